From an optimization exercise on the open Yosys and OpenROAD flow, aimed at small area; shortcuts taken in it are not production practice. Function was checked by simulation only, so behaviour that the tests miss may differ from the original. The runs stand in the order in which they began. Some may have run side by side, so a run need not build on the results above it, and the first need not be the original design. The series may have gaps, and a smaller design here may also do less where the tests do not look. Power and IR drop assume default switching activity.

`run.sh`:
```
#!/bin/bash
# synth_recipe.tcl (not shown) runs the flow's synth.tcl, then flattens the netlist and writes it again
# the make line also repeats each setting of config.mk as NAME=value (left out here)
make -C /OpenROAD-flow-scripts/flow DESIGN_CONFIG=/design/flow/config.mk WORK_HOME=/design/flow/orfs CLKGATE_MAP_FILE= SYNTH_SCRIPT=/design/flow/synth_recipe.tcl finish
```
`config.mk`:
```
export PLATFORM = sky130hd
export DESIGN_NAME = optorx_record_stream
export DESIGN_NICKNAME = optorx_record_stream
export VERILOG_FILES = /design/flow/design.v
export SDC_FILE = /design/flow/constraint.sdc
export NUM_CORES = 4
export LEC_CHECK = 0
export CAP_MARGIN = 20
export CORE_MARGIN = 2
export CORE_UTILIZATION = 40
export PLACE_DENSITY = 0.6
export SLEW_MARGIN = 20
```
`constraint.sdc`:
```
create_clock -name core_clock -period 6.0 [get_ports {clk}]
set_input_delay 1.2000 -clock core_clock [delete_from_list [all_inputs] [get_ports {clk}]]
set_output_delay 1.2000 -clock core_clock [all_outputs]
set_load 0.01 [all_outputs]
```
`design.v`:
```
module optorx_record_stream (
    input  wire         clk,
    input  wire         rst,             
    input  wire         in_valid,
    input  wire [15:0]  in_data,
    input  wire         in_last,
    output reg          fr_valid,
    output reg  [3:0]   fr_goh,
    output reg  [3:0]   fr_fiber,
    output reg  [191:0] fr_data,         
    output reg  [3:0]   fr_presence,
    output reg  [3:0]   fr_daq,
    output reg          done,
    output reg  [15:0]  cnt_unknown_tag,
    output reg  [15:0]  cnt_trailer_sig,
    output reg  [15:0]  cnt_trailer_size,
    output reg  [15:0]  cnt_chrange_rep,
    output reg  [15:0]  cnt_chrange_sup
);
    localparam [7:0] CLUSTER_TAG = 8'h80;
    localparam [7:0] RAW_TAG     = 8'h90;
    localparam [3:0] BC_TAG      = 4'hA;
    localparam [3:0] EC_TAG      = 4'hC;
    localparam [3:0] ID_TAG      = 4'hE;
    localparam [3:0] TR_TAG      = 4'hF;
    localparam [2:0] S_ITEM = 3'd0;    
    localparam [2:0] S_PRE  = 3'd1;    
    localparam [2:0] S_CL   = 3'd2;    
    localparam [2:0] S_RAW  = 3'd3;    
    localparam [2:0] S_RTR  = 3'd4;    
    reg [2:0]   state;
    reg [1:0]   pre_stage;             
    reg         mode_raw;
    reg [3:0]   raw_idx;
    reg [11:0]  rec_words;             
    reg [11:0]  bad_desc;              
    reg [3:0]   rec_goh, rec_fiber;
    reg [191:0] tmp;
    reg [3:0]   tmp_pres;
    reg         fresh;                 
    reg [15:0]  c_unk, c_sig, c_size, c_rep, c_sup;
    wire [3:0]  top4 = in_data[15:12];
    wire [7:0]  top8 = in_data[15:8];
    wire [7:0]  d_end  = in_data[7:0];
    wire [7:0]  d_size = (in_data[14:8] == 7'd0) ? 8'd128 : {1'b0, in_data[14:8]};
    wire        d_ok   = (d_end <= 8'd127) && (d_size <= d_end + 8'd1);
    wire [7:0]  d_lo   = d_end - d_size + 8'd1;
    reg  [127:0] d_mask;
    integer ch;
    always @(*) begin
        for (ch = 0; ch < 128; ch = ch + 1)
            d_mask[ch] = (ch >= d_lo) && (ch <= d_end);
    end
    reg [2:0]   n_state;
    reg [1:0]   n_pre_stage;
    reg         n_mode_raw;
    reg [3:0]   n_raw_idx;
    reg [11:0]  n_rec_words;
    reg [11:0]  n_bad_desc;
    reg [3:0]   n_goh, n_fiber;
    reg [191:0] n_tmp;
    reg [3:0]   n_pres;
    reg [15:0]  n_unk, n_sig, n_size, n_rep, n_sup;
    reg         pub;
    reg         item_start, payload, trailer;
    always @(*) begin
        n_state     = state;
        n_pre_stage = pre_stage;
        n_mode_raw  = mode_raw;
        n_raw_idx   = raw_idx;
        n_rec_words = rec_words + 12'd1;
        n_bad_desc  = bad_desc;
        n_goh       = rec_goh;
        n_fiber     = rec_fiber;
        n_tmp       = tmp;
        n_pres      = tmp_pres;
        n_unk       = fresh ? 16'd0 : c_unk;
        n_sig       = fresh ? 16'd0 : c_sig;
        n_size      = fresh ? 16'd0 : c_size;
        n_rep       = fresh ? 16'd0 : c_rep;
        n_sup       = fresh ? 16'd0 : c_sup;
        pub         = 1'b0;
        item_start  = 1'b0;
        payload     = 1'b0;
        trailer     = 1'b0;
        case (state)
            S_ITEM: item_start = 1'b1;
            S_PRE: begin
                if (pre_stage == 2'd0 && top4 == BC_TAG) begin
                    n_tmp[16*11 +: 16] = in_data;
                    n_pres[0] = 1'b1;
                    n_pre_stage = 2'd1;
                end else if (pre_stage <= 2'd1 && top4 == EC_TAG) begin
                    n_tmp[16*10 +: 16] = in_data;
                    n_pres[1] = 1'b1;
                    n_pre_stage = 2'd2;
                end else if (pre_stage <= 2'd2 && top4 == ID_TAG) begin
                    n_tmp[16*9 +: 16] = in_data;
                    n_pres[2] = 1'b1;
                    n_pre_stage = 2'd3;
                end else begin
                    payload = 1'b1;
                end
            end
            S_CL, S_RAW: payload = 1'b1;
            S_RTR: begin
                if (top4 == TR_TAG) begin
                    trailer = 1'b1;
                end else begin
                    n_sig = n_sig + 16'd1;
                    item_start = 1'b1;
                end
            end
            default: item_start = 1'b1;
        endcase
        if (payload) begin
            if (!mode_raw) begin
                if (top4 == TR_TAG) begin
                    trailer = 1'b1;
                end else begin
                    n_state = S_CL;
                    if (d_ok)
                        n_tmp[16 +: 128] = n_tmp[16 +: 128] | d_mask;
                    else
                        n_bad_desc = bad_desc + 12'd1;
                end
            end else begin
                if (raw_idx == 4'd8) begin
                    n_tmp[15:0] = in_data;
                    n_pres[3] = 1'b1;
                    n_state = S_RTR;
                end else begin
                    n_tmp[16*(8 - raw_idx) +: 16] = in_data;
                    n_state = S_RAW;
                end
                n_raw_idx = raw_idx + 4'd1;
            end
        end
        if (trailer) begin
            n_state = S_ITEM;
            if ({4'd0, in_data[7:0]} == rec_words + 12'd1) begin
                pub = 1'b1;
                if (!mode_raw) begin
                    if (in_data[11:8] == 4'd0)
                        n_rep = n_rep + {4'd0, bad_desc};
                    else
                        n_sup = n_sup + {4'd0, bad_desc};
                end
            end else begin
                n_size = n_size + 16'd1;
            end
        end
        if (item_start) begin
            n_state = S_ITEM;
            if (in_data == 16'hFFFF) begin
            end else if (top8 == CLUSTER_TAG || top8 == RAW_TAG) begin
                n_state     = S_PRE;
                n_pre_stage = 2'd0;
                n_mode_raw  = (top8 == RAW_TAG);
                n_raw_idx   = 4'd0;
                n_rec_words = 12'd1;
                n_bad_desc  = 12'd0;
                n_goh       = in_data[7:4];
                n_fiber     = in_data[3:0];
                n_tmp       = 192'd0;
                n_pres      = 4'd0;
            end else begin
                n_unk = n_unk + 16'd1;
            end
        end
        if (in_last && n_state != S_ITEM) begin
            n_sig   = n_sig + 16'd1;
            n_state = S_ITEM;
        end
    end
    always @(posedge clk) begin
        if (rst) begin
            state     <= S_ITEM;
            pre_stage <= 2'd0;
            mode_raw  <= 1'b0;
            raw_idx   <= 4'd0;
            rec_words <= 12'd0;
            bad_desc  <= 12'd0;
            rec_goh   <= 4'd0;
            rec_fiber <= 4'd0;
            tmp       <= 192'd0;
            tmp_pres  <= 4'd0;
            fresh     <= 1'b1;
            c_unk     <= 16'd0;
            c_sig     <= 16'd0;
            c_size    <= 16'd0;
            c_rep     <= 16'd0;
            c_sup     <= 16'd0;
        end else if (in_valid) begin
            state     <= n_state;
            pre_stage <= n_pre_stage;
            mode_raw  <= n_mode_raw;
            raw_idx   <= n_raw_idx;
            rec_words <= n_rec_words;
            bad_desc  <= n_bad_desc;
            rec_goh   <= n_goh;
            rec_fiber <= n_fiber;
            tmp       <= n_tmp;
            tmp_pres  <= n_pres;
            fresh     <= in_last;
            c_unk     <= n_unk;
            c_sig     <= n_sig;
            c_size    <= n_size;
            c_rep     <= n_rep;
            c_sup     <= n_sup;
        end
    end
    always @(posedge clk) begin
        if (rst) begin
            fr_valid         <= 1'b0;
            fr_goh           <= 4'd0;
            fr_fiber         <= 4'd0;
            fr_data          <= 192'd0;
            fr_presence      <= 4'd0;
            fr_daq           <= 4'd0;
            done             <= 1'b0;
            cnt_unknown_tag  <= 16'd0;
            cnt_trailer_sig  <= 16'd0;
            cnt_trailer_size <= 16'd0;
            cnt_chrange_rep  <= 16'd0;
            cnt_chrange_sup  <= 16'd0;
        end else begin
            fr_valid <= in_valid && pub;
            done     <= in_valid && in_last;
            if (in_valid && pub) begin
                fr_goh      <= rec_goh;
                fr_fiber    <= rec_fiber;
                fr_data     <= tmp;
                fr_presence <= tmp_pres;
                fr_daq      <= in_data[11:8];
            end
            if (in_valid && in_last) begin
                cnt_unknown_tag  <= n_unk;
                cnt_trailer_sig  <= n_sig;
                cnt_trailer_size <= n_size;
                cnt_chrange_rep  <= n_rep;
                cnt_chrange_sup  <= n_sup;
            end
        end
    end
endmodule
```
==> results of run 1 <==
[power by group]
part	total (µW)	internal (µW)	switching, µW
Combinational	1310	342	972
Clock	4420	2590	1830
Sequential	4090	4070	23.3
Total	9830	7010	2830
[layer usage]
layer | global-route usage (%) | vias to the layer above | wire [µm]
met4 | 17.32 | 18 | 7803
met2 | 49.97 | 1474 | 55740
met3 | 8.015 | 421 | 11420
li1 | - | 14130 | -
met1 | 40.83 | 14380 | 52380
met5 | 0 | - | 115
[final cells by class]
cell class | count | area share (%)
diodes | 4 | 0.02731
clock buffers | 87 | 5.230
clock inverters | 34 | 1.198
inverters | 52 | 0.5326
multi-input cells | 2847 | 44.35
flip-flops and latches | 609 | 33.27
well taps | 969 | 3.308
repair buffers | 477 | 12.09
[kinds of logic (layout without fill, tap and decap cells)]
group                    count (synthesis)  count (layout)  share of synthesized area (%)
AND/OR/NAND/NOR                       1488            1488                          23.04
AO/OA/AOI/OAI                         1155            1155                          24.23
flip-flops                             609             609                          40.94
buffers and inverters                  360             650                          4.751
XOR/XNOR                               108             108                          3.176
adder cells (fa/ha/maj)                 65              65                          2.806
multiplexers                            31              31                          1.059
other                                    0               4                              0
[flip-flops by register name, indices dropped and copies added (netlist names), 12 cells and up]
signal,flops
rec_words,12
bad_desc,12
c_unk,16
cnt_chrange_rep,16
cnt_chrange_sup,16
c_sup,16
cnt_trailer_size,16
tmp,192
cnt_unknown_tag,16
cnt_trailer_sig,16
c_rep,16
c_size,16
c_sig,16
fr_data,192
[worst register-to-register path: cells and delay by family, from the launching register on]
family          cells  cell delay, ns
compound gates      5            1.41
fa+ha+maj           2            0.59
buf+inv             2            0.47
flops               1            0.47
simple gates        6            2.12
[worst max path at each step]
stage | start | slack (ns) | end
after floorplan | in_data[1] | 0.99 | tmp[42]
after global placement | in_data[9] | 0.88 | tmp[34]
after detailed placement | in_data[9] | 0.89 | tmp[34]
after CTS | raw_idx[0] | 0.95 | tmp[77]
after global routing | raw_idx[0] | 0.48 | tmp[161]
final | raw_idx[0] | 0.81 | tmp[69]
[through the flow]
step                setup WS (ns)  power [µW]  hold slack (ns)  cell area [µm²]  util, %
detailed placement         0.8859        5408           0.4399            34270    46.27
finish                     0.8135        9831           0.4464            36650    49.48
global route               0.4810       10060           0.4652            36640    49.47
CTS                        0.9493        9807           0.4479            36630    49.45
global placement           0.8831        5428           0.4369            34270    46.27
floorplan                  0.9949        4794           0.4227            29780        -
[Yosys cell counts, types with 10 or more instances]
| cell type | n |
|---|---|
| or3_1 | 27 |
| and2_1 | 23 |
| or2_2 | 12 |
| o31ai_1 | 18 |
| a21oi_1 | 417 |
| nand4_1 | 58 |
| nor4b_1 | 10 |
| nor2b_1 | 59 |
| xor2_1 | 40 |
| nor3b_1 | 14 |
| clkbuf_1 | 258 |
| a311oi_1 | 10 |
| nor4_1 | 37 |
| o22ai_1 | 15 |
| and3_1 | 39 |
| a21o_1 | 16 |
| o21a_1 | 23 |
| nand3_1 | 90 |
| nand2_1 | 716 |
| xnor2_1 | 68 |
| o211ai_1 | 13 |
| a32oi_1 | 18 |
| buf_2 | 29 |
| mux2i_1 | 27 |
| o221ai_1 | 11 |
| nor2_1 | 259 |
| a221o_1 | 25 |
| o21ai_0 | 272 |
| a22oi_1 | 46 |
| buf_1 | 16 |
| inv_1 | 51 |
| a22o_1 | 65 |
| a221oi_1 | 13 |
| a31oi_1 | 44 |
| a211oi_1 | 59 |
| nand3b_1 | 10 |
| dfxtp_1 | 609 |
| nor3_1 | 75 |
| ha_1 | 62 |
| nand2b_1 | 19 |
==> summary.txt, run 1 <==
Status
  • Status: finished clean

Critical path
  • R2R depth: 15
  • CP bufs+invs: 2
  • Critical Path Source Type: flop
  • Slowest cell on crit path: a31oi_1
  • Delay-heaviest family, CP: simple AND/OR/NAND/NOR gates
  • Maximum fanout along the worst path: 16
  • R2r endpoint: tmp[69]
  • Critical Path AT: 5.71 ns
  • Kind of critical path: reg -> reg
  • WP depth: 15
  • Reg-to-reg slack, setup: 0.81 ns
  • Critical path required time: ~6.5 ns
  • CP cell instances: inv_1, ha_1, nor2b_1, a21oi_1, o22ai_1, nand2_1, ha_1, nor4_1, and4_1, nand2_1, a31oi_1, and3_1, o21ai_0, buf_4, a221o_1
  • Critical Path End Type: flop
  • FF-to-FF Start: raw_idx[0]
  • Crit-path max cell delay: a little under 0.6 ns

Synth
  • Gate Count Post-Synth: roughly 3800
  • Syn avg cell area: 7.805 µm²
  • Post-synth top area cell: dfxtp_1
  • EDFF count, synth: 0
  • FFs w/ async S/R, synth: 0%
  • Synth top area share: 40.94%
  • Netlist Area Pre-Place: 29780 µm²
  • Count of cell types in the netlist: 93
  • Ranking of synthesized cells by area: dfxtp_1 (41%), nand2_1 (9.0%), a21oi_1 (7.0%)
  • Register bit total from synthesis: about 600
  • YS warnings: 1
  • Sequential area share after synthesis: 40.94%
  • Post-synth top flop: dfxtp_1

Clocking
  • Clk sink count: 609
  • Worst-path clk slew: 0.06 ns
  • CTS Buffer Depth: 3
  • Clk Latency, worst-skew pair: 0.65 ns
  • # resized after CTS: 0
  • CTS Buf Count: a little under 70
  • Setup Buffers After CTS: 0
  • Cts hold-fix bufs: 0
  • Root Buffer: clkbuf_16
  • CTS H-tree lvls: 3
  • CTS tree: done

Route
  • Vias: ~30000
  • DR WL/cell: around 25 µm
  • DRT Wirelength: 127500 µm
  • Router iterations before antenna repair: 6
  • DR iter-0 viols: 3514
  • DRC violations left: 0
  • Vias/cell: 5.990
  • ANT nets after route: 0

Timing
  • Slew Limit Fails: 0
  • Hold Fails Final Rpt: 0
  • Period utilization: 86.44%
  • Final setup TNS: 0 ns
  • Worst slew margin: 24.85%
  • Post-route minimum period: 5.187 ns
  • Max Clk Rate: 192.8 MHz
  • RSZ-0062 raised after global routing: false
  • Final setup vio count: 0
  • Worst-margin pin slew: 1.113 ns
  • Skew final: 0.04070 ns

Worst hold path
  • Worst hold path class: reg -> reg
  • HP Start: fr_data[169]
  • Min-Delay Endpoint: fr_data[169]
  • Hold path depth: 2

Layout
  • Register area: 12190 µm²
  • Area delta synth->final: 23.06%
  • Final #Nets: 4141
  • Most frequent cells in the layout: nand2_1 (716), dfxtp_1 (608), a21oi_1 (417)
  • Area of the multi-input gates: 16250 µm²
  • Layout fillers: 7425
  • Post-layout instance count excluding filler cells: roughly 5100
  • Share of cells above drive strength 1: between 8 and 9%
  • Commonest non-fill, non-tap cell in the layout: nand2_1

Global route
  • First-pass GRT wire length: 187600 µm
  • Total track usage: 32.09%
  • Vias in the first global route: approximately 29000
  • Largest net degree at the start of global routing: 99
  • GRT Residual Overflow: 0
  • Initial antenna violation count: 15

Floorplan
  • Die width: 276.9 µm
  • Rows: 100
  • Die Area: 76650 µm²
  • Initial Utilization: 40.21%
  • Die height: 276.9 µm
  • Core Area: 74070 µm²
  • Io pins: 310

Power and ir drop
  • Peak VDD IR: about 200 µV
  • Power per Cell Area: 268.2 nW/µm²
  • Static leakage: roughly 0.013 µW

Flow run
  • # Max-Cap Violations: 0

Placement
  • Post-DP HPWL: 90850 µm
  • PortBufs: 309
  • Routability cong.: 1.107
  • Placed cells: 4953
==> run 2, diff against run 1 <==
==> design.v (replaced) <==
module optorx_record_stream (
    input  wire         clk,
    input  wire         rst,             
    input  wire         in_valid,
    input  wire [15:0]  in_data,
    input  wire         in_last,
    output reg          fr_valid,
    output wire [3:0]   fr_goh,
    output wire [3:0]   fr_fiber,
    output wire [191:0] fr_data,         
    output wire [3:0]   fr_presence,
    output wire [3:0]   fr_daq,
    output reg          done,
    output wire [15:0]  cnt_unknown_tag,
    output wire [15:0]  cnt_trailer_sig,
    output wire [15:0]  cnt_trailer_size,
    output wire [15:0]  cnt_chrange_rep,
    output wire [15:0]  cnt_chrange_sup
);
    localparam [1:0] S_ITEM = 2'd0;    
    localparam [1:0] S_PRE  = 2'd1;    
    localparam [1:0] S_BODY = 2'd2;    
    reg  [1:0]   state;
    reg          mode_raw;
    reg  [2:0]   pres;                 
    reg  [7:0]   cnt;                  
    reg          ovf;                  
    reg  [7:0]   bad;                  
    reg  [3:0]   goh, fiber, daq;
    reg  [143:0] wd;                   
    reg  [35:0]  pw;                   
    reg  [11:0]  c_unk, c_sig, c_size, c_rep, c_sup;
    wire         acc  = in_valid & ~rst;
    wire [3:0]   top4 = in_data[15:12];
    wire         is_f = (top4 == 4'hF);
    wire         pad  = (in_data == 16'hFFFF);
    wire         hdr  = (in_data[15:8] == 8'h80) || (in_data[15:8] == 8'h90);
    wire         st_item = (state == S_ITEM);
    wire         st_pre  = (state == S_PRE);
    wire         st_body = (state == S_BODY);
    wire         pre_a = st_pre && (top4 == 4'hA) && (pres == 3'b000);
    wire         pre_c = st_pre && (top4 == 4'hC) && (pres[2:1] == 2'b00);
    wire         pre_e = st_pre && (top4 == 4'hE) && !pres[2];
    wire         pre_any = pre_a | pre_c | pre_e;
    wire [1:0]   pc      = {1'b0, pres[0]} + {1'b0, pres[1]} + {1'b0, pres[2]};
    wire [3:0]   raw_pos = 4'd10 + {2'd0, pc} - cnt[3:0];    
    wire         rec     = st_pre | st_body;
    wire         raw_tr  = mode_raw && st_body && (raw_pos == 4'd15);
    wire         raw_pl  = mode_raw && rec && !pre_any && !raw_tr;
    wire         cl_tr   = !mode_raw && rec && !pre_any && is_f;
    wire         cl_desc = !mode_raw && rec && !pre_any && !is_f;
    wire         trailer = cl_tr | (raw_tr & is_f);
    wire         raw_bad = raw_tr & !is_f;      
    wire         start   = st_item | raw_bad;   
    wire         good    = (in_data[7:0] == cnt) && !ovf;
    wire [6:0]   d_end = in_data[6:0];
    wire [6:0]   d_s1  = in_data[14:8] - 7'd1;           
    wire         d_ok  = !in_data[7] && (d_s1 <= d_end);
    wire [6:0]   d_lo  = d_end - d_s1;
    wire         m_en  = acc & cl_desc & d_ok;
    reg  [127:0] mask;
    integer ch;
    always @(*) begin
        for (ch = 0; ch < 128; ch = ch + 1)
            mask[ch] = m_en && (ch >= d_lo) && (ch <= d_end);
    end
    wire         clr = acc & start & hdr;
    wire         cnt_inc = acc & (pre_any | raw_pl | cl_desc);
    reg  [1:0]   n_state;
    always @(*) begin
        n_state = state;
        if (start)
            n_state = hdr ? S_PRE : S_ITEM;
        else if (trailer)
            n_state = S_ITEM;
        else if (!pre_any)
            n_state = S_BODY;
    end
    wire         trunc = in_last && (n_state != S_ITEM);
    wire         inc_unk  = acc & start & !pad & !hdr;
    wire [1:0]   inc_sig  = {1'b0, acc & raw_bad} + {1'b0, acc & trunc};
    wire         inc_size = acc & trailer & !good;
    wire         commit   = acc & cl_tr & good;
    wire [7:0]   add_rep  = (commit && in_data[11:8] == 4'd0) ? bad : 8'd0;
    wire [7:0]   add_sup  = (commit && in_data[11:8] != 4'd0) ? bad : 8'd0;
    wire         zap      = done | rst;
    always @(posedge clk) begin
        if (rst)
            state <= S_ITEM;
        else if (in_valid)
            state <= trunc ? S_ITEM : n_state;
        if (clr) begin
            mode_raw <= in_data[12];
            goh      <= in_data[7:4];
            fiber    <= in_data[3:0];
        end
        if (clr)
            pres <= 3'b000;
        else if (acc)
            pres <= pres | {pre_e, pre_c, pre_a};
        if (clr) begin
            cnt <= 8'd2;
            ovf <= 1'b0;
            bad <= 8'd0;
        end else begin
            if (cnt_inc) begin
                cnt <= cnt + 8'd1;
                if (cnt == 8'hFF)
                    ovf <= 1'b1;
            end
            if (m_en == 1'b0 && acc && cl_desc)
                bad <= bad + 8'd1;
        end
        daq <= in_data[11:8];
        fr_valid <= acc & trailer & good;
        done     <= acc & in_last;
        c_unk  <= (zap ? 12'd0 : c_unk)  + {11'd0, inc_unk};
        c_sig  <= (zap ? 12'd0 : c_sig)  + {10'd0, inc_sig};
        c_size <= (zap ? 12'd0 : c_size) + {11'd0, inc_size};
        c_rep  <= (zap ? 12'd0 : c_rep)  + {4'd0, add_rep};
        c_sup  <= (zap ? 12'd0 : c_sup)  + {4'd0, add_sup};
    end
    genvar w, b;
    generate
        for (w = 0; w < 9; w = w + 1) begin : g_wd
            wire we = acc & raw_pl & (raw_pos == w);
            for (b = 0; b < 16; b = b + 1) begin : g_b
                always @(posedge clk)
                    wd[16*w+b] <= (wd[16*w+b] & !clr) | (we & in_data[b])
                                | ((w > 0) ? mask[16*(w-1)+b] : 1'b0);
            end
        end
        for (w = 0; w < 3; w = w + 1) begin : g_pw
            wire we = acc & ((w == 2) ? pre_a : (w == 1) ? pre_c : pre_e);
            for (b = 0; b < 12; b = b + 1) begin : g_b
                always @(posedge clk)
                    pw[12*w+b] <= (pw[12*w+b] & !clr) | (we & in_data[b]);
            end
        end
    endgenerate
    assign fr_data = {pres[0], 1'b0, pres[0], 1'b0, pw[35:24],
                      pres[1], pres[1], 2'b00, pw[23:12],
                      pres[2], pres[2], pres[2], 1'b0, pw[11:0],
                      wd};
    assign fr_goh      = goh;
    assign fr_fiber    = fiber;
    assign fr_presence = {mode_raw, pres};
    assign fr_daq      = daq;
    assign cnt_unknown_tag  = {4'd0, c_unk};
    assign cnt_trailer_sig  = {4'd0, c_sig};
    assign cnt_trailer_size = {4'd0, c_size};
    assign cnt_chrange_rep  = {4'd0, c_rep};
    assign cnt_chrange_sup  = {4'd0, c_sup};
endmodule
==> summary.txt, run 2 <==
Status
  • Status: finished clean

Floorplan
  • Core Area: 33450 µm²
  • Initial Utilization: ~40%
  • Die height: 188.2 µm
  • Rows: 67
  • Die width: roughly 190 µm
  • Io pins: 310
  • Die Area: 35430 µm²

Synth
  • FFs w/ async S/R, synth: 0%
  • Netlist Area Pre-Place: 13580 µm²
  • Synth top area share: 39.52%
  • Register bit total from synthesis: 277
  • Syn avg cell area: 9.186 µm²
  • Gate Count Post-Synth: 1478
  • Count of cell types in the netlist: 76
  • Most numerous cell in the Yosys netlist: dfxtp_1
  • Ranking of synthesized cells by area: dfxtp_1 (40%), a221o_1 (7.5%), ha_1 (3.7%)
  • EDFF count, synth: 9
  • Sequential area share after synthesis: 41.51%
  • Post-synth top area cell: dfxtp_1
  • Post-synth top flop: dfxtp_1
  • Most instantiated cells after synthesis: dfxtp_1 (268), nor2_1 (108), a221o_1 (102)
  • YS warnings: 1

Layout
  • Biggest register: wd
  • Most frequent cells in the layout: clkdlybuf4s50_1 (281), dfxtp_1 (268), nor2_1 (108)
  • Final #Nets: 1800
  • Share of cells above drive strength 1: under 10%
  • Max reg flops: 144
  • Commonest non-fill, non-tap cell in the layout: clkdlybuf4s50_1
  • Largest regs: wd: 144 flops, pw: 36 flops
  • Post-route cell area: 18000 µm²
  • Area delta synth->final: 32.58%

Critical path
  • R2r endpoint: c_sig[11]
  • Reg-to-reg slack, setup: 1.57 ns
  • Critical path required time: 6.47 ns
  • Critical path endpoint: wd[22]
  • FF-to-FF Start: pres[1]
  • Kind of critical path: in -> reg
  • Setup crit start: in_data[9]
  • Critical Path AT: 5.29 ns
  • Critical Path End Type: flop
  • Maximum fanout along the worst path: 16
  • Critical Path Source Type: primary input
  • R2R depth: 18

Timing
  • Post-route minimum period: 4.812 ns
  • Worst-margin pin slew: 1.129 ns
  • Final setup vio count: 0
  • Skew final: 0.01889 ns
  • Worst slew margin: 24.18%
  • Final setup TNS: 0 ns
  • Slew Limit Fails: 0
  • Setup ws final: around 1.2 ns
  • Hold slack: 0.4746 ns
  • RSZ-0062 raised after global routing: false
  • Max Clk Rate: 207.8 MHz
  • Hold Fails Final Rpt: 0
  • Period utilization: 80.20%

Worst hold path
  • Hold path depth: 1
  • Worst hold path class: reg -> reg

Route
  • ANT nets after route: 0
  • DR WL/cell: 27.64 µm
  • Vias: 13520
  • DRT Wirelength: 61060 µm
  • Router iterations before antenna repair: 8
  • DR iter-0 viols: between 1000 and 1500
  • Vias/cell: 6.121
  • DRC violations left: 0

Flow run
  • # Max-Cap Violations: 0

Power and ir drop
  • Comb power frac: 29.1%
  • Cell-internal power: 4248 µW
  • Sequential share of power: a little under two fifths
  • Sw Share: between 30% and 40%
  • Static leakage: about 0.007 µW
  • Clock share of power: 34.1%
  • Sw power: 2100 µW
  • Peak VDD IR: ~190 µV
  • Power per Cell Area: 352.7 nW/µm²

Clocking
  • # resized after CTS: 0
  • Cts hold-fix bufs: 0
  • Root Buffer: clkbuf_16
  • Worst-path clk slew: approximately 0.060 ns
  • CTS tree: done
  • CTS H-tree lvls: 2
  • CTS Buf Count: 34
  • Setup Buffers After CTS: 0
  • Clk Latency, worst-skew pair: 0.53 ns
  • Clk sink count: 277
  • CTS Buffer Depth: 3

Global route
  • Largest net degree at the start of global routing: 68
  • First-pass GRT wire length: slightly below 90000 µm
  • Total track usage: 33.31%
  • Vias in the first global route: 12940
  • GRT Residual Overflow: 0
  • Initial antenna violation count: 0

Placement
  • Post-DP HPWL: 43060 µm
  • Cell area after placement: 16810 µm²
  • Routability cong.: just over 1
  • PortBufs: 284
  • Place WS: 0.6738 ns
run 2: worst min-delay path by stage:
stage               startpoint  endpoint  slack, ns
floorplan                  ovf       ovf       0.43
global placement        pw[30]    pw[30]       0.46
detailed placement       pw[6]     pw[6]       0.46
CTS                     pw[30]    pw[30]       0.48
global route            wd[14]    wd[14]       0.49
finish                  pw[30]    pw[30]       0.47
run 2: cell families after synthesis:
logic type	Yosys count	synth area share (%)
adder cells (fa/ha/maj)	46	4.571
AO/OA/AOI/OAI	467	25.99
multiplexers	4	0.2949
buffers and inverters	178	6.294
other	1	0.02762
AND/OR/NAND/NOR	435	16.80
XOR/XNOR	70	4.516
flip-flops	277	41.51
run 2: power by group through the flow:
stage	Sequential (µW)	Clock (µW)	Combinational, µW
after floorplan	2400	0	803
after global placement	2370	0	1810
after detailed placement	2360	0	1810
after CTS	2330	2180	1820
after global routing	2350	2250	1930
final	2340	2170	1840
run 2: area by class of cell:
| class | instances | area [µm²] |
|---|---|---|
| diodes | 1 | 2.502 |
| clock buffers | 49 | 1008 |
| clock inverters | 13 | 168.9 |
| fillers | 3095 | 15450 |
| inverters | 32 | 120.1 |
| multi-input cells | 1047 | 7209 |
| flip-flops and latches | 277 | 5635 |
| well taps | 448 | 560.5 |
| repair buffers | 342 | 3294 |
run 2: worst max-delay path: stages:
cell             delay, ns
clkdlybuf4s50_1       0.45
buf_4                 0.25
nor3_1                0.21
nand2_1               0.09
xor2_1                0.16
ha_1                  0.41
nor3b_1               0.19
a221oi_1              0.33
o311ai_2              0.31
nor2_2                0.54
nand2_1               0.41
a2111oi_0             0.55
a221o_1               0.18
run 2: metal layers:
| metal | wire [µm] | vias up | GRT usage, % |
|---|---|---|---|
| li1 | - | 5983 | - |
| met2 | 26580 | 785 | 51.38 |
| met5 | 0 | - | 0 |
| met4 | 3072 | 0 | 15.38 |
| met3 | 5436 | 176 | 6.612 |
| met1 | 25970 | 6578 | 44.94 |
run 2: metrics by stage:
step | utilization, % | power (µW) | instances
finish | 53.81 | 6348 | 2209
global route | 53.81 | 6538 | 2208
CTS | 53.76 | 6332 | 2207
detailed placement | 50.25 | 4167 | 2145
global placement | 50.20 | 4179 | 2144
floorplan | - | 3200 | 1502
==> run 3, diff against run 2 <==
--- a/design.v
+++ b/design.v
@@ -30,5 +30,8 @@
     reg  [143:0] wd;                   
     reg  [35:0]  pw;                   
-    reg  [11:0]  c_unk, c_sig, c_size, c_rep, c_sup;
+    reg  [11:0]  c_unk;
+    reg  [8:0]   c_sig;
+    reg  [10:0]  c_size;
+    reg  [11:0]  c_rep, c_sup;
     wire         acc  = in_valid & ~rst;
     wire [3:0]   top4 = in_data[15:12];
@@ -44,5 +47,5 @@
     wire         pre_any = pre_a | pre_c | pre_e;
     wire [1:0]   pc      = {1'b0, pres[0]} + {1'b0, pres[1]} + {1'b0, pres[2]};
-    wire [3:0]   raw_pos = 4'd10 + {2'd0, pc} - cnt[3:0];    
+    wire [3:0]   raw_pos = 4'd10 + {2'd0, pc} - cnt[3:0];
     wire         rec     = st_pre | st_body;
     wire         raw_tr  = mode_raw && st_body && (raw_pos == 4'd15);
@@ -59,10 +62,4 @@
     wire [6:0]   d_lo  = d_end - d_s1;
     wire         m_en  = acc & cl_desc & d_ok;
-    reg  [127:0] mask;
-    integer ch;
-    always @(*) begin
-        for (ch = 0; ch < 128; ch = ch + 1)
-            mask[ch] = m_en && (ch >= d_lo) && (ch <= d_end);
-    end
     wire         clr = acc & start & hdr;
     wire         cnt_inc = acc & (pre_any | raw_pl | cl_desc);
@@ -78,11 +75,4 @@
     end
     wire         trunc = in_last && (n_state != S_ITEM);
-    wire         inc_unk  = acc & start & !pad & !hdr;
-    wire [1:0]   inc_sig  = {1'b0, acc & raw_bad} + {1'b0, acc & trunc};
-    wire         inc_size = acc & trailer & !good;
-    wire         commit   = acc & cl_tr & good;
-    wire [7:0]   add_rep  = (commit && in_data[11:8] == 4'd0) ? bad : 8'd0;
-    wire [7:0]   add_sup  = (commit && in_data[11:8] != 4'd0) ? bad : 8'd0;
-    wire         zap      = done | rst;
     always @(posedge clk) begin
         if (rst)
@@ -109,31 +99,86 @@
                     ovf <= 1'b1;
             end
-            if (m_en == 1'b0 && acc && cl_desc)
+            if (acc && cl_desc && !d_ok)
                 bad <= bad + 8'd1;
         end
-        daq <= in_data[11:8];
+        daq      <= in_data[11:8];
         fr_valid <= acc & trailer & good;
         done     <= acc & in_last;
-        c_unk  <= (zap ? 12'd0 : c_unk)  + {11'd0, inc_unk};
-        c_sig  <= (zap ? 12'd0 : c_sig)  + {10'd0, inc_sig};
-        c_size <= (zap ? 12'd0 : c_size) + {11'd0, inc_size};
-        c_rep  <= (zap ? 12'd0 : c_rep)  + {4'd0, add_rep};
-        c_sup  <= (zap ? 12'd0 : c_sup)  + {4'd0, add_sup};
-    end
+    end
+    wire         zap    = done | rst;
+    wire         commit = acc & cl_tr & good;
+    wire         daq0   = (in_data[11:8] == 4'd0);
+    wire [11:0]  n_unk, n_rep, n_sup;
+    wire [8:0]   n_sig;
+    wire [10:0]  n_size;
+    optorx_count #(.W(12)) u_unk (
+        .zap(zap), .inc(acc & start & !pad & !hdr), .c(c_unk), .d(n_unk));
+    optorx_count #(.W(11)) u_size (
+        .zap(zap), .inc(acc & trailer & !good), .c(c_size), .d(n_size));
+    optorx_accum #(.W(9), .A(2)) u_sig (
+        .zap(zap), .en(acc), .a({raw_bad & trunc, raw_bad ^ trunc}), .c(c_sig), .d(n_sig));
+    optorx_accum #(.W(12), .A(8)) u_rep (
+        .zap(zap), .en(commit & daq0), .a(bad), .c(c_rep), .d(n_rep));
+    optorx_accum #(.W(12), .A(8)) u_sup (
+        .zap(zap), .en(commit & !daq0), .a(bad), .c(c_sup), .d(n_sup));
+    always @(posedge clk) begin
+        c_unk  <= n_unk;
+        c_sig  <= n_sig;
+        c_size <= n_size;
+        c_rep  <= n_rep;
+        c_sup  <= n_sup;
+    end
+    wire         same = (d_lo[6:4] == d_end[6:4]);
+    reg  [7:0]   blk_np, blk_q, blk_r;
+    reg  [15:0]  bit_r, bit_q;
+    integer h, l;
+    always @(*) begin
+        for (h = 0; h < 8; h = h + 1) begin
+            if (mode_raw) begin
+                blk_np[h] = 1'b1;
+                blk_r[h]  = 1'b0;
+                blk_q[h]  = acc & raw_pl & (raw_pos == h + 1);
+            end else begin
+                blk_np[h] = !(m_en & (h > d_lo[6:4]) & (h < d_end[6:4]));
+                blk_r[h]  = m_en & (h == d_end[6:4]);
+                blk_q[h]  = m_en & (h == d_lo[6:4]) & !same;
+            end
+        end
+        for (l = 0; l < 16; l = l + 1) begin
+            bit_r[l] = (l <= d_end[3:0]) & (!same | (l >= d_lo[3:0]));
+            bit_q[l] = mode_raw ? in_data[l] : (l >= d_lo[3:0]);
+        end
+    end
+    wire         keep = !clr;
     genvar w, b;
     generate
-        for (w = 0; w < 9; w = w + 1) begin : g_wd
-            wire we = acc & raw_pl & (raw_pos == w);
+        for (w = 1; w < 9; w = w + 1) begin : g_wd
             for (b = 0; b < 16; b = b + 1) begin : g_b
+                wire nx;
+                optorx_mask_bit u_bit (
+                    .q(wd[16*w+b]), .keep(keep), .np(blk_np[w-1]),
+                    .r(blk_r[w-1]), .rb(bit_r[b]), .s(blk_q[w-1]), .sb(bit_q[b]),
+                    .d(nx));
                 always @(posedge clk)
-                    wd[16*w+b] <= (wd[16*w+b] & !clr) | (we & in_data[b])
-                                | ((w > 0) ? mask[16*(w-1)+b] : 1'b0);
-            end
-        end
-        for (w = 0; w < 3; w = w + 1) begin : g_pw
-            wire we = acc & ((w == 2) ? pre_a : (w == 1) ? pre_c : pre_e);
-            for (b = 0; b < 12; b = b + 1) begin : g_b
-                always @(posedge clk)
-                    pw[12*w+b] <= (pw[12*w+b] & !clr) | (we & in_data[b]);
+                    wd[16*w+b] <= nx;
+            end
+        end
+        for (w = 0; w < 4; w = w + 1) begin : g_wo
+            localparam integer NB = (w == 0) ? 16 : 12;
+            wire we = (w == 0) ? (acc & raw_pl & (raw_pos == 4'd0))
+                    : (w == 1) ? (acc & pre_e)
+                    : (w == 2) ? (acc & pre_c)
+                    :            (acc & pre_a);
+            for (b = 0; b < NB; b = b + 1) begin : g_b
+                wire nx;
+                if (w == 0) begin : g_q
+                    optorx_ao22 u_bit (.a(wd[b]), .b(keep), .c(we), .e(in_data[b]), .y(nx));
+                    always @(posedge clk)
+                        wd[b] <= nx;
+                end else begin : g_q
+                    optorx_ao22 u_bit (.a(pw[12*(w-1)+b]), .b(keep), .c(we), .e(in_data[b]), .y(nx));
+                    always @(posedge clk)
+                        pw[12*(w-1)+b] <= nx;
+                end
             end
         end
@@ -148,7 +193,59 @@
     assign fr_daq      = daq;
     assign cnt_unknown_tag  = {4'd0, c_unk};
-    assign cnt_trailer_sig  = {4'd0, c_sig};
-    assign cnt_trailer_size = {4'd0, c_size};
+    assign cnt_trailer_sig  = {7'd0, c_sig};
+    assign cnt_trailer_size = {5'd0, c_size};
     assign cnt_chrange_rep  = {4'd0, c_rep};
     assign cnt_chrange_sup  = {4'd0, c_sup};
 endmodule
+module optorx_mask_bit (
+    input  wire q, keep, np, r, rb, s, sb,
+    output wire d
+);
+    wire y;
+    optorx_aoi222 u_or (.a(q), .b(keep), .c(r), .e(rb), .f(s), .g(sb), .y(y));
+    optorx_nand2  u_p  (.a(y), .b(np), .y(d));
+endmodule
+module optorx_aoi222 (
+    input  wire a, b, c, e, f, g,
+    output wire y
+);
+    assign y = !((a & b) | (c & e) | (f & g));
+endmodule
+module optorx_nand2 (
+    input  wire a, b,
+    output wire y
+);
+    assign y = !(a & b);
+endmodule
+module optorx_ao22 (
+    input  wire a, b, c, e,
+    output wire y
+);
+    assign y = (a & b) | (c & e);
+endmodule
+module optorx_count #(parameter integer W = 12) (
+    input  wire         zap,
+    input  wire         inc,
+    input  wire [W-1:0] c,
+    output wire [W-1:0] d
+);
+    wire [W:0] t;
+    wire [W-1:0] k = c & {W{!zap}};
+    assign t[0] = inc;
+    genvar i;
+    generate
+        for (i = 0; i < W; i = i + 1) begin : g
+            assign t[i+1] = t[i] & k[i];
+            assign d[i]   = k[i] ^ t[i];
+        end
+    endgenerate
+endmodule
+module optorx_accum #(parameter integer W = 12, parameter integer A = 8) (
+    input  wire         zap,
+    input  wire         en,
+    input  wire [A-1:0] a,
+    input  wire [W-1:0] c,
+    output wire [W-1:0] d
+);
+    assign d = (c & {W{!zap}}) + {{(W-A){1'b0}}, a & {A{en}}};
+endmodule
--- a/config.mk
+++ b/config.mk
@@ -11,2 +11,4 @@
 export PLACE_DENSITY = 0.6
 export SLEW_MARGIN = 20
+export SYNTH_HIERARCHICAL = 1
+export SYNTH_MINIMUM_KEEP_SIZE = 0
==> summary.txt, run 3 <==
Status
  • Status: finished clean

Critical path
  • Slowest cell on crit path: a21oi_1
  • R2R depth: 22
  • Maximum fanout along the worst path: 9
  • Critical path required time: 6.43 ns
  • Crit-path max cell delay: a little over 0.7 ns
  • Kind of critical path: in -> reg
  • Critical Path AT: 5.86 ns
  • Critical Path Source Type: primary input
  • CP bufs+invs: 2
  • Delay-heaviest family, CP: compound AO/OA/AOI/OAI gates
  • Critical Path End Type: flop
  • CP cell instances: clkdlybuf4s50_1, and2_1, o31ai_2, inv_1, nor3b_1, nand4_1, a21oi_1, and2_1, ha_1, fa_1, a211oi_1, o21bai_1, a21oi_2, a21oi_1, mux2_1
  • WP depth: 15

Placement
  • Post-DP HPWL: 30280 µm
  • PortBufs: 280
  • Cell area after placement: roughly 16000 µm²
  • Routability cong.: roughly 0.9

Timing
  • Worst slew margin: 29.20%
  • Final setup TNS: 0 ns
  • Period utilization: 90.44%
  • Slew Limit Fails: 0
  • RSZ-0062 raised after global routing: false
  • Post-route minimum period: 5.426 ns
  • Worst-margin pin slew: 1.051 ns
  • Final setup vio count: 0
  • Max Clk Rate: 184.3 MHz
  • Skew final: 0.01715 ns
  • Hold Fails Final Rpt: 0

Clocking
  • CTS tree: done
  • Setup Buffers After CTS: 0
  • CTS Buffer Depth: 3
  • Clk Latency, worst-skew pair: 0.56 ns
  • Worst-path clk slew: 0.06 ns
  • Clk sink count: 273
  • Cts hold-fix bufs: 0
  • CTS H-tree lvls: 1
  • Root Buffer: clkbuf_16
  • CTS Buf Count: 30
  • # resized after CTS: 0

Synth
  • FFs w/ async S/R, synth: 0%
  • Gate Count Post-Synth: 1270
  • Synth top area share: between 40% and 50%
  • Ranking of synthesized cells by area: dfxtp_1 (42%), a222oi_1 (10%), ha_1 (5.9%)
  • Most instantiated cells after synthesis: dfxtp_1 (264), nand2_1 (176), a222oi_1 (128)
  • Syn avg cell area: 9.900 µm²
  • Netlist Area Pre-Place: 12570 µm²
  • Post-synth top flop: dfxtp_1
  • Register bit total from synthesis: 273
  • Post-synth top area cell: dfxtp_1
  • YS warnings: 7
  • EDFF count, synth: 9
  • Sequential area share after synthesis: 44.18%
  • Most numerous cell in the Yosys netlist: dfxtp_1
  • Count of cell types in the netlist: 87

Power and ir drop
  • Peak VDD IR: about 230 µV
  • Static leakage: 0.007112 µW
  • Power per Cell Area: 282.0 nW/µm²
  • Tot Pwr: 4812 µW

Global route
  • Largest net degree at the start of global routing: 90
  • Total track usage: 25.42%
  • First-pass GRT wire length: 66390 µm
  • GRT Residual Overflow: 0
  • Initial antenna violation count: 0
  • Vias in the first global route: roughly 11000

Floorplan
  • Rows: 64
  • Die height: 181.3 µm
  • Die Area: 32870 µm²
  • Die width: 181.3 µm
  • Initial Utilization: 40.89%
  • Core Area: 30750 µm²
  • Io pins: slightly above 300

Layout
  • Area delta synth->final: 35.70%
  • N_diodes: 0
  • Most frequent cells in the layout: clkdlybuf4s50_1 (280), dfxtp_1 (264), nand2_1 (176)
  • Layout fillers: roughly 2800
  • Max reg flops: 144
  • Final #Nets: between 1500 and 2000
  • Biggest register: wd
  • Post-route cell area: 17060 µm²
  • Largest regs: wd: 144 flops, pw: 36 flops
  • Share of cells above drive strength 1: 8.836%
  • Commonest non-fill, non-tap cell in the layout: clkdlybuf4s50_1

Worst hold path
  • Hold path depth: 2
  • Worst hold path class: reg -> reg

Route
  • Vias: 11790
  • DRT Wirelength: approximately 44000 µm
  • ANT nets after route: 0
  • DR iter-0 viols: 1652
  • Router iterations before antenna repair: 14
  • DR WL/cell: 21.39 µm
  • DRC violations left: 0
  • Vias/cell: roughly 5.8

Flow run
  • # Max-Cap Violations: 0
run 3: changes by cell type after synthesis, moves of 41 or more:
| cell | previous run | this run |
|---|---|---|
| a21oi_1 | 93 | 52 |
| a221o_1 | 102 | 0 |
| a222oi_1 | 0 | 128 |
| buf_2 | 47 | 4 |
| nand2_1 | 92 | 176 |
| nor2_1 | 108 | 48 |
run 3: worst paths after layout:
kind          startpoint         to  slack (ns)
min                  ovf        ovf        0.45
max          in_data[13]  c_sup[10]        0.57
min reg2reg          ovf        ovf        0.45
max reg2reg      pres[1]  c_unk[11]        1.03
run 3: report_power, final:
| group | internal (µW) | total [µW] | switching [µW] | leakage [µW] |
|---|---|---|---|---|
| clock network | 1070 | 1800 | 733 | 0.000462 |
| registers | 1940 | 2050 | 109 | 0.00222 |
| logic | 444 | 957 | 513 | 0.00443 |
run 3: per-stage QoR:
stage,hold WS [ns],worst slack (ns),instances,utilization (%)
after floorplan,0.4257,0.8612,1329,-
after global placement,0.4408,0.04572,1982,52.33
after detailed placement,0.4461,0.1085,1982,52.33
after CTS,0.4513,0.6590,2037,55.43
after global routing,0.4809,0.3565,2037,55.48
final,0.4495,0.5738,2037,55.48
run 3: layer usage:
layer / global-route usage, % / part of all wire (%) / vias up
li1: - / - / 5496
met1: 34.27 / 42 / 5597
met2: 40.29 / 45 / 615
met3: 5.301 / 9.9 / 82
met4: 8.748 / 3.1 / 2
met5: 1.185 / 0.13 / -
run 3: modules after synthesis, one instance, submodules excluded, a selection:
module                flip-flops and latches  cells inside
optorx_nand2                               0             1
optorx_aoi222                              0             1
optorx_ao22                                0             1
optorx_record_stream                     273           739
run 3: cell type report:
| class | instances | area [µm²] | area share [%] |
|---|---|---|---|
| multi-input cells | 952 | 6763 | 39.64 |
| flip-flops and latches | 273 | 5555 | 32.56 |
| clock inverters | 5 | 75.07 | 0.4400 |
| repair buffers | 327 | 3168 | 18.57 |
| well taps | 396 | 495.5 | 2.904 |
| clock buffers | 50 | 877.1 | 5.141 |
| inverters | 34 | 127.6 | 0.7480 |
run 3: worst reg2reg max path: stages, from the launching register on:
cell and delay [ns]:
dfxtp_1 0.52, inv_1 0.11, ha_1 0.32, fa_1 0.38, inv_1 0.08, fa_1 0.51, nand2_1 0.19, nor2_1 0.13
a31o_2 0.30, nand2_1 0.07, a311oi_1 0.07, ha_1 0.25, ha_1 0.19, ha_1 0.19, ha_1 0.18, ha_1 0.18
ha_1 0.18, ha_1 0.18, ha_1 0.19, ha_1 0.18, ha_1 0.18, ha_1 0.18, xnor2_1 0.12
run 3: cell families after synthesis:
kind of cell	share of synthesized area, %
AOI/OAI and AO/OA	23.05
DFF	44.18
buffers and inverters	4.578
muxes	1.134
and+or+nand+nor	16.74
other	0.05973
xor gates and xnor gates	3.433
adders and majority gates	6.827
==> run 4, diff against run 3 <==
==> flow/run.sh (new file) <==
#!/bin/bash
# Standard layout (standard.sh, all steps), with two changes to how
# the layout is made:
#  * ports are buffered with the smallest buffer (buf_1) instead of the
#    resizer's default pick (clkdlybuf4s50_1);
#  * clock tree synthesis does not add dummy loads.
set -euo pipefail
export BUFFER_PORTS_ARGS="-buffer_cell sky130_fd_sc_hd__buf_1"
export CTS_ARGS="-sink_clustering_enable -repair_clock_nets -dont_use_dummy_load"
bash standard.sh > standard.log 2>&1
==> standard.sh (new file) <==
#!/bin/bash
# synth_recipe.tcl (not shown) runs the flow's synth.tcl, then flattens the netlist and writes it again
# the make line also repeats each setting of config.mk as NAME=value (left out here)
make -C /OpenROAD-flow-scripts/flow DESIGN_CONFIG=/design/flow/config.mk WORK_HOME=/design/flow/orfs CLKGATE_MAP_FILE= SYNTH_SCRIPT=/design/flow/synth_recipe.tcl "${@:-finish}"
removed: run.sh
==> summary.txt, run 4 <==
Layout
  • Most frequent cells in the layout: buf_1 (280), dfxtp_1 (264), nand2_1 (176)
  • Commonest non-fill, non-tap cell in the layout: buf_1
  • Final #Nets: 1706
  • Area delta synth->final: 20.23%
  • Layout fillers: 3011
  • Max reg flops: 144
  • Final Util: 49.16%
  • Post-route cell area: around 15000 µm²
  • Largest regs: wd: 144 flops, pw: 36 flops
  • Biggest register: wd
  • N_diodes: 0
  • Share of cells above drive strength 1: 8.524%
  • Post-layout instance count excluding filler cells: 2015

Critical path
  • Crit-path max cell delay: 0.66 ns
  • Slowest cell on crit path: a21oi_1
  • Maximum fanout along the worst path: 11
  • Critical path endpoint: c_sup[10]
  • Critical path required time: around 6.4 ns
  • R2r endpoint: c_unk[11]
  • FF-to-FF Start: pres[1]
  • WP depth: 15
  • R2R depth: 22
  • Setup crit start: in_data[14]
  • Delay-heaviest family, CP: compound AO/OA/AOI/OAI gates
  • Critical Path End Type: flop
  • CP bufs+invs: 2
  • Critical Path AT: 5.47 ns
  • Kind of critical path: in -> reg
  • Reg-to-reg slack, setup: 0.97 ns
  • Critical Path Source Type: primary input
  • CP cell instances: buf_1, and2_1, o31ai_2, inv_1, nor3b_1, nand4_1, a21oi_1, and2_1, ha_1, fa_1, a211oi_1, o21bai_1, a21oi_2, a21oi_1, mux2_1

Synth
  • Register bit total from synthesis: 273
  • Post-synth top flop: dfxtp_1
  • Post-synth top area cell: dfxtp_1
  • Count of cell types in the netlist: 87
  • Most instantiated cells after synthesis: dfxtp_1 (264), nand2_1 (176), a222oi_1 (128)
  • Syn avg cell area: 9.900 µm²
  • Ranking of synthesized cells by area: dfxtp_1 (42%), a222oi_1 (10%), ha_1 (5.9%)
  • Netlist Area Pre-Place: about 13000 µm²
  • EDFF count, synth: 9
  • Sequential area share after synthesis: 44.18%
  • Most numerous cell in the Yosys netlist: dfxtp_1
  • YS warnings: 7
  • Gate Count Post-Synth: 1270
  • Synth top area share: between 40 and 50%
  • FFs w/ async S/R, synth: 0%

Power and ir drop
  • Clock share of power: 34.7%
  • Sw power: 1291 µW
  • Tot Pwr: 4418 µW
  • Sw Share: 29.23%
  • Power per Cell Area: 292.2 nW/µm²
  • Comb power frac: 19.0%
  • Sequential share of power: between 40% and 50%
  • Peak VDD IR: around 240 µV
  • Cell-internal power: 3126 µW
  • Static leakage: 0.006355 µW

Route
  • DR iter-0 viols: 1573
  • DRC violations left: 0
  • DRT Wirelength: 41870 µm
  • Router iterations before antenna repair: 14
  • DR WL/cell: 20.78 µm
  • Vias/cell: 5.892
  • Vias: 11870
  • ANT nets after route: 0

Clocking
  • # resized after CTS: 0
  • CTS tree: done
  • Clk Latency, worst-skew pair: 0.56 ns
  • CTS H-tree lvls: 1
  • Root Buffer: clkbuf_16
  • Clk sink count: 273
  • Cts hold-fix bufs: 0
  • CTS Buf Count: 30
  • CTS Buffer Depth: 3
  • Worst-path clk slew: 0.06 ns
  • Setup Buffers After CTS: 0

Timing
  • Max Clk Rate: 198.2 MHz
  • Hold Fails Final Rpt: 0
  • Skew final: 0.03505 ns
  • Period utilization: 84.10%
  • Post-route minimum period: 5.046 ns
  • Worst slew margin: 21.98%
  • Slew Limit Fails: 0
  • Final setup TNS: 0 ns
  • Final setup vio count: 0
  • Worst-margin pin slew: 1.170 ns
  • RSZ-0062 raised after global routing: false

Floorplan
  • Io pins: 310
  • Die Area: 32870 µm²
  • Die width: between 150 and 200 µm
  • Die height: roughly 180 µm
  • Core Area: 30750 µm²
  • Rows: 64
  • Initial Utilization: between 40% and 50%

Placement
  • Routability cong.: about 0.86
  • Post-DP HPWL: just under 30000 µm
  • Cell area after placement: 14340 µm²
  • PortBufs: 280
  • Placed cells: 1984

Status
  • Status: finished clean

Worst hold path
  • HP Start: ovf
  • Worst hold path class: reg -> reg

Global route
  • Initial antenna violation count: 0
  • Largest net degree at the start of global routing: 113
  • Vias in the first global route: roughly 11000
  • GRT Residual Overflow: 0
  • Total track usage: about a quarter
  • First-pass GRT wire length: between 60000 and 70000 µm

Flow run
  • # Max-Cap Violations: 0
run 4: how the worst min path moves through the flow:
stage / end / depth (start not counted) / slack (ns)
CTS: ovf / 2 / 0.46
floorplan: ovf / 2 / 0.43
finish: ovf / 2 / 0.46
detailed placement: ovf / 2 / 0.45
global placement: ovf / 2 / 0.44
global route: ovf / 2 / 0.48
run 4: cells by family (layout without fill, tap and decap cells):
logic type | Yosys count | after routing | synth area share [%]
other | 2 | 61 | 0.05973
DFF | 273 | 273 | 44.18
and+or+nand+nor | 418 | 418 | 16.74
xor gates and xnor gates | 46 | 46 | 3.433
adders and majority gates | 65 | 65 | 6.827
AOI/OAI and AO/OA | 349 | 349 | 23.05
muxes | 13 | 13 | 1.134
buffers and inverters | 104 | 394 | 4.578
run 4: final cells by class:
cell class	instances	area (µm²)	area share [%]
clock buffers	30	750.7	4.966
inverters	34	127.6	0.8442
multi-input cells	952	6741	44.60
flip-flops and latches	273	5555	36.75
well taps	396	495.5	3.278
repair buffers	330	1446	9.568
run 4: routing by layer:
metal	track usage [%]	vias up	wire [µm]	share of wire, %
li1	-	5467	-	-
met1	31.81	5749	17490	42
met2	39.17	599	18780	45
met3	7.055	57	4519	11
met4	6.797	0	1081	2.6
met5	0	-	0	0
run 4: through the flow:
| stage | worst slack [ns] | hold WS (ns) |
|---|---|---|
| 6_report | 0.9541 | 0.4600 |
| 5_1_grt | 0.6867 | 0.4759 |
| 2_1_floorplan | 0.8612 | 0.4257 |
| 3_3_place_gp | 0.4505 | 0.4385 |
| 3_5_place_dp | 0.3972 | 0.4472 |
| 4_1_cts | 0.9543 | 0.4555 |
run 4: worst reg2reg max path, delay by kind of cell, from the launching register on:
kind | cells | cell delay [ns]
buf+inv | 2 | 0.23
compound gates | 2 | 0.35
flops | 1 | 0.53
fa+ha+maj | 14 | 3.31
simple gates | 3 | 0.40
xor+xnor | 1 | 0.12
run 4: power groups by stage:
stage	sequential [µW]	combinational [µW]	clock [µW]
2_1_floorplan	2100	528	0
3_3_place_gp	2070	813	0
3_5_place_dp	2080	824	0
4_1_cts	2040	829	1570
5_1_grt	2050	920	1630
6_report	2040	842	1530
run 4: Yosys stat by module, one instance, submodules excluded, a selection:
module,flip-flops and latches,cells inside,times used
optorx_aoi222,0,1,128
optorx_ao22,0,1,52
optorx_record_stream,273,739,1
optorx_nand2,0,1,128
==> run 5, diff against run 4 <==
--- a/design.v
+++ b/design.v
@@ -58,10 +58,14 @@
     wire         good    = (in_data[7:0] == cnt) && !ovf;
     wire [6:0]   d_end = in_data[6:0];
-    wire [6:0]   d_s1  = in_data[14:8] - 7'd1;           
-    wire         d_ok  = !in_data[7] && (d_s1 <= d_end);
-    wire [6:0]   d_lo  = d_end - d_s1;
+    wire [6:0]   d_lo;                                   
+    wire         d_bw;                                   
+    optorx_lo u_lo (.sz(in_data[14:8]), .e(d_end), .lo(d_lo), .bw(d_bw));
+    wire         d_ok  = !in_data[7] && !d_bw;
     wire         m_en  = acc & cl_desc & d_ok;
     wire         clr = acc & start & hdr;
     wire         cnt_inc = acc & (pre_any | raw_pl | cl_desc);
+    wire [7:0]   cnt_p1, bad_p1;
+    optorx_inc8 u_cnt_inc (.a(cnt), .y(cnt_p1));
+    optorx_inc8 u_bad_inc (.a(bad), .y(bad_p1));
     reg  [1:0]   n_state;
     always @(*) begin
@@ -95,10 +99,10 @@
         end else begin
             if (cnt_inc) begin
-                cnt <= cnt + 8'd1;
+                cnt <= cnt_p1;
                 if (cnt == 8'hFF)
                     ovf <= 1'b1;
             end
             if (acc && cl_desc && !d_ok)
-                bad <= bad + 8'd1;
+                bad <= bad_p1;
         end
         daq      <= in_data[11:8];
@@ -156,8 +160,15 @@
             for (b = 0; b < 16; b = b + 1) begin : g_b
                 wire nx;
-                optorx_mask_bit u_bit (
-                    .q(wd[16*w+b]), .keep(keep), .np(blk_np[w-1]),
-                    .r(blk_r[w-1]), .rb(bit_r[b]), .s(blk_q[w-1]), .sb(bit_q[b]),
-                    .d(nx));
+                if (w == 1 || w == 8) begin : g_edge
+                    optorx_mask_bit_edge u_bit (
+                        .q(wd[16*w+b]), .keep(keep),
+                        .r(blk_r[w-1]), .rb(bit_r[b]), .s(blk_q[w-1]), .sb(bit_q[b]),
+                        .d(nx));
+                end else begin : g_mid
+                    optorx_mask_bit u_bit (
+                        .q(wd[16*w+b]), .keep(keep), .np(blk_np[w-1]),
+                        .r(blk_r[w-1]), .rb(bit_r[b]), .s(blk_q[w-1]), .sb(bit_q[b]),
+                        .d(nx));
+                end
                 always @(posedge clk)
                     wd[16*w+b] <= nx;
@@ -206,4 +217,18 @@
     optorx_nand2  u_p  (.a(y), .b(np), .y(d));
 endmodule
+module optorx_mask_bit_edge (
+    input  wire q, keep, r, rb, s, sb,
+    output wire d
+);
+    wire y;
+    optorx_aoi222 u_or (.a(q), .b(keep), .c(r), .e(rb), .f(s), .g(sb), .y(y));
+    optorx_inv    u_i  (.a(y), .y(d));
+endmodule
+module optorx_inv (
+    input  wire a,
+    output wire y
+);
+    assign y = !a;
+endmodule
 module optorx_aoi222 (
     input  wire a, b, c, e, f, g,
@@ -248,4 +273,54 @@
     output wire [W-1:0] d
 );
-    assign d = (c & {W{!zap}}) + {{(W-A){1'b0}}, a & {A{en}}};
-endmodule
+    wire [W-1:0] k = c & {W{!zap}};
+    wire [W:0]   cy;
+    assign cy[0] = 1'b0;
+    genvar i;
+    generate
+        for (i = 0; i < W; i = i + 1) begin : g
+            if (i < A) begin : g_fa
+                wire ai = a[i] & en;
+                assign d[i]    = k[i] ^ ai ^ cy[i];
+                assign cy[i+1] = (k[i] & ai) | (k[i] & cy[i]) | (ai & cy[i]);
+            end else begin : g_ha
+                assign d[i]    = k[i] ^ cy[i];
+                assign cy[i+1] = k[i] & cy[i];
+            end
+        end
+    endgenerate
+endmodule
+module optorx_lo (
+    input  wire [6:0] sz,
+    input  wire [6:0] e,
+    output wire [6:0] lo,
+    output wire       bw
+);
+    wire [7:0] db, sb;      
+    wire [6:0] s1;
+    assign db[0] = 1'b1;
+    assign sb[0] = 1'b0;
+    genvar i;
+    generate
+        for (i = 0; i < 7; i = i + 1) begin : g
+            assign s1[i]   = sz[i] ^ db[i];
+            assign db[i+1] = !sz[i] & db[i];
+            assign lo[i]   = e[i] ^ s1[i] ^ sb[i];
+            assign sb[i+1] = (!e[i] & s1[i]) | (!e[i] & sb[i]) | (s1[i] & sb[i]);
+        end
+    endgenerate
+    assign bw = sb[7];
+endmodule
+module optorx_inc8 (
+    input  wire [7:0] a,
+    output wire [7:0] y
+);
+    wire [8:0] t;
+    assign t[0] = 1'b1;
+    genvar i;
+    generate
+        for (i = 0; i < 8; i = i + 1) begin : g
+            assign y[i]   = a[i] ^ t[i];
+            assign t[i+1] = a[i] & t[i];
+        end
+    endgenerate
+endmodule
==> flow/run.sh (replaced) <==
#!/bin/bash
# The standard layout (standard.sh), with these changes to how the
# layout is made:
#  * synthesis is the standard one (synth_recipe.tcl) but ABC maps the logic
#    with an area-oriented script (flow/abc_map.script) in place of ORFS's
#    delay-oriented abc_speed.script; registers are untouched by ABC;
#  * ports are buffered with buf_1 instead of the resizer's default pick;
#  * clock tree synthesis uses small clock buffers and no dummy loads.
# Each step's full output goes to its own log file in this folder.
set -euo pipefail
here=$(pwd)
mkdir -p abc_scripts
for f in "$FLOW_HOME"/scripts/*; do
    ln -sf "$f" abc_scripts/
done
rm -f abc_scripts/abc_speed.script
cp flow/abc_map.script abc_scripts/abc_speed.script
SCRIPTS_DIR="$here/abc_scripts" bash standard.sh synth > synth.log 2>&1
export BUFFER_PORTS_ARGS="-buffer_cell sky130_fd_sc_hd__buf_1"
export CTS_ARGS="-sink_clustering_enable -repair_clock_nets -dont_use_dummy_load -buf_list {sky130_fd_sc_hd__clkbuf_2 sky130_fd_sc_hd__clkbuf_4}"
bash standard.sh > layout.log 2>&1
==> flow/abc_map.script (new file) <==
strash
&get -n
&fraig -x
&put
scorr
dc2
strash
&get -n
&dch -f
&nf -R 1000
&put
--- a/config.mk
+++ b/config.mk
@@ -7,7 +7,9 @@
 export LEC_CHECK = 0
 export CAP_MARGIN = 20
+export CELL_PAD_IN_SITES_DETAIL_PLACEMENT = 1
+export CELL_PAD_IN_SITES_GLOBAL_PLACEMENT = 1
 export CORE_MARGIN = 2
 export CORE_UTILIZATION = 40
-export PLACE_DENSITY = 0.6
+export PLACE_DENSITY = 0.5
 export SLEW_MARGIN = 20
 export SYNTH_HIERARCHICAL = 1
==> summary.txt, run 5 <==
Status
  • Status: finished clean

Layout
  • Biggest register: wd
  • Most frequent cells in the layout: buf_1 (280), dfxtp_1 (264), nand2_1 (137)
  • Area of the multi-input gates: about 5400 µm²
  • Share of cells above drive strength 1: 11.75%
  • Final Util: about half
  • Layout fillers: 3309
  • Commonest non-fill, non-tap cell in the layout: buf_1
  • Area delta synth->final: 23.59%
  • Max reg flops: 144
  • Register area: 5555 µm²
  • Post-layout instance count excluding filler cells: 1902
  • Final #Nets: ~1600
  • Largest regs: wd: 144 flops, pw: 36 flops

Power and ir drop
  • Comb power frac: approximately 12%
  • Clock share of power: 35.7%
  • Sw power: 983.1 µW
  • Peak VDD IR: 128.9 µV
  • Static leakage: 0.006150 µW
  • Power per Cell Area: 252.9 nW/µm²
  • Cell-internal power: 2563 µW
  • Sequential share of power: 52.7%
  • Sw Share: 27.72%

Synth
  • Ranking of synthesized cells by area: dfxtp_1 (47%), a222oi_1 (11%), ha_1 (6.7%)
  • Register bit total from synthesis: 273
  • Post-synth top area cell: dfxtp_1
  • Netlist Area Pre-Place: 11350 µm²
  • YS warnings: 7
  • FFs w/ async S/R, synth: 0%
  • Syn avg cell area: 10.45 µm²
  • Sequential area share after synthesis: 48.96%
  • Post-synthesis simple-gate area fraction: 14.38%
  • Most instantiated cells after synthesis: dfxtp_1 (264), nand2_1 (138), a222oi_1 (129)
  • Count of cell types in the netlist: 46
  • Largest family of logic cells by synthesized area: compound AO/OA/AOI/OAI gates
  • Post-synthesis compound-gate area fraction: 19.57%
  • Multiplexer area fraction after synthesis: less than 1%
  • XOR/XNOR Fraction of Synth Area: 1.081%
  • Post-synthesis adder-cell area fraction: 10.78%
  • EDFF count, synth: 9
  • Most numerous cell in the Yosys netlist: dfxtp_1
  • Gate Count Post-Synth: 1086
  • Synth top area share: 46.58%
  • Post-synth top flop: dfxtp_1

Critical path
  • Critical Path AT: about 6.0 ns
  • Reg-to-reg slack, setup: approximately 0.69 ns
  • Maximum fanout along the worst path: 13
  • FF-to-FF Start: pres[1]
  • Kind of critical path: in -> reg
  • R2R depth: 24
  • R2r endpoint: c_sig[8]
  • Critical Path End Type: flop
  • Critical path required time: 6.55 ns
  • Critical Path Source Type: primary input

Timing
  • Hold slack: between 0.4 and 0.5 ns
  • Hold Fails Final Rpt: 0
  • Worst slew margin: 23.58%
  • Worst-margin pin slew: about 1.1 ns
  • Final setup vio count: 0
  • RSZ-0062 raised after global routing: false
  • Max Clk Rate: between 150 and 200 MHz
  • Slew Limit Fails: 0
  • Skew final: just over 0.1 ns
  • Period utilization: between 90% and 100%
  • Post-route minimum period: 5.465 ns

Floorplan
  • Die Area: 29730 µm²
  • Core Area: 27860 µm²
  • Die height: 172.4 µm
  • Io pins: 310
  • Initial Utilization: 40.73%
  • Die width: 172.4 µm
  • Rows: a little over 60

Global route
  • Vias in the first global route: 10730
  • Total track usage: between 20% and 30%
  • GRT Residual Overflow: 0
  • Largest net degree at the start of global routing: between 90 and 100
  • Initial antenna violation count: 1
  • First-pass GRT wire length: 62290 µm

Clocking
  • Clk sink count: 273
  • CTS H-tree lvls: 3
  • Clk Latency, worst-skew pair: 0.70 ns
  • CTS tree: done
  • Setup Buffers After CTS: 0
  • Worst-path clk slew: 0.06 ns
  • CTS Buf Count: 77
  • CTS Buffer Depth: 3
  • Root Buffer: clkbuf_4
  • Cts hold-fix bufs: 0
  • # resized after CTS: 0

Route
  • Router iterations before antenna repair: 9
  • DR iter-0 viols: 1373
  • DR WL/cell: approximately 22 µm
  • Vias: 10860
  • DRT Wirelength: between 40000 and 50000 µm
  • DRC violations left: 0
  • Vias/cell: 5.711
  • ANT nets after route: 0

Worst hold path
  • Min-Delay Endpoint: wd[9]
  • Worst hold path class: reg -> reg
  • HP Start: wd[9]
  • Hold path depth: 1

Placement
  • Routability cong.: ~0.86
  • Placed cells: 1824
  • PortBufs: 280
  • Post-DP HPWL: 29290 µm

Flow run
  • # Max-Cap Violations: 0
-- run 5: changes by cell type after synthesis, sizes merged, moves of 7 or more --
| cell | delta |
|---|---|
| a21oi | -42 |
| and2 | -7 |
| buf | -12 |
| clkbuf | -21 |
| clkinv | +80 |
| fa | +17 |
| inv | -34 |
| nand2 | -38 |
| nand3 | -14 |
| nor2 | +8 |
| nor3b | -7 |
| o21ai | -17 |
| or3 | -9 |
| xnor2 | -27 |
-- run 5: cell families (layout without fill, tap and decap cells) --
family,count (synthesis),after routing
xor+xnor,14,14
simple gates,343,343
buf+inv,117,526
compound gates,253,253
fa+ha+maj,84,84
other cells,1,30
flops,273,273
mux,1,1
-- run 5: worst max-delay path by stage --
stage               start       end  slack, ns  cells after the start
6_report       in_data[8]   wd[111]       0.53                     19
2_1_floorplan  in_data[8]   wd[100]     0.0009                     17
4_1_cts        in_data[8]   wd[111]       0.58                     19
3_5_place_dp   in_data[8]   wd[110]      -0.11                     19
3_3_place_gp   in_data[8]   wd[109]       0.02                     19
5_1_grt           pres[1]  c_sig[8]       0.24                     24
-- run 5: area by class of cell --
class                   instances  area share [%]
repair buffers                369           12.26
multi-input cells             724           38.47
flip-flops and latches        273           39.61
well taps                     378           3.373
clock buffers                  77           4.122
inverters                      80           2.141
diodes                          1         0.01784
-- run 5: metrics by stage --
stage,setup WS [ns],power (µW),area (µm²),setup TNS (ns)
global route,0.2440,3721,14020,0
finish,0.5346,3546,14020,0
floorplan,0.0008806,2142,11470,0
detailed placement,-0.1056,2311,13440,-1.294
CTS,0.5787,3584,14020,0
global placement,0.01800,2305,13440,0
-- run 5: power groups by stage --
stage / sequential (µW) / combinational [µW] / clock [µW]
after global routing: 1870 / 447 / 1400
final: 1870 / 411 / 1260
after detailed placement: 1910 / 402 / 0
after global placement: 1910 / 398 / 0
after floorplan: 1910 / 231 / 0
after CTS: 1870 / 404 / 1310
-- run 5: Yosys stat by module, one instance, submodules excluded, a selection --
module	cell area [µm²]	cells	copies in the design	flops+latches
optorx_ao22	8.758	1	52	0
optorx_aoi222	10.01	1	128	0
optorx_inc8	87.58	8	2	0
optorx_inv	3.754	1	32	0
optorx_lo	249.0	25	1	0
optorx_nand2	3.754	1	96	0
optorx_record_stream	7420	596	1	273
-- run 5: critical path, stage by stage --
cell and delay, ns:
buf_1 0.10, clkinv_1 0.10, ha_1 0.33, fa_1 0.44, fa_1 0.39, fa_1 0.39, fa_1 0.39, fa_1 0.38
clkinv_1 0.06, fa_1 0.41, clkinv_1 0.08, xor2_1 0.18, nor3_2 0.09, or2_0 0.26, or3_1 0.38, o22ai_1 0.28
buf_4 0.31, a222oi_1 0.12, nand2_1 0.11
-- run 5: layer usage --
layer | track usage [%] | routed length, µm
met3 | 7.416 | 4048
met1 | 36.34 | 17570
met4 | 8.659 | 876
met2 | 43.17 | 18750
met5 | 0 | 0
==> run 6, diff against run 5 <==
--- a/flow/run.sh
+++ b/flow/run.sh
@@ -6,4 +6,5 @@
 #    delay-oriented abc_speed.script; registers are untouched by ABC;
 #  * ports are buffered with buf_1 instead of the resizer's default pick;
+#  * the buffers ABC's mapping leaves are removed at floorplan;
 #  * clock tree synthesis uses small clock buffers and no dummy loads.
 # Each step's full output goes to its own log file in this folder.
@@ -17,5 +18,6 @@
 cp flow/abc_map.script abc_scripts/abc_speed.script
 SCRIPTS_DIR="$here/abc_scripts" bash standard.sh synth > synth.log 2>&1
+export REMOVE_ABC_BUFFERS=1
 export BUFFER_PORTS_ARGS="-buffer_cell sky130_fd_sc_hd__buf_1"
-export CTS_ARGS="-sink_clustering_enable -repair_clock_nets -dont_use_dummy_load -buf_list {sky130_fd_sc_hd__clkbuf_2 sky130_fd_sc_hd__clkbuf_4}"
+export CTS_ARGS="-sink_clustering_enable -repair_clock_nets -dont_use_dummy_load -buf_list {sky130_fd_sc_hd__clkbuf_2}"
 bash standard.sh > layout.log 2>&1
--- a/config.mk
+++ b/config.mk
@@ -6,5 +6,5 @@
 export NUM_CORES = 4
 export LEC_CHECK = 0
-export CAP_MARGIN = 20
+export CAP_MARGIN = 0
 export CELL_PAD_IN_SITES_DETAIL_PLACEMENT = 1
 export CELL_PAD_IN_SITES_GLOBAL_PLACEMENT = 1
@@ -12,5 +12,5 @@
 export CORE_UTILIZATION = 40
 export PLACE_DENSITY = 0.5
-export SLEW_MARGIN = 20
+export SLEW_MARGIN = 0
 export SYNTH_HIERARCHICAL = 1
 export SYNTH_MINIMUM_KEEP_SIZE = 0
==> summary.txt, run 6 <==
Status
  • Status: finished clean

Placement
  • Routability cong.: 0.9058
  • Cell area after placement: 13420 µm²
  • Post-DP HPWL: 28790 µm
  • PortBufs: between 200 and 300
  • Placed cells: 1821

Route
  • DR iter-0 viols: 1246
  • ANT nets after route: 0
  • Vias/cell: roughly 5.7
  • DR WL/cell: 21.67 µm
  • Vias: 10750
  • DRT Wirelength: 41060 µm
  • Router iterations before antenna repair: 14
  • DRC violations left: 0

Synth
  • EDFF count, synth: 9
  • FFs w/ async S/R, synth: 0%
  • Most numerous cell in the Yosys netlist: dfxtp_1
  • Synth top area share: 46.58%
  • Gate Count Post-Synth: 1086
  • Sequential area share after synthesis: around half
  • YS warnings: 7
  • Syn avg cell area: 10.45 µm²
  • Count of cell types in the netlist: 46
  • Register bit total from synthesis: 273
  • Most instantiated cells after synthesis: dfxtp_1 (264), nand2_1 (138), a222oi_1 (129)
  • Ranking of synthesized cells by area: dfxtp_1 (47%), a222oi_1 (11%), ha_1 (6.7%)
  • Post-synth top flop: dfxtp_1
  • Netlist Area Pre-Place: 11350 µm²
  • Post-synth top area cell: dfxtp_1

Critical path
  • Delay-heaviest family, CP: adder cells
  • Critical path required time: 6.72 ns
  • Critical Path End Type: flop
  • Slowest cell on crit path: fa_1
  • Maximum fanout along the worst path: 5
  • Critical Path AT: around 6.2 ns
  • CP most frequent cell: ha_1
  • CP bufs+invs: 4
  • Crit-path max cell delay: between 0.6 and 0.7 ns
  • Kind of critical path: reg -> reg
  • Critical Path Source Type: flop
  • CP cell instances: clkinv_1, ha_1, fa_1, clkinv_1, fa_1, nand2b_1, nor4_1, and2_0, nor2_1, o21ai_0, o21a_1, ha_1, and2_0, ha_1, clkinv_1, fa_1, clkinv_1, ha_1, ha_1, ha_1, ha_1, ha_1, ha_1, xnor2_1

Floorplan
  • Die width: about 170 µm
  • Initial Utilization: 40.73%
  • Core Area: 27860 µm²
  • Die Area: 29730 µm²
  • Io pins: 310
  • Die height: 172.4 µm
  • Rows: 61

Clocking
  • Root Buffer: clkbuf_2
  • Cts hold-fix bufs: 0
  • Clk sink count: ~270
  • CTS H-tree lvls: 3
  • Clk Latency, worst-skew pair: 0.84 ns
  • Worst-path clk slew: 0.09 ns
  • CTS Buffer Depth: 3
  • CTS tree: done
  • Setup Buffers After CTS: 0
  • CTS Buf Count: between 70 and 80
  • # resized after CTS: 0

Layout
  • Post-route cell area: 13780 µm²
  • Biggest register: wd
  • Commonest non-fill, non-tap cell in the layout: buf_1
  • Register area: between 5000 and 6000 µm²
  • Area of the multi-input gates: about 5400 µm²
  • Final Util: around half
  • Layout fillers: 3384
  • Most frequent cells in the layout: buf_1 (280), dfxtp_1 (264), nand2_1 (137)
  • Max reg flops: 144
  • Final #Nets: 1622
  • Largest regs: wd: 144 flops, pw: 36 flops
  • Post-layout instance count excluding filler cells: 1895
  • Area delta synth->final: 21.48%
  • Share of cells above drive strength 1: 11.21%

Global route
  • Total track usage: 27.05%
  • GRT Residual Overflow: 0
  • Largest net degree at the start of global routing: 85
  • First-pass GRT wire length: 61770 µm
  • Vias in the first global route: between 10000 and 15000
  • Initial antenna violation count: 1

Power and ir drop
  • Comb power frac: about an eighth
  • Static leakage: 0.006083 µW
  • Peak VDD IR: 134.5 µV
  • Clock share of power: 30.4%
  • Sequential share of power: 56.9%
  • Power per Cell Area: 238.1 nW/µm²
  • Sw power: 982.4 µW
  • Cell-internal power: 2299 µW
  • Sw Share: about 30%
  • Tot Pwr: about 3300 µW

Worst hold path
  • Worst hold path class: reg -> reg

Timing
  • Worst-margin pin slew: approximately 1.2 ns
  • Slew Limit Fails: 0
  • Skew final: around 0.086 ns
  • Worst slew margin: 17.79%
  • Post-route minimum period: 5.434 ns
  • Hold Fails Final Rpt: 0
  • Period utilization: between 90 and 100%
  • Final setup vio count: 0
  • Hold slack: 0.4835 ns
  • Max Clk Rate: 184.0 MHz
  • RSZ-0062 raised after global routing: false

Flow run
  • # Max-Cap Violations: 0
## run 6: cell types whose count changed in the layout (fill, tap and decap cells not counted), sizes merged
cell    previous run  this run
buf              369       366
clkbuf            77        73
## run 6: modules after synthesis, one instance, submodules excluded, a selection
module                area (µm²)  copies in the design  flip-flops and latches  cells
optorx_record_stream        7420                     1                     273    596
optorx_lo                  249.0                     1                       0     25
optorx_inc8                87.58                     2                       0      8
optorx_aoi222              10.01                   128                       0      1
optorx_ao22                8.758                    52                       0      1
optorx_inv                 3.754                    32                       0      1
optorx_nand2               3.754                    96                       0      1
## run 6: layer usage
layer	share of wire, %	global-route usage [%]
met3	12	9.064
met1	41	34.59
met4	2.1	8.696
met5	0	0
met2	45	43.03
## run 6: power groups by stage
stage               combinational [µW]  sequential, µW  clock, µW
global route                       454            1870       1130
detailed placement                 408            1910          0
CTS                                410            1870       1050
floorplan                          214            1910          0
finish                             417            1870        998
global placement                   405            1910          0
## run 6: final cells by class
cell class / instances / share of cell area [%]
inverters: 80 / 2.178
multi-input cells: 724 / 39.02
clock buffers: 73 / 2.650
repair buffers: 366 / 12.40
well taps: 378 / 3.431
flip-flops and latches: 273 / 40.30
diodes: 1 / 0.01815
## run 6: path summary, 6_finish.rpt
path | start | endpoint | slack [ns] | cells after the start
min | wd[11] | wd[11] | 0.48 | 1
min reg2reg | wd[11] | wd[11] | 0.48 | 1
max reg2reg | pres[1] | c_sig[8] | 0.57 | 24
max | pres[1] | c_sig[8] | 0.57 | 24
## run 6: kinds of logic after synthesis
family | count (synthesis) | synth area share [%]
muxes | 1 | 0.09923
buffers and inverters | 117 | 5.094
DFF | 273 | 48.96
xor gates and xnor gates | 14 | 1.081
other | 1 | 0.03305
and+or+nand+nor | 343 | 14.38
AOI/OAI and AO/OA | 253 | 19.57
adders and majority gates | 84 | 10.78
## run 6: stage by stage
stage	TNS (ns)	setup slack, ns
after floorplan	-51.71	-1.144
after global placement	0	0.03467
after detailed placement	-0.3789	-0.1023
after CTS	0	0.5603
after global routing	0	0.1746
final	0	0.5661
==> run 7, diff against run 6 <==
--- a/flow/run.sh
+++ b/flow/run.sh
@@ -20,4 +20,4 @@
 export REMOVE_ABC_BUFFERS=1
 export BUFFER_PORTS_ARGS="-buffer_cell sky130_fd_sc_hd__buf_1"
-export CTS_ARGS="-sink_clustering_enable -repair_clock_nets -dont_use_dummy_load -buf_list {sky130_fd_sc_hd__clkbuf_2}"
+export CTS_ARGS="-sink_clustering_enable -repair_clock_nets -dont_use_dummy_load -buf_list {sky130_fd_sc_hd__clkbuf_4} -sink_clustering_size 8 -sink_clustering_max_diameter 50"
 bash standard.sh > layout.log 2>&1
--- a/config.mk
+++ b/config.mk
@@ -7,9 +7,10 @@
 export LEC_CHECK = 0
 export CAP_MARGIN = 0
-export CELL_PAD_IN_SITES_DETAIL_PLACEMENT = 1
-export CELL_PAD_IN_SITES_GLOBAL_PLACEMENT = 1
+export CELL_PAD_IN_SITES_DETAIL_PLACEMENT = 2
+export CELL_PAD_IN_SITES_GLOBAL_PLACEMENT = 2
 export CORE_MARGIN = 2
-export CORE_UTILIZATION = 40
-export PLACE_DENSITY = 0.5
+export CORE_UTILIZATION = 30
+export GPL_TIMING_DRIVEN = 0
+export PLACE_DENSITY = 0.4
 export SLEW_MARGIN = 0
 export SYNTH_HIERARCHICAL = 1
==> summary.txt, run 7 <==
Timing
  • Post-route minimum period: 5.796 ns
  • Worst slew margin: 10.55%
  • Final setup vio count: 0
  • Hold slack: between 0.4 and 0.5 ns
  • Worst-margin pin slew: 1.328 ns
  • Period utilization: between 90% and 100%
  • Slew Limit Fails: 0
  • Skew final: 0.1092 ns
  • Hold Fails Final Rpt: 0
  • Max Clk Rate: 172.5 MHz

Floorplan
  • Core Area: 37490 µm²
  • Die height: 198.5 µm
  • Rows: 71
  • Initial Utilization: slightly above 30%
  • Io pins: 310
  • Die Area: 39400 µm²
  • Die width: 198.5 µm

Clocking
  • CTS Buffer Depth: 3
  • CTS Buf Count: 44
  • Clk sink count: 273
  • Clk Latency, worst-skew pair: between 0.7 and 0.8 ns
  • Cts hold-fix bufs: 0
  • CTS tree: done
  • CTS H-tree lvls: 2
  • Root Buffer: clkbuf_4
  • Worst-path clk slew: around 0.09 ns

Power and ir drop
  • Static leakage: between 0.005 and 0.006 µW
  • Tot Pwr: about 3300 µW
  • Peak VDD IR: 93.76 µV
  • Sequential share of power: 57.2%
  • Sw Share: ~30%
  • Cell-internal power: roughly 2300 µW
  • Clock share of power: 30.5%
  • Power per Cell Area: between 200 and 250 nW/µm²
  • Sw power: between 900 and 1000 µW
  • Comb power frac: between 10% and 20%

Critical path
  • CP most frequent cell: fa_1
  • Critical Path End Type: flop
  • CP cell instances: buf_2, clkinv_1, ha_1, fa_1, fa_1, fa_1, fa_1, fa_1, clkinv_1, fa_1, clkinv_1, xor2_2, nor3_4, buf_4, o41ai_2, buf_4, a222oi_1, clkinv_1
  • R2r endpoint: c_sig[8]
  • CP bufs+invs: 7
  • Slowest cell on crit path: o41ai_2
  • Critical path required time: 6.61 ns
  • Maximum fanout along the worst path: 9
  • Crit-path max cell delay: 0.83 ns
  • R2R depth: 24
  • Delay-heaviest family, CP: adder cells
  • Critical Path Source Type: primary input
  • Reg-to-reg slack, setup: ~0.52 ns
  • Critical Path AT: 6.41 ns
  • Kind of critical path: in -> reg
  • FF-to-FF Start: pres[1]

Global route
  • Total track usage: 22.51%
  • First-pass GRT wire length: 67310 µm
  • GRT Residual Overflow: 0
  • Initial antenna violation count: 1
  • Largest net degree at the start of global routing: between 80 and 90
  • Vias in the first global route: about 11000

Worst hold path
  • Min-Delay Endpoint: pw[22]
  • Worst hold path class: reg -> reg
  • HP Start: pw[22]
  • Hold path depth: 1

Layout
  • Commonest non-fill, non-tap cell in the layout: buf_1
  • Final #Nets: 1535
  • Largest regs: wd: 144 flops, pw: 36 flops
  • Final Util: roughly 37%
  • Layout fillers: 4240
  • Biggest register: wd
  • Area delta synth->final: 21.42%
  • Share of cells above drive strength 1: 7.978%
  • Most frequent cells in the layout: buf_1 (270), dfxtp_1 (264), nand2_1 (137)
  • Max reg flops: 144

Synth
  • Register bit total from synthesis: between 200 and 300
  • Post-synth top flop: dfxtp_1
  • FFs w/ async S/R, synth: 0%
  • Count of cell types in the netlist: 46
  • Syn avg cell area: 10.45 µm²
  • Synth top area share: 46.58%
  • Most numerous cell in the Yosys netlist: dfxtp_1
  • Netlist Area Pre-Place: 11350 µm²
  • Ranking of synthesized cells by area: dfxtp_1 (47%), a222oi_1 (11%), ha_1 (6.7%)
  • Post-synth top area cell: dfxtp_1
  • YS warnings: 7
  • Gate Count Post-Synth: 1086
  • EDFF count, synth: 9
  • Sequential area share after synthesis: 48.96%
  • Most instantiated cells after synthesis: dfxtp_1 (264), nand2_1 (138), a222oi_1 (129)

Placement
  • Routability cong.: 0.7474
  • PortBufs: 280
  • Post-DP HPWL: about 32000 µm

Route
  • Router iterations before antenna repair: 10
  • DRC violations left: 0
  • DRT Wirelength: ~45000 µm
  • DR WL/cell: 23.10 µm
  • Vias/cell: 5.405
  • Vias: 10490
  • ANT nets after route: 0
  • DR iter-0 viols: 930

Flow run
  • # Max-Cap Violations: 0

Status
  • Status: finished clean
==> run 7: cell counts after synthesis <==
No cell type changed its count.
==> run 7: routing by layer <==
layer  part of all wire, %  global-route usage (%)  wire length [µm]
met5                     0                       0                 0
met4                   2.0                   5.915               908
met3                   9.1                   6.968              4065
met2                    45                   35.78             20360
met1                    44                   29.64             19510
==> run 7: metrics by stage <==
| stage | setup slack (ns) | area (µm²) | cells | TNS, ns |
|---|---|---|---|---|
| after floorplan | -1.144 | 11170 | 1077 | -51.71 |
| after detailed placement | -1.333 | 13330 | 1893 | -135.73 |
| final | 0.2039 | 13780 | 1941 | 0 |
| after global placement | -5.217 | 12860 | 1868 | -576.01 |
| after global routing | -0.001482 | 13780 | 1941 | -0.001482 |
| after CTS | 0.05231 | 13720 | 1937 | 0 |
==> run 7: logic make-up after synthesis <==
kind of cell             count (synthesis)  synth area share [%]
flip-flops                             273                 48.96
XOR/XNOR                                14                 1.081
AO/OA/AOI/OAI                          253                 19.57
multiplexers                             1               0.09923
other                                    1               0.03305
adder cells (fa/ha/maj)                 84                 10.78
AND/OR/NAND/NOR                        343                 14.38
buffers and inverters                  117                 5.094
==> run 7: modules after synthesis, one instance, submodules excluded, excerpt <==
module                cells  times used  flops+latches  area (µm²)
optorx_aoi222             1         128              0       10.01
optorx_record_stream    596           1            273        7420
optorx_nand2              1          96              0       3.754
optorx_inv                1          32              0       3.754
optorx_lo                25           1              0       249.0
optorx_ao22               1          52              0       8.758
==> run 7: area by class of cell <==
class                   count  area, µm²  area share (%)
flip-flops and latches    273       5555           40.32
well taps                 511      639.4           4.640
multi-input cells         724       5492           39.86
inverters                  80      304.0           2.207
clock buffers              44      330.3           2.397
diodes                      1      2.502         0.01816
repair buffers            308       1455           10.56
==> run 7: what timing repair did <==
item | CTS | global route
gates resized for setup | 19 | 15
setup endpoints to repair | 124 | 68
pin swaps | 0 | 1
setup buffers | 0 | 2
==> run 7: power groups by stage <==
stage                     registers (µW)  logic, µW  clock network (µW)
final                               1870        401                 993
after global routing                1870        444                1130
after CTS                           1870        394                1050
after detailed placement            1910        385                   0
after global placement              1910        361                   0
after floorplan                     1910        214                   0
==> run 7: worst max-delay path by stage <==
stage	startpoint	endpoint	slack (ns)	cells past startpoint
2_1_floorplan	pres[1]	fiber[0]	-1.14	12
3_3_place_gp	pres[1]	fiber[2]	-5.22	12
3_5_place_dp	in_data[3]	c_rep[10]	-1.33	22
4_1_cts	in_data[6]	c_rep[10]	0.05	22
5_1_grt	in_data[8]	wd[104]	-0.001	20
6_report	in_data[8]	wd[129]	0.20	18

## afterwards: timing with drivers on the ports
In the flow no input, the clock included, has a driving cell. The finished layouts below were timed again as built, in two steps.
Step 1, drivers: a clkbuf_16 drives clk and a buf_2 each remaining input, both assumed.
Step 2 adds t to the input delays and takes it off the output delays; t is the mean of the earliest and latest rising clock arrival at the registers after step 1. Input paths then give back, and output paths get back, about the clock's delay inside the block.
Slacks: ideal / step 1 / step 2; pairs: ideal / step 1.
run | t, ns | slack for setup (ns) | worst data-port slew with drivers (ns)
run 1 | 0.701 | 0.813 / 0.813 / 0.588 | 0.13
run 2 | 0.577 | 1.188 / 1.198 / 0.622 | 0.06
run 3 | 0.604 | 0.574 / 0.597 / -0.007 | 0.06
run 4 | 0.597 | 0.954 / 0.961 / 0.364 | 0.06
run 5 | 0.701 | 0.535 / 0.557 / -0.144 | 0.06
run 6 | 0.844 | 0.566 / 0.566 / -0.086 | 0.06
run 7 | 0.718 | 0.204 / 0.228 / -0.489 | 0.05
Met with ideal ports but missed after step 2: setup timing in run 3, run 5, run 6 and run 7. The setup slack of run 7, which loses most, moves by +0.024 ns with the drivers and by -0.693 ns with both steps.
